Background: an optimization exercise with open tools, aiming at small area, a short achievable clock period and few clock cycles. Do not read the settings as production practice.
The RTL was checked by simulation tests, not by an equivalence proof against the original design.
Order is by start time. A run may have started before the one above it ended, and the first run may already hold edits.
Some runs may be left out. An edit can pass the tests and still lose a function that they never use.
Power is estimated from default activity; no workload was simulated.

[flow/design.v]
module emg_codec (
    input  wire        clk,
    input  wire        rst,             
    input  wire        cmd_valid,
    output wire        cmd_ready,
    input  wire [31:0] cmd_word,
    input  wire [31:0] cmd_arg0,
    input  wire [31:0] cmd_arg1,
    input  wire [31:0] cmd_arg2,
    output reg         done,
    output reg  [7:0]  err_code,
    output reg  [31:0] err_info,
    output reg  [2:0]  hdr_flags,       
    output reg  [31:0] crc_res,
    output reg  [31:0] out_bits,
    output reg  [31:0] out_bytes,
    output reg  [31:0] payload_addr,
    output reg  [31:0] hdr_magic,
    output reg  [7:0]  hdr_version,
    output reg  [7:0]  hdr_scheme,
    output reg  [15:0] hdr_rsvd,
    output reg  [31:0] hdr_len,
    output reg  [31:0] hdr_crc,
    output reg         mem_en,
    output reg         mem_we,
    output reg  [13:0] mem_addr,        
    output reg  [3:0]  mem_wstrb,
    output reg  [31:0] mem_wdata,
    input  wire [31:0] mem_rdata
);
    localparam [34:0] DMEM_SIZE = 35'd65536;
    localparam [31:0] MAGIC     = 32'h4D304D31;    
    localparam [7:0]  VERSION   = 8'h56;
    localparam [7:0] OP_NOP      = 8'h00;
    localparam [7:0] OP_REP3_ENC = 8'h10;
    localparam [7:0] OP_REP3_DEC = 8'h11;
    localparam [7:0] OP_CRC32    = 8'h20;
    localparam [7:0] OP_HDR_BLD  = 8'h21;
    localparam [7:0] OP_HDR_PRS  = 8'h22;
    localparam [7:0] E_NONE         = 8'd0;
    localparam [7:0] E_ILLEGAL      = 8'd1;
    localparam [7:0] E_RANGE        = 8'd2;
    localparam [7:0] E_OVERLAP      = 8'd3;
    localparam [7:0] E_BAD_ARG      = 8'd4;
    localparam [7:0] E_INSUFF_BITS  = 8'd5;
    localparam [7:0] E_TOO_SHORT    = 8'd6;
    localparam [7:0] E_BAD_MAGIC    = 8'd7;
    localparam [7:0] E_BAD_LENGTH   = 8'd8;
    localparam [7:0] E_CRC_MISMATCH = 8'd9;
    localparam [7:0] E_UNSUP_SCHEME = 8'd10;
    localparam [3:0] S_IDLE    = 4'd0,
                     S_CHECK   = 4'd1,
                     S_HDR_RD  = 4'd2,
                     S_HDR_CHK = 4'd3,
                     S_CRC     = 4'd4,
                     S_CRC_END = 4'd5,
                     S_HDR_WR  = 4'd6,
                     S_ENC     = 4'd7,
                     S_DEC     = 4'd8,
                     S_FLUSH   = 4'd9,
                     S_FINISH  = 4'd10;
    reg [3:0]  state;
    reg [31:0] cmd, arg0, arg1, arg2;
    reg [15:0] rp;
    reg [2:0]  rb;
    reg [31:0] rbuf;
    reg [13:0] rbuf_addr;
    reg        rbuf_valid;
    reg        fetch;             
    reg        fetch2;            
    reg [15:0] wp;
    reg [7:0]  acc;
    reg [3:0]  acc_cnt;
    reg [31:0] remain;            
    reg [1:0]  rep;               
    reg [1:0]  trip;               
    reg [31:0] crc;
    reg [127:0] hdr;              
    reg [4:0]  cnt;
    assign cmd_ready = (state == S_IDLE);
    wire [7:0]  opc     = cmd[7:0];
    wire        cmd_mbz = (cmd[31:8] == 24'd0);
    wire [32:0] enc_nb_in  = ({1'b0, arg1} + 33'd7) >> 3;
    wire [33:0] enc_n_out  = {2'b00, arg1} * 34'd3;
    wire [33:0] enc_nb_out = (enc_n_out + 34'd7) >> 3;
    wire [32:0] dec_nb_in  = ({1'b0, arg1} + 33'd7) >> 3;
    wire [19:0] dec_q      = arg1[19:0] / 20'd3;
    wire [31:0] dec_n_out  = {12'd0, dec_q};
    wire [32:0] dec_nb_out = ({1'b0, dec_n_out} + 33'd7) >> 3;
    wire [33:0] rep_nb_in  = (opc == OP_REP3_ENC) ? {1'b0, enc_nb_in}  : {1'b0, dec_nb_in};
    wire [33:0] rep_nb_out = (opc == OP_REP3_ENC) ? enc_nb_out         : {1'b0, dec_nb_out};
    wire [34:0] src_end = {3'b000, arg0} + {1'b0, rep_nb_in};
    wire [34:0] dst_end = {3'b000, arg2} + {1'b0, rep_nb_out};
    wire        src_ok  = (src_end <= DMEM_SIZE);
    wire        dst_ok  = (dst_end <= DMEM_SIZE);
    wire        overlap = (rep_nb_in != 34'd0) && (rep_nb_out != 34'd0) &&
                          ({3'b000, arg0} < dst_end) && ({3'b000, arg2} < src_end);
    wire [34:0] a_n_end = {3'b000, arg0} + {3'b000, arg1};
    wire        a_n_ok  = (a_n_end <= DMEM_SIZE);
    wire [34:0] bld_end = a_n_end + 35'd16;
    wire        bld_ok  = (bld_end <= DMEM_SIZE);
    wire        rhit   = rbuf_valid && (rbuf_addr == rp[15:2]);
    wire [7:0]  rbyte  = rbuf[8*rp[1:0] +: 8];
    wire        rbit   = rbyte[3'd7 - rb];
    function [31:0] crc_byte;
        input [31:0] c_in;
        input [7:0]  b;
        integer i;
        reg [31:0] c;
        begin
            c = c_in ^ {24'd0, b};
            for (i = 0; i < 8; i = i + 1)
                c = c[0] ? ((c >> 1) ^ 32'hEDB88320) : (c >> 1);
            crc_byte = c;
        end
    endfunction
    wire [31:0] crc_next  = crc_byte(crc, rbyte);
    wire [31:0] crc_final = ~crc;
    wire [31:0] h_magic = hdr[127:96];
    wire [7:0]  h_ver   = hdr[95:88];
    wire [7:0]  h_sch   = hdr[87:80];
    wire [15:0] h_rsvd  = hdr[79:64];
    wire [31:0] h_len   = hdr[63:32];
    wire [31:0] h_crc   = hdr[31:0];
    wire [32:0] h_end   = {1'b0, h_len} + 33'd16;
    reg [7:0] wr_hbyte;
    always @(*) begin
        case (cnt[3:0])
            4'd0:  wr_hbyte = MAGIC[31:24];
            4'd1:  wr_hbyte = MAGIC[23:16];
            4'd2:  wr_hbyte = MAGIC[15:8];
            4'd3:  wr_hbyte = MAGIC[7:0];
            4'd4:  wr_hbyte = VERSION;
            4'd5:  wr_hbyte = arg2[7:0];
            4'd6:  wr_hbyte = 8'h00;
            4'd7:  wr_hbyte = 8'h00;
            4'd8:  wr_hbyte = arg1[31:24];
            4'd9:  wr_hbyte = arg1[23:16];
            4'd10: wr_hbyte = arg1[15:8];
            4'd11: wr_hbyte = arg1[7:0];
            4'd12: wr_hbyte = crc_final[31:24];
            4'd13: wr_hbyte = crc_final[23:16];
            4'd14: wr_hbyte = crc_final[15:8];
            default: wr_hbyte = crc_final[7:0];
        endcase
    end
    always @(posedge clk) begin
        if (rst) begin
            state        <= S_IDLE;
            cmd          <= 32'd0;
            arg0         <= 32'd0;
            arg1         <= 32'd0;
            arg2         <= 32'd0;
            rp           <= 16'd0;
            rb           <= 3'd0;
            rbuf         <= 32'd0;
            rbuf_addr    <= 14'd0;
            rbuf_valid   <= 1'b0;
            fetch        <= 1'b0;
            fetch2       <= 1'b0;
            wp           <= 16'd0;
            acc          <= 8'd0;
            acc_cnt      <= 4'd0;
            remain       <= 32'd0;
            rep          <= 2'd0;
            trip          <= 2'd0;
            crc          <= 32'hFFFFFFFF;
            hdr          <= 128'd0;
            cnt          <= 5'd0;
            done         <= 1'b0;
            err_code     <= 8'd0;
            err_info     <= 32'd0;
            hdr_flags    <= 3'd0;
            crc_res      <= 32'd0;
            out_bits     <= 32'd0;
            out_bytes    <= 32'd0;
            payload_addr <= 32'd0;
            hdr_magic    <= 32'd0;
            hdr_version  <= 8'd0;
            hdr_scheme   <= 8'd0;
            hdr_rsvd     <= 16'd0;
            hdr_len      <= 32'd0;
            hdr_crc      <= 32'd0;
            mem_en       <= 1'b0;
            mem_we       <= 1'b0;
            mem_addr     <= 14'd0;
            mem_wstrb    <= 4'd0;
            mem_wdata    <= 32'd0;
        end else begin
            done      <= 1'b0;
            mem_en    <= 1'b0;
            mem_we    <= 1'b0;
            mem_wstrb <= 4'd0;
            fetch  <= 1'b0;
            fetch2 <= fetch;
            if (fetch2) begin
                rbuf       <= mem_rdata;
                rbuf_valid <= 1'b1;
            end
            case (state)
            S_IDLE: begin
                if (cmd_valid) begin
                    cmd        <= cmd_word;
                    arg0       <= cmd_arg0;
                    arg1       <= cmd_arg1;
                    arg2       <= cmd_arg2;
                    err_code   <= E_NONE;
                    err_info   <= 32'd0;
                    hdr_flags  <= 3'd0;
                    rbuf_valid <= 1'b0;
                    state      <= S_CHECK;
                end
            end
            S_CHECK: begin
                crc     <= 32'hFFFFFFFF;
                acc     <= 8'd0;
                acc_cnt <= 4'd0;
                rb      <= 3'd0;
                rep     <= 2'd0;
                trip     <= 2'd0;
                cnt     <= 5'd0;
                state   <= S_FINISH;
                if (!cmd_mbz) begin
                    err_code <= E_ILLEGAL;
                    err_info <= cmd;
                end else begin
                    case (opc)
                    OP_NOP: ;
                    OP_REP3_ENC, OP_REP3_DEC: begin
                        if (opc == OP_REP3_DEC && arg1 < 32'd3) begin
                            err_code <= E_INSUFF_BITS;
                            err_info <= arg1;
                        end else if (!src_ok) begin
                            err_code <= E_RANGE;
                            err_info <= 32'd0;
                        end else if (!dst_ok) begin
                            err_code <= E_RANGE;
                            err_info <= 32'd2;
                        end else if (overlap) begin
                            err_code <= E_OVERLAP;
                            err_info <= 32'd0;
                        end else begin
                            rp <= arg0[15:0];
                            wp <= arg2[15:0];
                            if (opc == OP_REP3_ENC) begin
                                remain <= enc_n_out[31:0];
                                state  <= S_ENC;
                            end else begin
                                remain <= dec_n_out;
                                state  <= S_DEC;
                            end
                        end
                    end
                    OP_CRC32: begin
                        if (!a_n_ok) begin
                            err_code <= E_RANGE;
                            err_info <= 32'd0;
                        end else begin
                            rp     <= arg0[15:0];
                            remain <= arg1;
                            state  <= S_CRC;
                        end
                    end
                    OP_HDR_BLD: begin
                        if (arg2[31:8] != 24'd0) begin
                            err_code <= E_BAD_ARG;
                            err_info <= 32'd2;
                        end else if (arg2[7:0] != 8'h01) begin
                            err_code <= E_UNSUP_SCHEME;
                            err_info <= {24'd0, arg2[7:0]};
                        end else if (!bld_ok) begin
                            err_code <= E_RANGE;
                            err_info <= 32'd0;
                        end else begin
                            rp     <= arg0[15:0] + 16'd16;
                            remain <= arg1;
                            state  <= S_CRC;
                        end
                    end
                    OP_HDR_PRS: begin
                        if (!a_n_ok) begin
                            err_code <= E_RANGE;
                            err_info <= 32'd0;
                        end else if (arg1 < 32'd16) begin
                            err_code <= E_TOO_SHORT;
                            err_info <= arg1;
                        end else begin
                            rp    <= arg0[15:0];
                            state <= S_HDR_RD;
                        end
                    end
                    default: begin
                        err_code <= E_ILLEGAL;
                        err_info <= cmd;
                    end
                    endcase
                end
            end
            S_HDR_RD: begin
                if (rhit) begin
                    hdr <= {hdr[119:0], rbyte};
                    rp  <= rp + 16'd1;
                    cnt <= cnt + 5'd1;
                    if (cnt == 5'd15)
                        state <= S_HDR_CHK;
                end else if (!fetch && !fetch2) begin
                    mem_en   <= 1'b1;
                    mem_addr <= rp[15:2];
                    rbuf_addr  <= rp[15:2];
                    rbuf_valid <= 1'b0;
                    fetch      <= 1'b1;
                end
            end
            S_HDR_CHK: begin
                hdr_magic   <= h_magic;
                hdr_version <= h_ver;
                hdr_scheme  <= h_sch;
                hdr_rsvd    <= h_rsvd;
                hdr_len     <= h_len;
                hdr_crc     <= h_crc;
                hdr_flags   <= {h_rsvd != 16'd0, h_sch != 8'h01, h_ver != VERSION};
                if (h_magic != MAGIC) begin
                    err_code <= E_BAD_MAGIC;
                    err_info <= h_magic;
                    state    <= S_FINISH;
                end else if (h_end > {1'b0, arg1}) begin
                    err_code <= E_BAD_LENGTH;
                    err_info <= h_len;
                    state    <= S_FINISH;
                end else begin
                    remain <= h_len;
                    state  <= S_CRC;
                end
            end
            S_CRC: begin
                if (remain == 32'd0) begin
                    state <= S_CRC_END;
                end else if (rhit) begin
                    crc    <= crc_next;
                    rp     <= rp + 16'd1;
                    remain <= remain - 32'd1;
                end else if (!fetch && !fetch2) begin
                    mem_en    <= 1'b1;
                    mem_addr  <= rp[15:2];
                    rbuf_addr  <= rp[15:2];
                    rbuf_valid <= 1'b0;
                    fetch      <= 1'b1;
                end
            end
            S_CRC_END: begin
                state <= S_FINISH;
                case (opc)
                OP_CRC32: begin
                    crc_res <= crc_final;
                end
                OP_HDR_BLD: begin
                    crc_res <= crc_final;
                    wp      <= arg0[15:0];
                    cnt     <= 5'd0;
                    state   <= S_HDR_WR;
                end
                default: begin  
                    crc_res <= crc_final;
                    if (crc_final != hdr_crc) begin
                        err_code <= E_CRC_MISMATCH;
                        err_info <= crc_final;
                    end else begin
                        payload_addr <= arg0 + 32'd16;
                        out_bits     <= 32'd0;
                        out_bytes    <= hdr_len;
                    end
                end
                endcase
            end
            S_HDR_WR: begin
                mem_en    <= 1'b1;
                mem_we    <= 1'b1;
                mem_addr  <= wp[15:2];
                mem_wstrb <= 4'b0001 << wp[1:0];
                mem_wdata <= {4{wr_hbyte}};
                wp        <= wp + 16'd1;
                cnt       <= cnt + 5'd1;
                if (cnt == 5'd15) begin
                    out_bits  <= 32'd0;
                    out_bytes <= arg1 + 32'd16;
                    state     <= S_FINISH;
                end
            end
            S_ENC: begin
                if (acc_cnt == 4'd8) begin
                    mem_en    <= 1'b1;
                    mem_we    <= 1'b1;
                    mem_addr  <= wp[15:2];
                    mem_wstrb <= 4'b0001 << wp[1:0];
                    mem_wdata <= {4{acc}};
                    wp        <= wp + 16'd1;
                    acc_cnt   <= 4'd0;
                end else if (remain == 32'd0) begin
                    state <= S_FLUSH;
                end else if (rhit) begin
                    acc     <= {acc[6:0], rbit};
                    acc_cnt <= acc_cnt + 4'd1;
                    remain  <= remain - 32'd1;
                    if (rep == 2'd2) begin
                        rep <= 2'd0;
                        rb  <= rb + 3'd1;
                        if (rb == 3'd7)
                            rp <= rp + 16'd1;
                    end else begin
                        rep <= rep + 2'd1;
                    end
                end else if (!fetch && !fetch2) begin
                    mem_en    <= 1'b1;
                    mem_addr  <= rp[15:2];
                    rbuf_addr  <= rp[15:2];
                    rbuf_valid <= 1'b0;
                    fetch      <= 1'b1;
                end
            end
            S_DEC: begin
                if (acc_cnt == 4'd8) begin
                    mem_en    <= 1'b1;
                    mem_we    <= 1'b1;
                    mem_addr  <= wp[15:2];
                    mem_wstrb <= 4'b0001 << wp[1:0];
                    mem_wdata <= {4{acc}};
                    wp        <= wp + 16'd1;
                    acc_cnt   <= 4'd0;
                end else if (remain == 32'd0) begin
                    state <= S_FLUSH;
                end else if (rhit) begin
                    rb <= rb + 3'd1;
                    if (rb == 3'd7)
                        rp <= rp + 16'd1;
                    if (rep == 2'd2) begin
                        acc     <= {acc[6:0], (trip[1] & trip[0]) | (trip[1] & rbit) | (trip[0] & rbit)};
                        acc_cnt <= acc_cnt + 4'd1;
                        remain  <= remain - 32'd1;
                        rep     <= 2'd0;
                    end else begin
                        trip <= {trip[0], rbit};
                        rep <= rep + 2'd1;
                    end
                end else if (!fetch && !fetch2) begin
                    mem_en    <= 1'b1;
                    mem_addr  <= rp[15:2];
                    rbuf_addr  <= rp[15:2];
                    rbuf_valid <= 1'b0;
                    fetch      <= 1'b1;
                end
            end
            S_FLUSH: begin
                if (acc_cnt != 4'd0) begin
                    mem_en    <= 1'b1;
                    mem_we    <= 1'b1;
                    mem_addr  <= wp[15:2];
                    mem_wstrb <= 4'b0001 << wp[1:0];
                    mem_wdata <= {4{acc << (4'd8 - acc_cnt)}};
                    wp        <= wp + 16'd1;
                end
                if (opc == OP_REP3_ENC) begin
                    out_bits  <= enc_n_out[31:0];
                    out_bytes <= enc_nb_out[31:0];
                end else begin
                    out_bits  <= dec_n_out;
                    out_bytes <= dec_nb_out[31:0];
                end
                state <= S_FINISH;
            end
            S_FINISH: begin
                done  <= 1'b1;
                state <= S_IDLE;
            end
            default: state <= S_IDLE;
            endcase
        end
    end
endmodule
[flow/run.sh]
#!/bin/bash
# synth_recipe.tcl (not shown) runs the flow's synth.tcl, then flattens the netlist and writes it again
# the make line also repeats each setting of config.mk as NAME=value (left out here)
make -C /OpenROAD-flow-scripts/flow DESIGN_CONFIG=/design/flow/config.mk WORK_HOME=/design/flow/orfs CLKGATE_MAP_FILE= SYNTH_SCRIPT=/design/flow/synth_recipe.tcl finish
[flow/config.mk]
export PLATFORM = sky130hd
export DESIGN_NAME = emg_codec
export DESIGN_NICKNAME = emg_codec
export VERILOG_FILES = /design/flow/design.v
export SDC_FILE = /design/flow/constraint.sdc
export NUM_CORES = 4
export LEC_CHECK = 0
export CAP_MARGIN = 20
export CORE_MARGIN = 2
export CORE_UTILIZATION = 40
export SLEW_MARGIN = 20
[flow/constraint.sdc]
create_clock -name core_clock -period 30.0 [get_ports {clk}]
set_input_delay 6.0000 -clock core_clock [delete_from_list [all_inputs] [get_ports {clk}]]
set_output_delay 6.0000 -clock core_clock [all_outputs]
set_load 0.01 [all_outputs]
==> reports/metrics.csv, run 1 <==
stage,metric,value,unit
sta,Fin. Hold Viols,0,
global_routing,total track usage,34.70,%
worst_hold_path,Hold Path Sink,hdr_version[0]$_SDFFE_PP0P_,
clocking,CTS H-tree lvls,3,
worst_hold_path,Hold Crit Depth,2,
routing,Routed Antenna Nets,0,
die,Initial Util,40.28,%
sta,final setup margin,1.454,ns
sta,FMAX,35.03,MHz
die,Die Area,145400,um2
global_routing,first-pass GRT wire length,382600,um
routing,wire per inst,26.68,um
setup_path,R2R Path End,err_info[18]$_SDFFE_PP0P_,
die,Core Region,141400,um2
synthesis,most frequent cells after synthesis,"nand2_1, a21oi_1, nor2_1, dfxtp_1, xnor2_1",
setup_path,Worst R2R Path Depth,112,
routing,DR iter-0 viols,6295,
layout,Area growth syn-to-layout,19.61,%
clocking,clock root buffer,clkbuf_16,
synthesis,cell taking the most area after synthesis,dfxtp_1,
synthesis,Syn Inst Count,7565,
placed_design,Post-Place Worst Slack,0.02810,ns
setup_path,slowest cell on the critical path,or4_1,
global_routing,pin count of the biggest net entering global routing,248,
layout,Reg with most FFs,hdr,
routing,Vias/cell,6.129,
die,die width,381.4,um
setup_path,worst reg2reg startpoint,arg1[1]$_SDFFE_PP0P_,
placed_design,HPWL after detailed placement,203700,um
synthesis,Yosys warning total,1,
global_routing,antenna violations before repair,13,
layout,nets,8407,
sta,min Tclk post-route,28.55,ns
synthesis,Synth async-reset ratio,0,%
synthesis,top-count cell post-synth,nand2_1,
job,max-cap viol count,0,
clocking,clk latency of the worst-skew pair,0.75,ns
setup_path,Crit Path Max Fanout,35,
sta,Tcrit/Tclk final,95.15,%
synthesis,"Avg Cell Area, Syn",7.529,um2
setup_path,Worst path max stage delay,0.68,ns
worst_hold_path,worst hold path class,reg -> reg,
worst_hold_path,worst hold start,hdr_version[0]$_SDFFE_PP0P_,
routing,Post-Route WL,265000,um
placed_design,GP Congestion,1.029,
placed_design,PortBufs,511,
die,row cnt,138,
sta,Final Max Slew Viols,0,
sta,clk_skew,0.07812,ns
sta,final setup fails,0,
clocking,CTS tree,done,
setup_path,most frequent CP cell,a21oi_1,
placed_design,placed instance area,64050,um2
clocking,CTS sink cnt,753,
setup_path,reg2reg setup slack,1.45,ns
global_routing,vias in the first global route,56830,
run_status,outcome,"complete, no violations",
routing,vias,60860,
die,# IOs,516,
setup_path,CP Class,reg -> reg,
global_routing,GRT overflow,0,
synthesis,Mapped Area,56960,um2
synthesis,number of synthesized flops with an enable pin,0,
layout,Largest register FFs,128,
setup_path,startpoint types,flop,
routing,residual DRC count,0,
setup_path,crit path DAT,29.19,ns
setup_path,CP endpoint kind,flop,
clocking,TritonCTS Buffers,84,
synthesis,post-synth top area share,26.47,%
layout,final instance area,68130,um2
synthesis,sequential area share after synthesis,26.47,%
die,Die Ht,381.4,um
sta,Worst Max-Slew Pin Slew,1.209,ns
synthesis,top_reg_cell synth,dfxtp_1,
synthesis,top post-synthesis cells by area,"dfxtp_1, a21oi_1, nand2_1",
sta,slew margin rel.,18.81,%
routing,1st-pass router iterations,6,
layout,share of layout cells above drive strength 1,9.795,%
setup_path,"Req. time, crit path",30.64,ns
synthesis,post-synth cell types,165,
clocking,"Clk pin slew, worst setup/hold paths",0.06,ns
clocking,clk buf depth,3,
synthesis,number of synthesized register bits,753,
critical path: cells and delay by family, from the launching register on:
kind	cells	cell delay [ns]
AO/OA/AOI/OAI	52	12.72
XOR/XNOR	4	0.86
adder cells (fa/ha/maj)	7	2.28
buffers and inverters	9	1.58
flip-flops	1	0.32
multiplexers	4	1.19
AND/OR/NAND/NOR	36	9.49
how the worst max path moves through the flow:
stage	start	endpoint	slack [ns]	depth (start not counted)
finish	arg1[1]$_SDFFE_PP0P_	err_info[18]$_SDFFE_PP0P_	1.45	112
global route	arg1[1]$_SDFFE_PP0P_	err_info[18]$_SDFFE_PP0P_	-0.22	124
CTS	arg1[3]$_SDFFE_PP0P_	err_info[18]$_SDFFE_PP0P_	0.008	114
detailed placement	arg1[3]$_SDFFE_PP0P_	err_info[29]$_SDFFE_PP0P_	0.03	118
global placement	arg1[3]$_SDFFE_PP0P_	err_info[0]$_SDFFE_PP0P_	-0.10	119
floorplan	arg1[1]$_SDFFE_PP0P_	err_info[12]$_SDFFE_PP0P_	4.04	124
metal layers:
metal | wire length, um | share of wire [%] | vias up | GRT usage [%]
met1 | 108300 | 41 | 29390 | 44.74
met4 | 14640 | 5.5 | 12 | 16.85
met2 | 119700 | 45 | 2873 | 55.89
met3 | 22270 | 8.4 | 653 | 6.058
li1 | - | - | 27930 | -
met5 | 72 | 0.027 | - | 0
cells by family (layout without fill, tap and decap cells):
group	Yosys count	count (layout)	synth area share, %
other	1	9	0.006584
buffers and inverters	661	1128	5.452
flip-flops	753	753	26.47
multiplexers	177	177	3.506
XOR/XNOR	567	567	8.835
AO/OA/AOI/OAI	2168	2168	25.10
AND/OR/NAND/NOR	2954	2954	24.37
adder cells (fa/ha/maj)	284	284	6.265
per-stage QoR:
step	std cells	hold slack, ns	TNS, ns	utilization, %
4_1_cts	9878	0.4574	0	47.38
2_1_floorplan	7568	0.4392	0	-
5_1_grt	9927	0.4750	-8.545	48.17
3_3_place_gp	9723	0.4455	-2.631	45.29
3_5_place_dp	9723	0.4487	0	45.29
6_report	9930	0.4545	0	48.18
cells in the final DEF, fill, tap and decap left out, drive strengths merged, types with 23 or more instances in the layout:
master | synthesis | final
clkbuf | 328 | 113
a22oi | 85 | 85
inv | 164 | 170
nand2 | 1148 | 1148
clkinv | 2 | 23
nor2b | 46 | 46
o31ai | 34 | 34
a21o | 58 | 58
ha | 274 | 274
or3 | 41 | 41
mux2i | 139 | 139
o21a | 31 | 31
o211ai | 46 | 46
a2111oi | 26 | 26
a21oi | 938 | 938
o21ai | 294 | 294
a31oi | 76 | 76
mux2 | 25 | 25
nor4 | 96 | 96
o22ai | 33 | 33
o311ai | 28 | 28
o21bai | 111 | 111
and2 | 50 | 50
dfxtp | 753 | 753
nand2b | 82 | 82
nor3 | 182 | 182
a211oi | 65 | 65
and3 | 89 | 89
clkdlybuf4s50 | 0 | 510
xnor2 | 428 | 428
a221oi | 52 | 52
nand3 | 186 | 186
or4 | 26 | 26
xor2 | 138 | 138
nor2 | 763 | 763
or2 | 42 | 42
buf | 160 | 296
o221ai | 55 | 55
nand4 | 82 | 82
area by class of cell:
type | instances | area [um2]
Fill cell | 14100 | 73280
Multi-Input combinational cell | 6154 | 39660
Sequential cell | 753 | 15080
Timing Repair Buffer | 807 | 7453
Tap cell | 1890 | 2365
Clock buffer | 112 | 2337
Inverter | 166 | 623.1
Clock inverter | 43 | 601.8
Antenna cell | 5 | 12.51
timing repair:
action                     CTS  global route
pin swaps                    0            34
setup buffers                0            45
hold buffers                 0             0
setup endpoints to repair   30           104
resized for setup            1           135
Testbench counts, summed over its fixed seeds: cycles 554,911.
Power of run 1 is left out: the tool's default activity adds up to more than one toggle a clock period on the data nets, which glitch-free logic cannot reach.
==> inputs of run 2 (changes only) <==
==> flow/design.v (replaced) <==
module emg_codec (
    input  wire        clk,
    input  wire        rst,             
    input  wire        cmd_valid,
    output wire        cmd_ready,
    input  wire [31:0] cmd_word,
    input  wire [31:0] cmd_arg0,
    input  wire [31:0] cmd_arg1,
    input  wire [31:0] cmd_arg2,
    output reg         done,
    output wire [7:0]  err_code,
    output reg  [31:0] err_info,
    output reg  [2:0]  hdr_flags,       
    output reg  [31:0] crc_res,
    output wire [31:0] out_bits,
    output wire [31:0] out_bytes,
    output wire [31:0] payload_addr,
    output reg  [31:0] hdr_magic,
    output reg  [7:0]  hdr_version,
    output reg  [7:0]  hdr_scheme,
    output reg  [15:0] hdr_rsvd,
    output reg  [31:0] hdr_len,
    output reg  [31:0] hdr_crc,
    output reg         mem_en,
    output reg         mem_we,
    output reg  [13:0] mem_addr,        
    output reg  [3:0]  mem_wstrb,
    output reg  [31:0] mem_wdata,
    input  wire [31:0] mem_rdata
);
    localparam [31:0] MAGIC   = 32'h4D304D31;
    localparam [7:0]  VERSION = 8'h56;
    localparam [3:0] S_IDLE = 4'd0,
                     S_CHK  = 4'd1,
                     S_CRC  = 4'd2,
                     S_HRD  = 4'd3,
                     S_HCHK = 4'd4,
                     S_PEND = 4'd5,
                     S_ENC  = 4'd6,
                     S_DEC  = 4'd7,
                     S_FIN  = 4'd8;
    reg [3:0]  state;
    reg        is_bld, is_prs;      
    reg [16:0] ea;  reg ea_hi;      
    reg [19:0] en;  reg en_hi;      
    reg [16:0] eb;  reg eb_hi;      
    reg        eb_hi8;              
    reg [3:0]  err_c;
    reg [20:0] obits;
    reg [16:0] obytes;
    reg [16:0] paddr;
    reg [13:0] raddr;
    reg [14:0] rcnt;                
    reg        rv1, rv;             
    reg [31:0] rdat;
    reg [23:0] rcar;                
    reg [1:0]  rs;                  
    reg        rprime;              
    reg        cfirst;              
    reg [1:0]  cj;                  
    reg [13:0] waddr;
    reg [16:0] wrem;                
    reg [1:0]  wd;                  
    reg        wfirst;
    reg [23:0] wcar;                
    reg [31:0] xw;                  
    reg        xv;                  
    reg        ycomp;               
    reg [2:0]  k3;                  
    reg [1:0]  lo;                  
    reg [1:0]  dr;                  
    reg [1:0]  dcnt;
    reg        dq;                  
    assign cmd_ready    = (state == S_IDLE);
    assign err_code     = {4'd0, err_c};
    assign out_bits     = {11'd0, obits};
    assign out_bytes    = {15'd0, obytes};
    assign payload_addr = {15'd0, paddr};
    function [31:0] crc_t32;
        input [31:0] v;
        begin
            crc_t32[0] = (v[0] ^ v[1] ^ v[2] ^ v[3] ^ v[4] ^ v[6] ^ v[7] ^ v[8] ^ v[16] ^ v[20] ^ v[22] ^ v[23] ^ v[26]);
            crc_t32[1] = (v[1] ^ v[2] ^ v[3] ^ v[4] ^ v[5] ^ v[7] ^ v[8] ^ v[9] ^ v[17] ^ v[21] ^ v[23] ^ v[24] ^ v[27]);
            crc_t32[2] = ~(v[0] ^ v[2] ^ v[3] ^ v[4] ^ v[5] ^ v[6] ^ v[8] ^ v[9] ^ v[10] ^ v[18] ^ v[22] ^ v[24] ^ v[25] ^ v[28]);
            crc_t32[3] = ~(v[1] ^ v[3] ^ v[4] ^ v[5] ^ v[6] ^ v[7] ^ v[9] ^ v[10] ^ v[11] ^ v[19] ^ v[23] ^ v[25] ^ v[26] ^ v[29]);
            crc_t32[4] = ~(v[2] ^ v[4] ^ v[5] ^ v[6] ^ v[7] ^ v[8] ^ v[10] ^ v[11] ^ v[12] ^ v[20] ^ v[24] ^ v[26] ^ v[27] ^ v[30]);
            crc_t32[5] = (v[0] ^ v[3] ^ v[5] ^ v[6] ^ v[7] ^ v[8] ^ v[9] ^ v[11] ^ v[12] ^ v[13] ^ v[21] ^ v[25] ^ v[27] ^ v[28] ^ v[31]);
            crc_t32[6] = (v[0] ^ v[2] ^ v[3] ^ v[9] ^ v[10] ^ v[12] ^ v[13] ^ v[14] ^ v[16] ^ v[20] ^ v[23] ^ v[28] ^ v[29]);
            crc_t32[7] = (v[1] ^ v[3] ^ v[4] ^ v[10] ^ v[11] ^ v[13] ^ v[14] ^ v[15] ^ v[17] ^ v[21] ^ v[24] ^ v[29] ^ v[30]);
            crc_t32[8] = ~(v[0] ^ v[2] ^ v[4] ^ v[5] ^ v[11] ^ v[12] ^ v[14] ^ v[15] ^ v[16] ^ v[18] ^ v[22] ^ v[25] ^ v[30] ^ v[31]);
            crc_t32[9] = ~(v[0] ^ v[2] ^ v[4] ^ v[5] ^ v[7] ^ v[8] ^ v[12] ^ v[13] ^ v[15] ^ v[17] ^ v[19] ^ v[20] ^ v[22] ^ v[31]);
            crc_t32[10] = ~(v[0] ^ v[2] ^ v[4] ^ v[5] ^ v[7] ^ v[9] ^ v[13] ^ v[14] ^ v[18] ^ v[21] ^ v[22] ^ v[26]);
            crc_t32[11] = ~(v[1] ^ v[3] ^ v[5] ^ v[6] ^ v[8] ^ v[10] ^ v[14] ^ v[15] ^ v[19] ^ v[22] ^ v[23] ^ v[27]);
            crc_t32[12] = ~(v[2] ^ v[4] ^ v[6] ^ v[7] ^ v[9] ^ v[11] ^ v[15] ^ v[16] ^ v[20] ^ v[23] ^ v[24] ^ v[28]);
            crc_t32[13] = (v[0] ^ v[3] ^ v[5] ^ v[7] ^ v[8] ^ v[10] ^ v[12] ^ v[16] ^ v[17] ^ v[21] ^ v[24] ^ v[25] ^ v[29]);
            crc_t32[14] = ~(v[0] ^ v[1] ^ v[4] ^ v[6] ^ v[8] ^ v[9] ^ v[11] ^ v[13] ^ v[17] ^ v[18] ^ v[22] ^ v[25] ^ v[26] ^ v[30]);
            crc_t32[15] = ~(v[1] ^ v[2] ^ v[5] ^ v[7] ^ v[9] ^ v[10] ^ v[12] ^ v[14] ^ v[18] ^ v[19] ^ v[23] ^ v[26] ^ v[27] ^ v[31]);
            crc_t32[16] = (v[1] ^ v[4] ^ v[7] ^ v[10] ^ v[11] ^ v[13] ^ v[15] ^ v[16] ^ v[19] ^ v[22] ^ v[23] ^ v[24] ^ v[26] ^ v[27] ^ v[28]);
            crc_t32[17] = (v[2] ^ v[5] ^ v[8] ^ v[11] ^ v[12] ^ v[14] ^ v[16] ^ v[17] ^ v[20] ^ v[23] ^ v[24] ^ v[25] ^ v[27] ^ v[28] ^ v[29]);
            crc_t32[18] = ~(v[0] ^ v[3] ^ v[6] ^ v[9] ^ v[12] ^ v[13] ^ v[15] ^ v[17] ^ v[18] ^ v[21] ^ v[24] ^ v[25] ^ v[26] ^ v[28] ^ v[29] ^ v[30]);
            crc_t32[19] = (v[0] ^ v[1] ^ v[4] ^ v[7] ^ v[10] ^ v[13] ^ v[14] ^ v[16] ^ v[18] ^ v[19] ^ v[22] ^ v[25] ^ v[26] ^ v[27] ^ v[29] ^ v[30] ^ v[31]);
            crc_t32[20] = (v[0] ^ v[3] ^ v[4] ^ v[5] ^ v[6] ^ v[7] ^ v[11] ^ v[14] ^ v[15] ^ v[16] ^ v[17] ^ v[19] ^ v[22] ^ v[27] ^ v[28] ^ v[30] ^ v[31]);
            crc_t32[21] = (v[0] ^ v[2] ^ v[3] ^ v[5] ^ v[12] ^ v[15] ^ v[17] ^ v[18] ^ v[22] ^ v[26] ^ v[28] ^ v[29] ^ v[31]);
            crc_t32[22] = ~(v[2] ^ v[7] ^ v[8] ^ v[13] ^ v[18] ^ v[19] ^ v[20] ^ v[22] ^ v[26] ^ v[27] ^ v[29] ^ v[30]);
            crc_t32[23] = (v[0] ^ v[3] ^ v[8] ^ v[9] ^ v[14] ^ v[19] ^ v[20] ^ v[21] ^ v[23] ^ v[27] ^ v[28] ^ v[30] ^ v[31]);
            crc_t32[24] = ~(v[2] ^ v[3] ^ v[6] ^ v[7] ^ v[8] ^ v[9] ^ v[10] ^ v[15] ^ v[16] ^ v[21] ^ v[23] ^ v[24] ^ v[26] ^ v[28] ^ v[29] ^ v[31]);
            crc_t32[25] = (v[1] ^ v[2] ^ v[6] ^ v[9] ^ v[10] ^ v[11] ^ v[17] ^ v[20] ^ v[23] ^ v[24] ^ v[25] ^ v[26] ^ v[27] ^ v[29] ^ v[30]);
            crc_t32[26] = (v[2] ^ v[3] ^ v[7] ^ v[10] ^ v[11] ^ v[12] ^ v[18] ^ v[21] ^ v[24] ^ v[25] ^ v[26] ^ v[27] ^ v[28] ^ v[30] ^ v[31]);
            crc_t32[27] = (v[0] ^ v[1] ^ v[2] ^ v[6] ^ v[7] ^ v[11] ^ v[12] ^ v[13] ^ v[16] ^ v[19] ^ v[20] ^ v[23] ^ v[25] ^ v[27] ^ v[28] ^ v[29] ^ v[31]);
            crc_t32[28] = (v[0] ^ v[4] ^ v[6] ^ v[12] ^ v[13] ^ v[14] ^ v[16] ^ v[17] ^ v[21] ^ v[22] ^ v[23] ^ v[24] ^ v[28] ^ v[29] ^ v[30]);
            crc_t32[29] = ~(v[0] ^ v[1] ^ v[5] ^ v[7] ^ v[13] ^ v[14] ^ v[15] ^ v[17] ^ v[18] ^ v[22] ^ v[23] ^ v[24] ^ v[25] ^ v[29] ^ v[30] ^ v[31]);
            crc_t32[30] = (v[3] ^ v[4] ^ v[7] ^ v[14] ^ v[15] ^ v[18] ^ v[19] ^ v[20] ^ v[22] ^ v[24] ^ v[25] ^ v[30] ^ v[31]);
            crc_t32[31] = (v[0] ^ v[1] ^ v[2] ^ v[3] ^ v[5] ^ v[6] ^ v[7] ^ v[15] ^ v[19] ^ v[21] ^ v[22] ^ v[25] ^ v[31]);
        end
    endfunction
    function integer sp;
        input integer k;
        begin
            sp = 8 * (k / 8) + 7 - (k % 8);
        end
    endfunction
    function [31:0] smask;
        input [19:0] r;
        integer k;
        begin
            for (k = 0; k < 32; k = k + 1)
                smask[sp(k)] = (r[19:5] != 15'd0) || (r[4:0] > k);
        end
    endfunction
    function [31:0] enc_word;
        input [31:0] x;
        input [1:0]  p;
        integer u;
        reg [31:0] o0, o1, o2;
        begin
            for (u = 0; u < 32; u = u + 1) begin
                o0[sp(u)] = x[sp(u / 3)];
                o1[sp(u)] = x[sp((32 + u) / 3)];
                o2[sp(u)] = x[sp((64 + u) / 3)];
            end
            enc_word = (p == 2'd0) ? o0 : (p == 2'd1) ? o1 : o2;
        end
    endfunction
    function maj3;
        input a, b, c;
        begin
            maj3 = (a & b) | (a & c) | (b & c);
        end
    endfunction
    function [6:0] div5;
        input [1:0] r_in;
        input [4:0] b;
        integer i;
        reg [2:0] r;
        reg [4:0] q;
        begin
            r = {1'b0, r_in};
            for (i = 4; i >= 0; i = i - 1) begin
                r = {r[1:0], b[i]};
                if (r >= 3'd3) begin
                    q[i] = 1'b1;
                    r = r - 3'd3;
                end else begin
                    q[i] = 1'b0;
                end
            end
            div5 = {r[1:0], q};
        end
    endfunction
    wire [7:0] opc    = err_info[7:0];
    wire       mbz    = (err_info[31:8] == 24'd0);
    wire       op_nop = mbz && opc == 8'h00;
    wire       op_enc = mbz && opc == 8'h10;
    wire       op_dec = mbz && opc == 8'h11;
    wire       op_crc = mbz && opc == 8'h20;
    wire       op_bld = mbz && opc == 8'h21;
    wire       op_prs = mbz && opc == 8'h22;
    wire [20:0] a8     = {1'b0, ea, 3'b000};
    wire [20:0] b8     = {1'b0, eb, 3'b000};
    wire [20:0] s_src  = a8 + {1'b0, en};                        
    wire        src_ok = !ea_hi && !en_hi && (s_src <= 21'd524288);
    wire [21:0] n3     = {2'b00, en} + {1'b0, en, 1'b0};         
    wire [22:0] s_edst = {2'b00, b8} + {1'b0, n3};               
    wire        e_dst  = !eb_hi && (s_edst <= 23'd524288);
    wire        e_ovl  = (en != 20'd0) && ({2'b00, a8} < s_edst) && (b8 < s_src);
    wire [22:0] b24    = {2'b00, eb, 4'b0000} + {3'b000, eb, 3'b000};
    wire [22:0] a24p3  = {2'b00, ea, 4'b0000} + {3'b000, ea, 3'b000} + 23'd3;
    wire [22:0] s_ddst = b24 + {3'b000, en};                     
    wire        d_dst  = !eb_hi && (s_ddst <= 23'd1572866);
    wire        d_ovl  = (a24p3 <= s_ddst) && (b8 < s_src);
    wire [17:0] s_an   = {1'b0, ea} + {1'b0, en[16:0]};
    wire        rng_an = !ea_hi && !en_hi && en[19:17] == 3'd0 && (s_an <= 18'd65536);
    wire        rng_bl = !ea_hi && !en_hi && en[19:17] == 3'd0 && (s_an <= 18'd65520);
    wire [18:0] enc_nb = n3[21:3] + {18'd0, n3[2:0] != 3'd0};    
    wire [15:0] cb_base = (state == S_CHK && op_crc) ? ea[15:0] : (ea[15:0] + 16'd16);
    wire [16:0] cb_len  = (state == S_CHK) ? en[16:0] : hdr_len[16:0];
    wire [1:0]  cb_j    = {cb_len[1] ^ cb_len[0], cb_len[0]};
    wire [15:0] cb_st   = cb_base - {14'd0, cb_j};
    wire [14:0] cb_ns   = cb_len[16:2] + {14'd0, cb_len[1:0] != 2'd0};
    reg  [31:0] cb_init;
    always @(*) begin
        case (cb_j)
            2'd0: cb_init = 32'h00000000;
            2'd1: cb_init = 32'h0f6a7026;
            2'd2: cb_init = 32'h65e3626f;
            default: cb_init = 32'h5cd1d97e;
        endcase
    end
    reg [13:0] ss_word;
    reg [1:0]  ss_rs;
    reg [14:0] ss_ns;
    always @(*) begin
        if (state == S_HCHK || op_crc || op_bld) begin
            ss_word = cb_st[15:2];
            ss_rs   = cb_st[1:0];
            ss_ns   = cb_ns;
        end else if (op_prs) begin
            ss_word = ea[15:2];
            ss_rs   = ea[1:0];
            ss_ns   = 15'd4;
        end else begin
            ss_word = ea[15:2];
            ss_rs   = ea[1:0];
            ss_ns   = en[19:5] + {14'd0, en[4:0] != 5'd0};
        end
    end
    wire        ss_any   = (ss_ns != 15'd0);
    wire [14:0] ss_rcnt  = ss_ns - 15'd1 + {14'd0, ss_rs != 2'd0};
    reg [31:0] sw;
    always @(*) begin
        case (rs)
            2'd0: sw = rdat;
            2'd1: sw = {rdat[7:0],  rcar[23:0]};
            2'd2: sw = {rdat[15:0], rcar[23:8]};
            default: sw = {rdat[23:0], rcar[23:16]};
        endcase
    end
    wire       rd_st1   = mem_en && !mem_we;
    wire       sv       = rv && !rprime;                      
    wire       pend0    = !(rd_st1 || rv1 || rv);
    wire       last_arr = sv && rcnt == 15'd0 && !rd_st1 && !rv1;
    wire [1:0] pendn    = {1'b0, rd_st1} + {1'b0, rv1} + {1'b0, rv};
    reg [31:0] cmask;
    always @(*) begin
        case (cfirst ? cj : 2'd0)
            2'd0: cmask = 32'hFFFFFFFF;
            2'd1: cmask = 32'hFFFFFF00;
            2'd2: cmask = 32'hFFFF0000;
            default: cmask = 32'hFF000000;
        endcase
    end
    wire [31:0] crc_nx = crc_t32(crc_res ^ (sw & cmask));
    reg [31:0] dec_v;               
    reg [31:0] dec_e;               
    integer t;
    always @(*) begin
        dec_v = 32'd0;
        dec_e = 32'd0;
        case (k3[1:0])
            2'd0: begin
                for (t = 0; t < 10; t = t + 1) begin
                    dec_v[sp(t)] = maj3(sw[sp(3*t)], sw[sp(3*t+1)], sw[sp(3*t+2)]);
                    dec_e[sp(t)] = 1'b1;
                end
            end
            2'd1: begin
                dec_v[sp(10)] = maj3(lo[1], lo[0], sw[sp(0)]);
                dec_e[sp(10)] = 1'b1;
                for (t = 11; t < 21; t = t + 1) begin
                    dec_v[sp(t)] = maj3(sw[sp(3*t-32)], sw[sp(3*t-31)], sw[sp(3*t-30)]);
                    dec_e[sp(t)] = 1'b1;
                end
            end
            default: begin
                dec_v[sp(21)] = maj3(lo[0], sw[sp(0)], sw[sp(1)]);
                dec_e[sp(21)] = 1'b1;
                for (t = 22; t < 32; t = t + 1) begin
                    dec_v[sp(t)] = maj3(sw[sp(3*t-64)], sw[sp(3*t-63)], sw[sp(3*t-62)]);
                    dec_e[sp(t)] = 1'b1;
                end
            end
        endcase
    end
    wire st_enc = (state == S_ENC);
    wire st_dec = (state == S_DEC);
    wire st_crc = (state == S_CRC);
    wire st_hrd = (state == S_HRD);
    wire rc_nz  = (rcnt != 15'd0);
    wire wr_nz  = (wrem != 17'd0);
    wire enc_rd = st_enc && rc_nz &&
                  ((!xv && (pend0 || (pendn == 2'd1 && rprime))) ||
                   (xv && k3 == 3'd0 && pend0));
    wire enc_wr = st_enc && wr_nz && !enc_rd && (xv || (!rc_nz && pend0));
    wire dec_wr = st_dec && dq && wr_nz && (ycomp || (!rc_nz && pend0));
    wire dec_rd = st_dec && rc_nz && !dec_wr;
    wire bld_wr = st_crc && is_bld && !rc_nz && wr_nz && (k3 < 3'd3 || pend0);
    wire rd_go  = enc_rd || dec_rd || (st_crc && rc_nz) || (st_hrd && rc_nz);
    wire wr_go  = enc_wr || dec_wr || bld_wr;
    wire wr_last = (wrem <= 17'd4);
    reg [31:0] ow;
    always @(*) begin
        if (st_enc)
            ow = enc_word(xw, k3[1:0]);
        else if (st_dec)
            ow = xw & smask(en);
        else begin
            case (k3)
                3'd0: ow = 32'h314D304D;                        
                3'd1: ow = 32'h00000156;                        
                3'd2: ow = {en[7:0], en[15:8], 7'd0, en[16], 8'd0};    
                default: ow = {crc_res[7:0], crc_res[15:8], crc_res[23:16], crc_res[31:24]};
            endcase
        end
    end
    reg [31:0] orot;
    always @(*) begin
        case (wd)
            2'd0: orot = ow;
            2'd1: orot = {ow[23:0], ow[31:24]};
            2'd2: orot = {ow[15:0], ow[31:16]};
            default: orot = {ow[7:0], ow[31:8]};
        endcase
    end
    wire [31:0] wdat;
    wire [3:0]  wstb;
    genvar gl;
    generate
        for (gl = 0; gl < 4; gl = gl + 1) begin : g_lane
            if (gl < 3) begin : g_c
                assign wdat[8*gl +: 8] = (gl < wd) ? wcar[8*gl +: 8] : orot[8*gl +: 8];
            end else begin : g_n
                assign wdat[31:24] = orot[31:24];
            end
            assign wstb[gl] = (wrem > gl) && !(wfirst && gl < wd);
        end
    endgenerate
    wire [6:0]  dstep  = div5((state == S_CHK) ? 2'd0 : dr, en[19:15]);
    wire [16:0] dec_nb = en[19:3] + {16'd0, en[2:0] != 3'd0};    
    always @(posedge clk) begin
        if (rst) begin
            state     <= S_IDLE;
            done      <= 1'b0;
            err_c     <= 4'd0;
            err_info  <= 32'd0;
            hdr_flags <= 3'd0;
            crc_res   <= 32'd0;
            obits     <= 21'd0;
            obytes    <= 17'd0;
            paddr     <= 17'd0;
            hdr_magic <= 32'd0;
            hdr_version <= 8'd0;
            hdr_scheme  <= 8'd0;
            hdr_rsvd  <= 16'd0;
            hdr_len   <= 32'd0;
            hdr_crc   <= 32'd0;
            mem_en    <= 1'b0;
            mem_we    <= 1'b0;
            rv1       <= 1'b0;
            rv        <= 1'b0;
        end else begin
            done <= 1'b0;
            rv1  <= rd_st1 && (state != S_IDLE);
            rv   <= rv1 && (state != S_IDLE);
            rdat <= mem_rdata;
            if (rv) begin
                rcar <= rdat[31:8];
                rprime <= 1'b0;
            end
            if (wr_go) begin
                mem_en    <= 1'b1;
                mem_we    <= 1'b1;
                mem_addr  <= waddr;
                mem_wstrb <= wstb;
                mem_wdata <= wdat;
                waddr     <= waddr + 14'd1;
                wrem      <= wr_last ? 17'd0 : (wrem - 17'd4);
                wfirst    <= 1'b0;
                wcar      <= orot[23:0];
                if (wr_last) begin
                    state <= S_FIN;
                    rcnt  <= 15'd0;
                end
            end else if (rd_go) begin
                mem_en   <= 1'b1;
                mem_we   <= 1'b0;
                mem_addr <= raddr;
                raddr    <= raddr + 14'd1;
                rcnt     <= rcnt - 15'd1;
            end else begin
                mem_en <= 1'b0;
                mem_we <= 1'b0;
            end
            case (state)
            S_IDLE: begin
                ea     <= cmd_arg0[16:0];
                ea_hi  <= (cmd_arg0[31:17] != 15'd0);
                en     <= cmd_arg1[19:0];
                en_hi  <= (cmd_arg1[31:20] != 12'd0);
                eb     <= cmd_arg2[16:0];
                eb_hi  <= (cmd_arg2[31:17] != 15'd0);
                eb_hi8 <= (cmd_arg2[31:8] != 24'd0);
                if (cmd_valid) begin
                    err_info <= cmd_word;
                    state    <= S_CHK;
                end
            end
            S_CHK: begin
                if (ss_any && (op_enc || op_dec || op_crc || op_bld || op_prs)) begin
                    mem_en   <= 1'b1;
                    mem_we   <= 1'b0;
                    mem_addr <= ss_word;
                end
                raddr   <= ss_word + 14'd1;
                rcnt    <= ss_any ? ss_rcnt : 15'd0;
                rs      <= ss_rs;
                rprime  <= (ss_rs != 2'd0);
                cfirst  <= 1'b1;
                cj      <= cb_j;
                xv      <= 1'b0;
                ycomp   <= 1'b0;
                k3      <= 3'd0;
                wfirst  <= 1'b1;
                dq      <= 1'b0;
                dr      <= dstep[6:5];
                dcnt    <= 2'd3;
                is_bld  <= op_bld;
                is_prs  <= op_prs;
                hdr_flags <= 3'd0;
                err_c    <= 4'd0;
                err_info <= 32'd0;
                state    <= S_FIN;
                if (!mbz) begin
                    err_c    <= 4'd1;
                    err_info <= err_info;
                end else if (op_nop) begin
                end else if (op_enc || op_dec) begin
                    if (op_dec && en_hi == 1'b0 && en < 20'd3) begin
                        err_c    <= 4'd5;
                        err_info <= {12'd0, en};
                    end else if (!src_ok) begin
                        err_c    <= 4'd2;
                    end else if (op_enc ? !e_dst : !d_dst) begin
                        err_c    <= 4'd2;
                        err_info <= 32'd2;
                    end else if (op_enc ? e_ovl : d_ovl) begin
                        err_c    <= 4'd3;
                    end else begin
                        waddr <= eb[15:2];
                        wd    <= eb[1:0];
                        if (op_enc) begin
                            obits  <= n3[20:0];
                            obytes <= enc_nb[16:0];
                            wrem   <= enc_nb[16:0] + {15'd0, eb[1:0]};
                            if (en != 20'd0)
                                state <= S_ENC;
                        end else begin
                            en    <= {en[14:0], dstep[4:0]};
                            state <= S_DEC;
                        end
                    end
                end else if (op_crc) begin
                    if (!rng_an) begin
                        err_c <= 4'd2;
                    end else begin
                        crc_res <= cb_init;
                        if (ss_any)
                            state <= S_CRC;
                    end
                end else if (op_bld) begin
                    if (eb_hi8) begin
                        err_c    <= 4'd4;
                        err_info <= 32'd2;
                    end else if (eb[7:0] != 8'h01) begin
                        err_c    <= 4'd10;
                        err_info <= {24'd0, eb[7:0]};
                    end else if (!rng_bl) begin
                        err_c    <= 4'd2;
                    end else begin
                        crc_res <= cb_init;
                        obits   <= 21'd0;
                        obytes  <= en[16:0] + 17'd16;
                        waddr   <= ea[15:2];
                        wd      <= ea[1:0];
                        wrem    <= 17'd16 + {15'd0, ea[1:0]};
                        state   <= S_CRC;
                    end
                end else if (op_prs) begin
                    if (!rng_an) begin
                        err_c    <= 4'd2;
                    end else if (en[19:4] == 16'd0) begin
                        err_c    <= 4'd6;
                        err_info <= {12'd0, en};
                    end else begin
                        state <= S_HRD;
                    end
                end else begin
                    err_c    <= 4'd1;
                    err_info <= err_info;
                end
            end
            S_CRC: begin
                if (sv) begin
                    crc_res <= crc_nx;
                    cfirst  <= 1'b0;
                end
                if (bld_wr)
                    k3 <= k3 + 3'd1;
                if (last_arr && !is_bld) begin
                    if (is_prs) begin
                        state <= S_PEND;
                    end else begin
                        done  <= 1'b1;
                        state <= S_IDLE;
                    end
                end
            end
            S_HRD: begin
                if (sv) begin
                    k3 <= k3 + 3'd1;
                    case (k3[1:0])
                        2'd0: hdr_magic <= {sw[7:0], sw[15:8], sw[23:16], sw[31:24]};
                        2'd1: begin
                            hdr_version <= sw[7:0];
                            hdr_scheme  <= sw[15:8];
                            hdr_rsvd    <= {sw[23:16], sw[31:24]};
                        end
                        2'd2: hdr_len <= {sw[7:0], sw[15:8], sw[23:16], sw[31:24]};
                        default: begin
                            hdr_crc <= {sw[7:0], sw[15:8], sw[23:16], sw[31:24]};
                            state   <= S_HCHK;
                        end
                    endcase
                end
            end
            S_HCHK: begin
                hdr_flags <= {hdr_rsvd != 16'd0, hdr_scheme != 8'h01, hdr_version != VERSION};
                if (ss_any) begin
                    mem_en   <= 1'b1;
                    mem_we   <= 1'b0;
                    mem_addr <= ss_word;
                end
                raddr  <= ss_word + 14'd1;
                rcnt   <= ss_any ? ss_rcnt : 15'd0;
                rs     <= ss_rs;
                rprime <= (ss_rs != 2'd0);
                cfirst <= 1'b1;
                cj     <= cb_j;
                if (hdr_magic != MAGIC) begin
                    err_c    <= 4'd7;
                    err_info <= hdr_magic;
                    state    <= S_FIN;
                end else if (hdr_len[31:17] != 15'd0 ||
                             ({1'b0, hdr_len[16:0]} + 18'd16) > {1'b0, en[16:0]}) begin
                    err_c    <= 4'd8;
                    err_info <= hdr_len;
                    state    <= S_FIN;
                end else begin
                    crc_res <= cb_init;
                    state   <= ss_any ? S_CRC : S_PEND;
                end
            end
            S_PEND: begin
                if (crc_res != hdr_crc) begin
                    err_c    <= 4'd9;
                    err_info <= crc_res;
                end else begin
                    paddr  <= ea + 17'd16;
                    obits  <= 21'd0;
                    obytes <= hdr_len[16:0];
                end
                done  <= 1'b1;
                state <= S_IDLE;
            end
            S_ENC: begin
                if (enc_wr && xv) begin
                    k3 <= k3 + 3'd1;
                    if (k3 == 3'd2)
                        xv <= 1'b0;
                end
                if (sv) begin
                    xw <= sw & smask(en);
                    en <= en - 20'd32;
                    xv <= 1'b1;
                    k3 <= 3'd0;
                end
            end
            S_DEC: begin
                if (dcnt != 2'd0) begin
                    en   <= {en[14:0], dstep[4:0]};
                    dr   <= dstep[6:5];
                    dcnt <= dcnt - 2'd1;
                end else if (!dq) begin
                    dq     <= 1'b1;
                    obits  <= {1'b0, en};
                    obytes <= dec_nb;
                    wrem   <= dec_nb + {15'd0, wd};
                end
                if (dec_wr) begin
                    ycomp <= 1'b0;
                    en    <= en - 20'd32;
                end
                if (sv) begin
                    xw <= (xw & ~dec_e) | dec_v;
                    if (k3[1:0] == 2'd0)
                        lo <= {sw[sp(30)], sw[sp(31)]};
                    else if (k3[1:0] == 2'd1)
                        lo[0] <= sw[sp(31)];
                    k3 <= (k3[1:0] == 2'd2) ? 3'd0 : k3 + 3'd1;
                    if (k3[1:0] == 2'd2 || last_arr)
                        ycomp <= 1'b1;
                end
            end
            S_FIN: begin
                if (pend0) begin
                    done  <= 1'b1;
                    state <= S_IDLE;
                end
            end
            default: state <= S_IDLE;
            endcase
        end
    end
endmodule
==> run 2 against run 1 <==
Synthesized area down 22%. Final cell count fell by 28%. Highest routed layer unchanged. Via count shrank 26%. Design area fell by 22%. Largest cell class unchanged. Core utilization decreased by 0.093 points.
==> reports/metrics.csv, run 2 <==
stage,metric,value,unit
synthesis,Syn Inst Count,5270,
setup_path,Worst Setup EP,obits[0]$_SDFFE_PP0P_,
sta,Fin. Hold Viols,0,
sta,Final Max Slew Viols,0,
clocking,clk buf depth,3,
die,row cnt,122,
setup_path,Crit Path Max Fanout,74,
global_routing,vias in the first global route,40600,
layout,"commonest non-fill, non-tap cell in the layout",nor2_1,
clocking,total setup buffers inserted after CTS,0,
setup_path,"Req. time, crit path",30.51,ns
synthesis,top post-synthesis cells by area,"edfxtp_1, dfxtp_1, xnor2_1",
synthesis,number of synthesized flops with an enable pin,303,
global_routing,GRT overflow,0,
layout,share of layout cells above drive strength 1,6.642,%
placed_design,HPWL after detailed placement,160900,um
synthesis,post-synth top area share,20.50,%
sta,FMAX,111.3,MHz
synthesis,"Avg Cell Area, Syn",8.420,um2
sta,Worst Max-Slew Pin Slew,1.178,ns
synthesis,Mapped Area,44370,um2
power_and_ir_drop,Power Density,68.26,nW/um2
sta,final setup fails,0,
synthesis,most frequent cells after synthesis,"nor2_1, nand2_1, xnor2_1, a21oi_1, edfxtp_1",
synthesis,top-count cell post-synth,nor2_1,
global_routing,first-pass GRT wire length,295400,um
sta,min Tclk post-route,8.981,ns
clocking,CTS sink cnt,566,
setup_path,slowest cell on the critical path,o211a_1,
job,max-cap viol count,0,
synthesis,Synth async-reset ratio,0,%
die,Initial Util,40.21,%
setup_path,Crit. Startpoint,en[1]$_DFFE_PP_,
die,# IOs,516,
routing,Vias/cell,6.231,
synthesis,number of synthesized register bits,566,
sta,Setup TNS,0,ns
placed_design,GP Congestion,1.032,
die,Die Area,113600,um2
power_and_ir_drop,leak pwr,0.01919,uW
sta,RSZ-0062 raised after global routing,no,
setup_path,Worst path max stage delay,0.88,ns
layout,"commonest non-fill, non-tap cells in the layout","nor2_1, clkdlybuf4s50_1, nand2_1",
routing,wire per inst,29.47,um
die,Die Ht,337.1,um
clocking,TritonCTS Buffers,70,
die,Core Region,110400,um2
setup_path,crit path DAT,9.49,ns
sta,Tcrit/Tclk final,29.94,%
clocking,CTS Hold Bufs,0,
layout,Layout fillers,10670,
setup_path,reg2reg setup slack,21.02,ns
layout,Final Util,48.08,%
synthesis,top_reg_cell synth,edfxtp_1,
synthesis,Yosys warning total,1,
setup_path,worst reg2reg startpoint,en[1]$_DFFE_PP_,
layout,non-filler instance count after layout,7184,
global_routing,antenna violations before repair,19,
setup_path,Worst R2R Path Depth,30,
run_status,outcome,"complete, no violations",
sta,clk_skew,0.04716,ns
global_routing,pin count of the biggest net entering global routing,85,
setup_path,R2R Path End,obits[0]$_SDFFE_PP0P_,
global_routing,total track usage,35.99,%
routing,Post-Route WL,211700,um
routing,vias,44770,
layout,nets,6071,
synthesis,sequential area share after synthesis,32.37,%
power_and_ir_drop,Peak VDD IR,0.04065,mV
die,die width,337.1,um
setup_path,most frequent CP cell,o21ai_0,
routing,residual DRC count,0,
clocking,Post-CTS Resized,0,
sta,slew margin rel.,21.26,%
layout,Area growth syn-to-layout,19.59,%
clocking,CTS H-tree lvls,3,
clocking,"Clk pin slew, worst setup/hold paths",0.06,ns
synthesis,cell taking the most area after synthesis,edfxtp_1,
routing,DR iter-0 viols,7346,
clocking,clk latency of the worst-skew pair,0.69,ns
setup_path,CP endpoint kind,flop,
sta,final hold slack,0.4563,ns
clocking,CTS tree,done,
clocking,clock root buffer,clkbuf_16,
power_and_ir_drop,total power,3622,uW
placed_design,dpl cells,7047,
setup_path,CP Class,reg -> reg,
placed_design,PortBufs,470,
synthesis,post-synth cell types,102,
worst_hold_path,worst hold path class,reg -> reg,
setup_path,startpoint types,flop,
routing,Routed Antenna Nets,0,
routing,1st-pass router iterations,9,
## run 2: layer usage
| metal | vias up | global-route usage (%) | part of all wire, % |
|---|---|---|---|
| met5 | - | 0 | 0.076 |
| met4 | 26 | 14.19 | 4.4 |
| met1 | 21550 | 52.50 | 43 |
| li1 | 19820 | - | - |
| met2 | 2900 | 49.36 | 40 |
| met3 | 473 | 10.12 | 13 |
## run 2: logic make-up after synthesis
group / Yosys count / share of synthesized area (%)
flip-flops: 566 / 32.37
XOR/XNOR: 556 / 10.97
adder cells (fa/ha/maj): 304 / 8.848
AND/OR/NAND/NOR: 1956 / 20.50
other: 1 / 0.008451
AO/OA/AOI/OAI: 1276 / 18.76
multiplexers: 131 / 3.874
buffers and inverters: 480 / 4.664
## run 2: area by class of cell
class                      count  area, um2  share of cell area, %
antenna                        5      12.51                0.02358
inverter                     126      479.2                 0.9030
multi-input combinational   4268      28240                  53.22
clock inverter                28      330.3                 0.6225
sequential                   566      14360                  27.07
timing repair buffer         601       5719                  10.78
clock buffer                 102       2058                  3.879
tap                         1488       1862                  3.508
## run 2: where the power goes
part | total (uW) | switching (uW) | internal (uW)
logic | 1810 | 1120 | 691
clock network | 877 | 374 | 503
registers | 935 | 62.8 | 872
total | 3620 | 1560 | 2070
## run 2: stage by stage
stage               worst slack [ns]  instance area, um2
floorplan                      20.22               44540
global placement               21.10               50590
detailed placement             21.09               50600
CTS                            21.25               52990
global route                   20.34               53060
finish                         21.02               53070
## run 2: critical path, delay by kind of cell (launching register included)
family	cells	cell delay [ns]
fa+ha+maj	4	1.72
compound gates	15	3.81
mux	1	0.26
xor+xnor	2	0.79
flops	1	0.52
simple gates	5	0.66
buf+inv	3	1.00
## run 2: how the worst min path moves through the flow
| stage | startpoint | endpoint | slack (ns) | cells past startpoint |
|---|---|---|---|---|
| floorplan | rdat[24]$_DFFE_PN_ | rcar[16]$_DFFE_PP_ | 0.42 | 0 |
| global placement | rdat[30]$_DFFE_PN_ | rcar[22]$_DFFE_PP_ | 0.43 | 0 |
| detailed placement | rdat[24]$_DFFE_PN_ | rcar[16]$_DFFE_PP_ | 0.43 | 0 |
| CTS | rdat[24]$_DFFE_PN_ | rcar[16]$_DFFE_PP_ | 0.44 | 0 |
| global route | rdat[24]$_DFFE_PN_ | rcar[16]$_DFFE_PP_ | 0.46 | 0 |
| finish | rdat[24]$_DFFE_PN_ | rcar[16]$_DFFE_PP_ | 0.46 | 0 |
Testbench counts for the RTL of run 2, summed over its fixed seeds: cycles 28,095.
==> inputs of run 3 (changes only) <==
--- a/flow/design.v
+++ b/flow/design.v
@@ -43,5 +43,5 @@
     reg        is_bld, is_prs;      
     reg [16:0] ea;  reg ea_hi;      
-    reg [19:0] en;  reg en_hi;      
+    reg [20:0] en;  reg en_hi;      
     reg [16:0] eb;  reg eb_hi;      
     reg        eb_hi8;              
@@ -60,5 +60,5 @@
     reg [1:0]  cj;                  
     reg [13:0] waddr;
-    reg [16:0] wrem;                
+    reg [16:0] wend;                
     reg [1:0]  wd;                  
     reg        wfirst;
@@ -71,5 +71,6 @@
     reg [1:0]  dr;                  
     reg [1:0]  dcnt;
-    reg        dq;                  
+    reg        dchk;                
+    reg        ovl2;                
     assign cmd_ready    = (state == S_IDLE);
     assign err_code     = {4'd0, err_c};
@@ -121,9 +122,9 @@
     endfunction
     function [31:0] smask;
-        input [19:0] r;
+        input [20:0] r;
         integer k;
         begin
             for (k = 0; k < 32; k = k + 1)
-                smask[sp(k)] = (r[19:5] != 15'd0) || (r[4:0] > k);
+                smask[sp(k)] = (r[20:5] != 16'd0) || (r[4:0] > k);
         end
     endfunction
@@ -176,26 +177,26 @@
     wire       op_bld = mbz && opc == 8'h21;
     wire       op_prs = mbz && opc == 8'h22;
-    wire [20:0] a8     = {1'b0, ea, 3'b000};
-    wire [20:0] b8     = {1'b0, eb, 3'b000};
-    wire [20:0] s_src  = a8 + {1'b0, en};                        
-    wire        src_ok = !ea_hi && !en_hi && (s_src <= 21'd524288);
-    wire [21:0] n3     = {2'b00, en} + {1'b0, en, 1'b0};         
-    wire [22:0] s_edst = {2'b00, b8} + {1'b0, n3};               
-    wire        e_dst  = !eb_hi && (s_edst <= 23'd524288);
-    wire        e_ovl  = (en != 20'd0) && ({2'b00, a8} < s_edst) && (b8 < s_src);
-    wire [22:0] b24    = {2'b00, eb, 4'b0000} + {3'b000, eb, 3'b000};
-    wire [22:0] a24p3  = {2'b00, ea, 4'b0000} + {3'b000, ea, 3'b000} + 23'd3;
-    wire [22:0] s_ddst = b24 + {3'b000, en};                     
-    wire        d_dst  = !eb_hi && (s_ddst <= 23'd1572866);
-    wire        d_ovl  = (a24p3 <= s_ddst) && (b8 < s_src);
-    wire [17:0] s_an   = {1'b0, ea} + {1'b0, en[16:0]};
-    wire        rng_an = !ea_hi && !en_hi && en[19:17] == 3'd0 && (s_an <= 18'd65536);
-    wire        rng_bl = !ea_hi && !en_hi && en[19:17] == 3'd0 && (s_an <= 18'd65520);
-    wire [18:0] enc_nb = n3[21:3] + {18'd0, n3[2:0] != 3'd0};    
-    wire [15:0] cb_base = (state == S_CHK && op_crc) ? ea[15:0] : (ea[15:0] + 16'd16);
-    wire [16:0] cb_len  = (state == S_CHK) ? en[16:0] : hdr_len[16:0];
-    wire [1:0]  cb_j    = {cb_len[1] ^ cb_len[0], cb_len[0]};
-    wire [15:0] cb_st   = cb_base - {14'd0, cb_j};
-    wire [14:0] cb_ns   = cb_len[16:2] + {14'd0, cb_len[1:0] != 2'd0};
+    wire       op_rep = op_enc || op_dec;
+    wire       op_mem = op_rep || op_crc || op_bld || op_prs;
+    wire st_chk = (state == S_CHK);
+    wire st_enc = (state == S_ENC);
+    wire st_dec = (state == S_DEC);
+    wire st_crc = (state == S_CRC);
+    wire st_hrd = (state == S_HRD);
+    wire [16:0] ck_a   = st_chk ? ea : eb;
+    wire [17:0] ck_b   = !st_chk ? en[20:3] : op_rep ? {1'b0, en[19:3]} : en[17:0];
+    wire        ck_ci  = (!st_chk || op_rep) && (en[2:0] != 3'd0);
+    wire [18:0] ck_s   = {2'b00, ck_a} + {1'b0, ck_b} + {18'd0, ck_ci};
+    wire [16:0] ck_c   = st_chk ? eb : ea;
+    wire        ck_gt  = (ck_s > {2'b00, ck_c});
+    wire        ck_le  = (ck_s <= 19'd65536);
+    wire        ck_leh = (ck_s <= 19'd65520);
+    wire        n_sml  = !en_hi && en[19:18] == 2'd0;       
+    wire [21:0] n3     = {1'b0, en} + {en, 1'b0};            
+    wire [17:0] ea16   = {1'b0, ea} + 18'd16;
+    wire [16:0] cb_len = st_chk ? en[16:0] : hdr_len[16:0];
+    wire [1:0]  cb_j   = {cb_len[1] ^ cb_len[0], cb_len[0]};
+    wire [5:0]  cb_off = ((st_chk && op_crc) ? 6'd0 : 6'd16) - {4'd0, cb_j};
+    wire [15:0] cb_st  = ea[15:0] + {{10{cb_off[5]}}, cb_off};
     reg  [31:0] cb_init;
     always @(*) begin
@@ -209,22 +210,27 @@
     reg [13:0] ss_word;
     reg [1:0]  ss_rs;
-    reg [14:0] ss_ns;
+    reg [14:0] ss_base;             
+    reg        ss_x;
     always @(*) begin
-        if (state == S_HCHK || op_crc || op_bld) begin
+        if (!st_chk || op_crc || op_bld) begin
             ss_word = cb_st[15:2];
             ss_rs   = cb_st[1:0];
-            ss_ns   = cb_ns;
+            ss_base = cb_len[16:2];
+            ss_x    = (cb_len[1:0] != 2'd0);
         end else if (op_prs) begin
             ss_word = ea[15:2];
             ss_rs   = ea[1:0];
-            ss_ns   = 15'd4;
+            ss_base = 15'd4;
+            ss_x    = 1'b0;
         end else begin
             ss_word = ea[15:2];
             ss_rs   = ea[1:0];
-            ss_ns   = en[19:5] + {14'd0, en[4:0] != 5'd0};
+            ss_base = en[19:5];
+            ss_x    = (en[4:0] != 5'd0);
         end
     end
-    wire        ss_any   = (ss_ns != 15'd0);
-    wire [14:0] ss_rcnt  = ss_ns - 15'd1 + {14'd0, ss_rs != 2'd0};
+    wire        ss_p    = (ss_rs != 2'd0);
+    wire        ss_any  = (ss_base != 15'd0) || ss_x;
+    wire [14:0] ss_left = ss_base + {{14{!ss_x && !ss_p}}, !(ss_x ^ ss_p)};
     reg [31:0] sw;
     always @(*) begin
@@ -282,24 +288,20 @@
         endcase
     end
-    wire st_enc = (state == S_ENC);
-    wire st_dec = (state == S_DEC);
-    wire st_crc = (state == S_CRC);
-    wire st_hrd = (state == S_HRD);
     wire rc_nz  = (rcnt != 15'd0);
-    wire wr_nz  = (wrem != 17'd0);
     wire enc_rd = st_enc && rc_nz &&
                   ((!xv && (pend0 || (pendn == 2'd1 && rprime))) ||
                    (xv && k3 == 3'd0 && pend0));
-    wire enc_wr = st_enc && wr_nz && !enc_rd && (xv || (!rc_nz && pend0));
-    wire dec_wr = st_dec && dq && wr_nz && (ycomp || (!rc_nz && pend0));
+    wire enc_wr = st_enc && !dchk && !enc_rd && (xv || (!rc_nz && pend0));
+    wire dec_wr = st_dec && !dchk && (ycomp || (!rc_nz && pend0));
     wire dec_rd = st_dec && rc_nz && !dec_wr;
-    wire bld_wr = st_crc && is_bld && !rc_nz && wr_nz && (k3 < 3'd3 || pend0);
+    wire bld_wr = st_crc && is_bld && !rc_nz && (k3 < 3'd3 || pend0);
     wire rd_go  = enc_rd || dec_rd || (st_crc && rc_nz) || (st_hrd && rc_nz);
     wire wr_go  = enc_wr || dec_wr || bld_wr;
-    wire wr_last = (wrem <= 17'd4);
+    wire [16:0] wend_m1 = wend - 17'd1;
+    wire        wr_last = (waddr == wend_m1[15:2]);
     reg [31:0] ow;
     always @(*) begin
         if (st_enc)
-            ow = enc_word(xw, k3[1:0]);
+            ow = enc_word(xw, k3[1:0]) & smask(en);
         else if (st_dec)
             ow = xw & smask(en);
@@ -332,9 +334,9 @@
                 assign wdat[31:24] = orot[31:24];
             end
-            assign wstb[gl] = (wrem > gl) && !(wfirst && gl < wd);
+            assign wstb[gl] = (!wr_last || gl <= wend_m1[1:0]) && !(wfirst && gl < wd);
         end
     endgenerate
-    wire [6:0]  dstep  = div5((state == S_CHK) ? 2'd0 : dr, en[19:15]);
-    wire [16:0] dec_nb = en[19:3] + {16'd0, en[2:0] != 3'd0};    
+    wire [6:0]  dstep = div5(st_chk ? 2'd0 : dr, en[19:15]);
+    wire [17:0] en_nb = en[20:3] + {17'd0, en[2:0] != 3'd0};    
     always @(posedge clk) begin
         if (rst) begin
@@ -374,5 +376,4 @@
                 mem_wdata <= wdat;
                 waddr     <= waddr + 14'd1;
-                wrem      <= wr_last ? 17'd0 : (wrem - 17'd4);
                 wfirst    <= 1'b0;
                 wcar      <= orot[23:0];
@@ -384,5 +385,5 @@
                 mem_en   <= 1'b1;
                 mem_we   <= 1'b0;
-                mem_addr <= raddr;
+                mem_addr <= raddr + 14'd1;
                 raddr    <= raddr + 14'd1;
                 rcnt     <= rcnt - 15'd1;
@@ -395,5 +396,5 @@
                 ea     <= cmd_arg0[16:0];
                 ea_hi  <= (cmd_arg0[31:17] != 15'd0);
-                en     <= cmd_arg1[19:0];
+                en     <= {1'b0, cmd_arg1[19:0]};
                 en_hi  <= (cmd_arg1[31:20] != 12'd0);
                 eb     <= cmd_arg2[16:0];
@@ -406,13 +407,13 @@
             end
             S_CHK: begin
-                if (ss_any && (op_enc || op_dec || op_crc || op_bld || op_prs)) begin
+                if (ss_any && op_mem) begin
                     mem_en   <= 1'b1;
                     mem_we   <= 1'b0;
                     mem_addr <= ss_word;
                 end
-                raddr   <= ss_word + 14'd1;
-                rcnt    <= ss_any ? ss_rcnt : 15'd0;
+                raddr   <= ss_word;
+                rcnt    <= ss_any ? ss_left : 15'd0;
                 rs      <= ss_rs;
-                rprime  <= (ss_rs != 2'd0);
+                rprime  <= ss_p;
                 cfirst  <= 1'b1;
                 cj      <= cb_j;
@@ -421,9 +422,13 @@
                 k3      <= 3'd0;
                 wfirst  <= 1'b1;
-                dq      <= 1'b0;
+                dchk    <= 1'b1;
+                ovl2    <= ck_gt;
                 dr      <= dstep[6:5];
                 dcnt    <= 2'd3;
                 is_bld  <= op_bld;
                 is_prs  <= op_prs;
+                waddr   <= op_bld ? ea[15:2] : eb[15:2];
+                wd      <= op_bld ? ea[1:0] : eb[1:0];
+                wend    <= ea16[16:0];
                 hdr_flags <= 3'd0;
                 err_c    <= 4'd0;
@@ -434,31 +439,19 @@
                     err_info <= err_info;
                 end else if (op_nop) begin
-                end else if (op_enc || op_dec) begin
-                    if (op_dec && en_hi == 1'b0 && en < 20'd3) begin
+                end else if (op_rep) begin
+                    if (op_dec && !en_hi && en[19:0] < 20'd3) begin
                         err_c    <= 4'd5;
-                        err_info <= {12'd0, en};
-                    end else if (!src_ok) begin
-                        err_c    <= 4'd2;
-                    end else if (op_enc ? !e_dst : !d_dst) begin
+                        err_info <= {11'd0, en};
+                    end else if (ea_hi || en_hi || !ck_le) begin
                         err_c    <= 4'd2;
-                        err_info <= 32'd2;
-                    end else if (op_enc ? e_ovl : d_ovl) begin
-                        err_c    <= 4'd3;
+                    end else if (op_enc) begin
+                        en    <= n3[20:0];
+                        state <= S_ENC;
                     end else begin
-                        waddr <= eb[15:2];
-                        wd    <= eb[1:0];
-                        if (op_enc) begin
-                            obits  <= n3[20:0];
-                            obytes <= enc_nb[16:0];
-                            wrem   <= enc_nb[16:0] + {15'd0, eb[1:0]};
-                            if (en != 20'd0)
-                                state <= S_ENC;
-                        end else begin
-                            en    <= {en[14:0], dstep[4:0]};
-                            state <= S_DEC;
-                        end
+                        en    <= {1'b0, en[14:0], dstep[4:0]};
+                        state <= S_DEC;
                     end
                 end else if (op_crc) begin
-                    if (!rng_an) begin
+                    if (ea_hi || !n_sml || !ck_le) begin
                         err_c <= 4'd2;
                     end else begin
@@ -474,5 +467,5 @@
                         err_c    <= 4'd10;
                         err_info <= {24'd0, eb[7:0]};
-                    end else if (!rng_bl) begin
+                    end else if (ea_hi || !n_sml || !ck_leh) begin
                         err_c    <= 4'd2;
                     end else begin
@@ -480,15 +473,12 @@
                         obits   <= 21'd0;
                         obytes  <= en[16:0] + 17'd16;
-                        waddr   <= ea[15:2];
-                        wd      <= ea[1:0];
-                        wrem    <= 17'd16 + {15'd0, ea[1:0]};
                         state   <= S_CRC;
                     end
                 end else if (op_prs) begin
-                    if (!rng_an) begin
+                    if (ea_hi || !n_sml || !ck_le) begin
                         err_c    <= 4'd2;
                     end else if (en[19:4] == 16'd0) begin
                         err_c    <= 4'd6;
-                        err_info <= {12'd0, en};
+                        err_info <= {11'd0, en};
                     end else begin
                         state <= S_HRD;
@@ -540,8 +530,8 @@
                     mem_addr <= ss_word;
                 end
-                raddr  <= ss_word + 14'd1;
-                rcnt   <= ss_any ? ss_rcnt : 15'd0;
+                raddr  <= ss_word;
+                rcnt   <= ss_any ? ss_left : 15'd0;
                 rs     <= ss_rs;
-                rprime <= (ss_rs != 2'd0);
+                rprime <= ss_p;
                 cfirst <= 1'b1;
                 cj     <= cb_j;
@@ -565,5 +555,5 @@
                     err_info <= crc_res;
                 end else begin
-                    paddr  <= ea + 17'd16;
+                    paddr  <= ea16[16:0];
                     obits  <= 21'd0;
                     obytes <= hdr_len[16:0];
@@ -572,41 +562,52 @@
                 state <= S_IDLE;
             end
-            S_ENC: begin
-                if (enc_wr && xv) begin
-                    k3 <= k3 + 3'd1;
-                    if (k3 == 3'd2)
-                        xv <= 1'b0;
-                end
-                if (sv) begin
-                    xw <= sw & smask(en);
-                    en <= en - 20'd32;
-                    xv <= 1'b1;
-                    k3 <= 3'd0;
-                end
-            end
-            S_DEC: begin
-                if (dcnt != 2'd0) begin
-                    en   <= {en[14:0], dstep[4:0]};
+            S_ENC, S_DEC: begin
+                if (st_dec && dcnt != 2'd0) begin
+                    en   <= {1'b0, en[14:0], dstep[4:0]};
                     dr   <= dstep[6:5];
                     dcnt <= dcnt - 2'd1;
-                end else if (!dq) begin
-                    dq     <= 1'b1;
-                    obits  <= {1'b0, en};
-                    obytes <= dec_nb;
-                    wrem   <= dec_nb + {15'd0, wd};
-                end
-                if (dec_wr) begin
-                    ycomp <= 1'b0;
-                    en    <= en - 20'd32;
+                end else if (dchk) begin
+                    dchk <= 1'b0;
+                    if (eb_hi || !ck_le) begin
+                        err_c    <= 4'd2;
+                        err_info <= 32'd2;
+                        state    <= S_FIN;
+                    end else if (ck_gt && ovl2 && en != 21'd0) begin
+                        err_c    <= 4'd3;
+                        state    <= S_FIN;
+                    end else begin
+                        obits  <= en;
+                        obytes <= en_nb[16:0];
+                        wend   <= ck_s[16:0];
+                        if (en == 21'd0)
+                            state <= S_FIN;
+                    end
                 end
-                if (sv) begin
-                    xw <= (xw & ~dec_e) | dec_v;
-                    if (k3[1:0] == 2'd0)
-                        lo <= {sw[sp(30)], sw[sp(31)]};
-                    else if (k3[1:0] == 2'd1)
-                        lo[0] <= sw[sp(31)];
-                    k3 <= (k3[1:0] == 2'd2) ? 3'd0 : k3 + 3'd1;
-                    if (k3[1:0] == 2'd2 || last_arr)
-                        ycomp <= 1'b1;
+                if (wr_go)
+                    en <= en - 21'd32;
+                if (st_enc) begin
+                    if (enc_wr && xv) begin
+                        k3 <= k3 + 3'd1;
+                        if (k3 == 3'd2)
+                            xv <= 1'b0;
+                    end
+                    if (sv) begin
+                        xw <= sw;
+                        xv <= 1'b1;
+                        k3 <= 3'd0;
+                    end
+                end else begin
+                    if (dec_wr)
+                        ycomp <= 1'b0;
+                    if (sv) begin
+                        xw <= (xw & ~dec_e) | dec_v;
+                        if (k3[1:0] == 2'd0)
+                            lo <= {sw[sp(30)], sw[sp(31)]};
+                        else if (k3[1:0] == 2'd1)
+                            lo[0] <= sw[sp(31)];
+                        k3 <= (k3[1:0] == 2'd2) ? 3'd0 : k3 + 3'd1;
+                        if (k3[1:0] == 2'd2 || last_arr)
+                            ycomp <= 1'b1;
+                    end
                 end
             end
==> run 3 against run 2 <==
Core utilization up 0.77 points. Hold slack lost 0.016 ns. Die area down 13%. Non-clock buffer count decreased by 14. Clock power down 0.7%. Routed wire length fell by 19%. Sequential power decreased by 6.2%. Design area shrank 11%. Sequential share of layout area increased by 3.5 points. Clock skew about the same.
==> reports/metrics.csv, run 3 <==
stage,metric,value,unit
sta,clk_skew,0.04681,ns
die,Core Region,96280,um2
power_and_ir_drop,Power Density,52.40,nW/um2
routing,M1 WL,68690,um
layout,Area growth syn-to-layout,21.48,%
setup_path,Crit Path Max Fanout,61,
layout,"commonest non-fill, non-tap cells in the layout","nor2_1, clkdlybuf4s50_1, nand2_1",
worst_hold_path,Hold Crit Depth,0,
die,Die Area,99300,um2
synthesis,sequential area share after synthesis,37.17,%
clocking,total setup buffers inserted after CTS,0,
die,row cnt,114,
synthesis,Mapped Area,38720,um2
setup_path,slowest cell on the critical path,clkdlybuf4s50_1,
sta,RSZ-0062 raised after global routing,no,
synthesis,post-synth cell types,109,
sta,Final Max Slew Viols,0,
setup_path,Critical Path Stages,4,
setup_path,Worst path max stage delay,0.72,ns
setup_path,CP endpoint kind,primary output,
synthesis,Yosys warning total,1,
clocking,CTS tree,done,
setup_path,startpoint types,flop,
clocking,CTS sink cnt,567,
setup_path,CP Class,reg -> out,
routing,Routed met3 length,17660,um
layout,Final Util,48.85,%
sta,Fin. Hold Viols,0,
clocking,clock root buffer,clkbuf_16,
global_routing,total track usage,33.41,%
setup_path,Buf/Inv on CP,3,
layout,nets,5118,
run_status,outcome,"complete, no violations",
synthesis,top-count cell post-synth,nor2_1,
die,die width,315.1,um
clocking,CTS H-tree lvls,3,
global_routing,vias in the first global route,34610,
job,max-cap viol count,0,
worst_hold_path,worst hold path class,reg -> reg,
routing,Vias/cell,6.093,
synthesis,Syn Inst Count,4419,
global_routing,GRT overflow,0,
clocking,CTS Hold Bufs,0,
routing,DR iter-0 viols,4412,
die,# IOs,516,
placed_design,HPWL after detailed placement,128500,um
setup_path,"delay-heaviest family, CP",buffers and inverters,
power_and_ir_drop,Peak VDD IR,0.04117,mV
synthesis,cell taking the most area after synthesis,edfxtp_1,
global_routing,antenna violations before repair,8,
setup_path,crit path DAT,2.55,ns
setup_path,"Req. time, crit path",24.00,ns
layout,"commonest non-fill, non-tap cell in the layout",nor2_1,
global_routing,pin count of the biggest net entering global routing,99,
synthesis,most frequent cells after synthesis,"nor2_1, nand2_1, a21oi_1, xnor2_1, edfxtp_1",
synthesis,post-synth top area share,23.58,%
sta,final setup fails,0,
routing,residual DRC count,0,
layout,share of layout cells above drive strength 1,7.792,%
synthesis,top_reg_cell synth,edfxtp_1,
sta,min Tclk post-route,8.545,ns
routing,Max Used Layer,met5,
routing,wire per inst,28.06,um
sta,slew margin rel.,12.78,%
setup_path,most frequent CP cell,buf_4,
synthesis,number of synthesized flops with an enable pin,304,
clocking,"Clk pin slew, worst setup/hold paths",0.06,ns
sta,Tcrit/Tclk final,28.48,%
synthesis,top post-synthesis cells by area,"edfxtp_1, dfxtp_1, xnor2_1",
sta,FMAX,117.0,MHz
synthesis,number of synthesized register bits,567,
placed_design,GP Congestion,1.033,
global_routing,first-pass GRT wire length,243600,um
power_and_ir_drop,leak pwr,0.01742,uW
setup_path,worst path cell trace,buf_4 -> nor4_1 -> buf_4 -> clkdlybuf4s50_1,
routing,Post-Route WL,172000,um
routing,vias,37340,
routing,Routed Antenna Nets,0,
sta,Worst Max-Slew Pin Slew,1.300,ns
sta,Setup TNS,0,ns
setup_path,Worst R2R Path Depth,26,
clocking,clk buf depth,3,
synthesis,Synth async-reset ratio,0,%
clocking,clk latency of the worst-skew pair,0.68,ns
die,Initial Util,40.22,%
clocking,Post-CTS Resized,0,
die,Die Ht,315.1,um
synthesis,"Avg Cell Area, Syn",8.762,um2
routing,met2 WL,75710,um
routing,1st-pass router iterations,9,
clocking,TritonCTS Buffers,68,
placed_design,PortBufs,470,
==> run 3: cells by family after synthesis <==
kind of cell | after synthesis | synth area share [%]
DFF | 567 | 37.17
other | 1 | 0.009685
muxes | 166 | 4.957
adders and majority gates | 182 | 5.849
buffers and inverters | 443 | 4.951
AOI/OAI and AO/OA | 1176 | 19.65
xor gates and xnor gates | 460 | 10.63
and+or+nand+nor | 1424 | 16.78
==> run 3: final cells by class <==
type,count,area (um2)
Antenna cell,1,2.502
Clock buffer,89,1901
Clock inverter,36,426.7
Fill cell,9247,49240
Inverter,119,447.9
Multi-Input combinational cell,3453,22680
Sequential cell,567,14400
Tap cell,1276,1597
Timing Repair Buffer,587,5587
==> run 3: final timing paths <==
kind	from	end	slack, ns
max	state[0]$_SDFF_PP0_	cmd_ready	21.45
min	rdat[28]$_DFFE_PN_	rcar[20]$_DFFE_PP_	0.44
max reg2reg	state[1]$_SDFF_PP0_	wend[8]$_DFFE_PP_	21.72
min reg2reg	rdat[28]$_DFFE_PN_	rcar[20]$_DFFE_PP_	0.44
==> run 3: routing by layer <==
layer | track usage [%] | vias to the layer above
met5 | 0 | -
met4 | 17.56 | 10
met3 | 8.407 | 482
met2 | 51.52 | 2161
met1 | 43.04 | 17890
li1 | - | 16790
==> run 3: power by group <==
part           switching [uW]  total, uW  internal (uW)  leakage [uW]
registers                32.9        877            844       0.00493
clock network             366        871            505       0.00114
logic                     435        717            282        0.0113
==> run 3: stage by stage <==
stage / hold WS [ns] / instances / total power, uW / area, um2 / setup WS (ns)
CTS: 0.4416 / 6125 / 2458 / 46980 / 21.49
global route: 0.4590 / 6127 / 2549 / 47030 / 21.28
floorplan: 0.4187 / 4463 / 1365 / 38880 / 20.37
global placement: 0.4276 / 6000 / 1591 / 44650 / 21.23
detailed placement: 0.4287 / 6000 / 1592 / 44650 / 21.17
finish: 0.4407 / 6128 / 2465 / 47040 / 21.45
Testbench counts for the RTL of run 3, summed over its fixed seeds: cycles 28,095.
==> inputs of run 4 (changes only) <==
--- a/flow/design.v
+++ b/flow/design.v
@@ -73,5 +73,6 @@
     reg        dchk;                
     reg        ovl2;                
-    assign cmd_ready    = (state == S_IDLE);
+    reg        rdy;                 
+    assign cmd_ready    = rdy;
     assign err_code     = {4'd0, err_c};
     assign out_bits     = {11'd0, obits};
@@ -169,12 +170,5 @@
         end
     endfunction
-    wire [7:0] opc    = err_info[7:0];
-    wire       mbz    = (err_info[31:8] == 24'd0);
-    wire       op_nop = mbz && opc == 8'h00;
-    wire       op_enc = mbz && opc == 8'h10;
-    wire       op_dec = mbz && opc == 8'h11;
-    wire       op_crc = mbz && opc == 8'h20;
-    wire       op_bld = mbz && opc == 8'h21;
-    wire       op_prs = mbz && opc == 8'h22;
+    reg        op_nop, op_enc, op_dec, op_crc, op_bld, op_prs;
     wire       op_rep = op_enc || op_dec;
     wire       op_mem = op_rep || op_crc || op_bld || op_prs;
@@ -340,28 +334,8 @@
     wire [17:0] en_nb = en[20:3] + {17'd0, en[2:0] != 3'd0};    
     always @(posedge clk) begin
-        if (rst) begin
-            state     <= S_IDLE;
-            done      <= 1'b0;
-            err_c     <= 4'd0;
-            err_info  <= 32'd0;
-            hdr_flags <= 3'd0;
-            crc_res   <= 32'd0;
-            obits     <= 21'd0;
-            obytes    <= 17'd0;
-            paddr     <= 17'd0;
-            hdr_magic <= 32'd0;
-            hdr_version <= 8'd0;
-            hdr_scheme  <= 8'd0;
-            hdr_rsvd  <= 16'd0;
-            hdr_len   <= 32'd0;
-            hdr_crc   <= 32'd0;
-            mem_en    <= 1'b0;
-            mem_we    <= 1'b0;
-            rv1       <= 1'b0;
-            rv        <= 1'b0;
-        end else begin
+        begin
             done <= 1'b0;
-            rv1  <= rd_st1 && (state != S_IDLE);
-            rv   <= rv1 && (state != S_IDLE);
+            rv1  <= rd_st1 && !rdy;
+            rv   <= rv1 && !rdy;
             rdat <= mem_rdata;
             if (rv) begin
@@ -401,5 +375,12 @@
                 eb_hi  <= (cmd_arg2[31:17] != 15'd0);
                 eb_hi8 <= (cmd_arg2[31:8] != 24'd0);
+                op_nop <= (cmd_word == 32'h00);
+                op_enc <= (cmd_word == 32'h10);
+                op_dec <= (cmd_word == 32'h11);
+                op_crc <= (cmd_word == 32'h20);
+                op_bld <= (cmd_word == 32'h21);
+                op_prs <= (cmd_word == 32'h22);
                 if (cmd_valid) begin
+                    rdy      <= 1'b0;
                     err_info <= cmd_word;
                     state    <= S_CHK;
@@ -435,8 +416,5 @@
                 err_info <= 32'd0;
                 state    <= S_FIN;
-                if (!mbz) begin
-                    err_c    <= 4'd1;
-                    err_info <= err_info;
-                end else if (op_nop) begin
+                if (op_nop) begin
                 end else if (op_rep) begin
                     if (op_dec && !en_hi && en[19:0] < 20'd3) begin
@@ -501,4 +479,5 @@
                     end else begin
                         done  <= 1'b1;
+                        rdy   <= 1'b1;
                         state <= S_IDLE;
                     end
@@ -560,4 +539,5 @@
                 end
                 done  <= 1'b1;
+                rdy   <= 1'b1;
                 state <= S_IDLE;
             end
@@ -615,9 +595,35 @@
                 if (pend0) begin
                     done  <= 1'b1;
+                    rdy   <= 1'b1;
                     state <= S_IDLE;
                 end
             end
-            default: state <= S_IDLE;
+            default: begin
+                state <= S_IDLE;
+                rdy   <= 1'b1;
+            end
             endcase
+            if (rst) begin
+                state     <= S_IDLE;
+                done      <= 1'b0;
+                err_c     <= 4'd0;
+                err_info  <= 32'd0;
+                hdr_flags <= 3'd0;
+                crc_res   <= 32'd0;
+                obits     <= 21'd0;
+                obytes    <= 17'd0;
+                paddr     <= 17'd0;
+                hdr_magic <= 32'd0;
+                hdr_version <= 8'd0;
+                hdr_scheme  <= 8'd0;
+                hdr_rsvd  <= 16'd0;
+                hdr_len   <= 32'd0;
+                hdr_crc   <= 32'd0;
+                mem_en    <= 1'b0;
+                mem_we    <= 1'b0;
+                rv1       <= 1'b0;
+                rv        <= 1'b0;
+                rdy       <= 1'b1;
+            end
         end
     end
==> flow/flow/run.sh (new file) <==
#!/bin/bash
# The standard ORFS layout (standard.sh, unchanged synthesis), with two
# changes in how the layout is made:
#  - the port buffers that buffer_ports inserts are sky130_fd_sc_hd__buf_2
#    (its default pick is the clkdlybuf4s50_1 delay cell);
#  - repair_timing (after placement, CTS and global routing) aims at a setup
#    slack of 22.5 ns against the design's 30 ns clock, so it sizes the
#    longest paths instead of stopping at 0 ns.
# The SDC, clock period, floorplan, power grid and CTS are the standard flow's.
set -euo pipefail
cd "$(dirname "$0")/.."
bash standard.sh "BUFFER_PORTS_ARGS=-buffer_cell sky130_fd_sc_hd__buf_2" \
    SETUP_SLACK_MARGIN=22.5 finish > flow_make.log 2>&1
==> flow/standard.sh (new file) <==
#!/bin/bash
# synth_recipe.tcl (not shown) runs the flow's synth.tcl, then flattens the netlist and writes it again
# the make line also repeats each setting of config.mk as NAME=value (left out here)
make -C /OpenROAD-flow-scripts/flow DESIGN_CONFIG=/design/flow/config.mk WORK_HOME=/design/flow/orfs CLKGATE_MAP_FILE= SYNTH_SCRIPT=/design/flow/synth_recipe.tcl "${@:-finish}"
removed: flow/run.sh
==> run 4 against run 3 <==
Still clean on timing, DRC and antenna. Core utilization shrank 2.6 points. First-iteration DRC count grew 4.3%. Combinational power grew 26%. Synthesized area shrank 1.4%. Non-clock buffer count shrank 26. Critical path type unchanged. Largest power group unchanged.
==> reports/metrics.csv, run 4 <==
stage,metric,value,unit
run_status,outcome,"complete, no violations",
setup_path,Buf/Inv on CP,1,
routing,Routed Antenna Nets,0,
sta,final setup margin,22.51,ns
clocking,clk buf depth,3,
synthesis,Mapped Area,38190,um2
sta,Final Max Slew Viols,0,
die,Die Ht,313.0,um
clocking,CTS H-tree lvls,3,
layout,share of layout cells above drive strength 1,17.22,%
synthesis,sequential area share after synthesis,36.98,%
global_routing,antenna violations before repair,8,
sta,min Tclk post-route,7.489,ns
die,Initial Util,40.25,%
clocking,clk latency of the worst-skew pair,0.67,ns
clocking,CTS tree,done,
setup_path,worst reg2reg startpoint,state[3]$_SDFF_PP0_,
die,Core Region,94870,um2
global_routing,vias in the first global route,33820,
setup_path,R2R Path End,wend[6]$_DFFE_PP_,
setup_path,crit path DAT,1.49,ns
power_and_ir_drop,Peak VDD IR,0.05357,mV
setup_path,slowest cell on the critical path,dfxtp_2,
synthesis,top post-synthesis cells by area,"edfxtp_1, dfxtp_1, xnor2_1",
worst_hold_path,Hold Path Sink,rcar[18]$_DFFE_PP_,
power_and_ir_drop,Power Density,60.63,nW/um2
power_and_ir_drop,leak pwr,0.01755,uW
layout,Area growth syn-to-layout,14.96,%
worst_hold_path,worst hold path class,reg -> reg,
worst_hold_path,worst hold start,rdat[26]$_DFF_P_,
synthesis,top_reg_cell synth,dfxtp_1,
setup_path,startpoint types,flop,
synthesis,cell taking the most area after synthesis,edfxtp_1,
routing,vias,36570,
sta,clk_skew,0.03372,ns
global_routing,first-pass GRT wire length,237000,um
worst_hold_path,Hold Crit Depth,0,
global_routing,GRT overflow,0,
synthesis,Yosys warning total,1,
setup_path,worst path cell trace,buf_2,
die,# IOs,516,
placed_design,PortBufs,470,
routing,residual DRC count,0,
sta,RSZ-0062 raised after global routing,no,
job,max-cap viol count,0,
setup_path,"delay-heaviest family, CP",flip-flops,
clocking,TritonCTS Buffers,69,
synthesis,post-synth cell types,103,
routing,Vias/cell,6.027,
layout,"commonest non-fill, non-tap cells in the layout","nor2_1, buf_2, nand2_1",
setup_path,Worst R2R Path Depth,22,
setup_path,CP Class,reg -> out,
layout,"commonest non-fill, non-tap cell in the layout",nor2_1,
clocking,clock root buffer,clkbuf_16,
sta,final hold slack,0.4267,ns
global_routing,total track usage,32.81,%
synthesis,"Avg Cell Area, Syn",8.661,um2
sta,Tcrit/Tclk final,24.96,%
setup_path,CP endpoint kind,primary output,
sta,FMAX,133.5,MHz
synthesis,top-count cell post-synth,nor2_1,
routing,DR iter-0 viols,4601,
global_routing,pin count of the biggest net entering global routing,95,
synthesis,Synth async-reset ratio,0,%
clocking,CTS sink cnt,574,
placed_design,GP Congestion,1.048,
placed_design,Post-Place Worst Slack,21.52,ns
synthesis,Syn Inst Count,4409,
die,die width,313.0,um
sta,slew margin rel.,7.398,%
routing,Post-Route WL,166800,um
synthesis,number of synthesized flops with an enable pin,263,
sta,Worst Max-Slew Pin Slew,1.377,ns
synthesis,number of synthesized register bits,574,
synthesis,most frequent cells after synthesis,"nor2_1, nand2_1, a21oi_1, dfxtp_1, xnor2_1",
placed_design,HPWL after detailed placement,124200,um
sta,Fin. Hold Viols,0,
die,row cnt,113,
setup_path,Crit Path Max Fanout,6,
routing,wire per inst,27.49,um
layout,nets,5062,
setup_path,Worst path max stage delay,0.60,ns
die,Die Area,97960,um2
sta,Setup TNS,0,ns
routing,1st-pass router iterations,9,
setup_path,Crit. Startpoint,crc_res[21]$_SDFFE_PP0P_,
sta,final setup fails,0,
setup_path,"Req. time, crit path",24.00,ns
clocking,"Clk pin slew, worst setup/hold paths",0.06,ns
synthesis,post-synth top area share,20.68,%
setup_path,reg2reg setup slack,22.87,ns
-- run 4: changes by cell type in the layout (fill, tap and decap cells not counted), sizes merged, moves of 35 or more --
| cell | previous run | this run |
|---|---|---|
| clkdlybuf4s50 | 469 | 0 |
| buf | 115 | 559 |
| nor3 | 84 | 167 |
| nand2 | 403 | 454 |
| a21oi | 383 | 335 |
| dfxtp | 263 | 311 |
| edfxtp | 304 | 263 |
| mux2 | 53 | 18 |
-- run 4: where the power goes --
| group | total [uW] | switching, uW | internal, uW |
|---|---|---|---|
| logic | 902 | 553 | 349 |
| registers | 911 | 49.7 | 861 |
| clock network | 849 | 369 | 480 |
-- run 4: area by class of cell --
class	instances	area, um2
tap	1265	1583
antenna	7	17.52
sequential	574	14160
clock buffer	93	1982
timing repair buffer	561	3095
multi-input combinational	3428	22370
inverter	106	401.6
fill	9384	50970
clock inverter	34	285.3
-- run 4: worst max-delay path by stage --
stage                                           end  slack (ns)  cells after the start
after global routing              wend[1]$_DFFE_PP_       22.50                     22
final                                   crc_res[21]       22.51                      1
after CTS                               crc_res[13]       22.51                      1
after global placement    err_info[20]$_SDFFE_PP0P_       21.53                      4
after floorplan           err_info[25]$_SDFFE_PP0P_       22.59                      7
after detailed placement   hdr_len[14]$_SDFFE_PP0P_       21.52                      4
-- run 4: stage by stage --
stage | util, % | area [um2] | total power [uW] | cells
floorplan | - | 38350 | 1536 | 4453
global placement | 43.68 | 41440 | 1803 | 5930
detailed placement | 43.71 | 41470 | 1802 | 5931
CTS | 46.17 | 43800 | 2651 | 6058
global route | 46.26 | 43880 | 2765 | 6061
finish | 46.27 | 43900 | 2662 | 6068
-- run 4: timing repair --
item | 4_1_cts | 5_1_grt
endpoints found under the setup margin | 190 | 163
setup buffers | 0 | 2
gates cloned | 0 | 0
resized for setup | 34 | 14
hold buffers | 0 | 0
-- run 4: per-layer routing --
metal | track usage [%] | up-vias | wire, um
met4 | 20.08 | 10 | 11990
li1 | - | 16420 | -
met5 | 0 | - | 60
met1 | 42.35 | 17390 | 65900
met3 | 6.881 | 544 | 16500
met2 | 50.37 | 2212 | 72340
-- run 4: cell families (layout without fill, tap and decap cells) --
group	count (synthesis)	count (layout)	share of synthesized area [%]
flops	574	574	36.98
xor+xnor	470	470	10.80
fa+ha+maj	185	185	6.009
simple gates	1547	1547	18.34
mux	154	154	5.078
compound gates	1027	1027	17.64
other cells	1	52	0.009820
buf+inv	451	794	5.134
Testbench counts for the RTL of run 4, summed over its fixed seeds: cycles 28,095.
==> inputs of run 5 (changes only) <==
==> flow/run.sh (new file) <==
#!/bin/bash
# synth_recipe.tcl (not shown) runs the flow's synth.tcl, then flattens the netlist and writes it again
# the make line also repeats each setting of config.mk as NAME=value (left out here)
make -C /OpenROAD-flow-scripts/flow DESIGN_CONFIG=/design/flow/config.mk WORK_HOME=/design/flow/orfs CLKGATE_MAP_FILE= SYNTH_SCRIPT=/design/flow/synth_recipe.tcl finish
removed: flow/flow/run.sh
removed: flow/standard.sh
==> run 5 against run 4 <==
Still clean. Clock skew rose by 0.0028 ns. Largest cell class unchanged. Synthesized area did not move. Critical path depth rose by 26. Via count fell by 0.63%. Global-route usage rose by 1.2 points. Clock power rose by 3.8%. Highest routed layer unchanged. Register-to-register slack got worse by 1.4 ns. Total power rose by 2.3%. Flip-flop and latch count did not move. Critical path type is now reg -> reg.
==> reports/metrics.csv, run 5 <==
stage,metric,value,unit
setup_path,most frequent CP cell,buf_4,
placed_design,GP Congestion,0.9935,
clocking,total setup buffers inserted after CTS,0,
sta,final setup fails,0,
setup_path,"delay-heaviest family, CP",compound AO/OA/AOI/OAI gates,
sta,Tcrit/Tclk final,28.46,%
sta,final setup margin,21.46,ns
run_status,outcome,"complete, no violations",
synthesis,post-synth top area share,20.68,%
clocking,clock root buffer,clkbuf_16,
layout,Area growth syn-to-layout,20.96,%
layout,"commonest non-fill, non-tap cell in the layout",nor2_1,
die,Die Ht,313.0,um
clocking,TritonCTS Buffers,69,
routing,Vias/cell,5.992,
job,max-cap viol count,0,
global_routing,first-pass GRT wire length,244000,um
setup_path,"Req. time, crit path",30.56,ns
die,Core Region,94870,um2
sta,min Tclk post-route,8.537,ns
placed_design,PortBufs,470,
synthesis,top_reg_cell synth,dfxtp_1,
power_and_ir_drop,leak pwr,0.01701,uW
synthesis,top post-synthesis cells by area,"edfxtp_1, dfxtp_1, xnor2_1",
clocking,CTS tree,done,
routing,vias,36340,
synthesis,number of synthesized register bits,574,
global_routing,vias in the first global route,33870,
routing,1st-pass router iterations,9,
routing,residual DRC count,0,
sta,Worst Max-Slew Pin Slew,1.373,ns
setup_path,crit path DAT,9.10,ns
layout,share of layout cells above drive strength 1,6.751,%
sta,Setup TNS,0,ns
synthesis,Mapped Area,38190,um2
setup_path,Worst path max stage delay,0.63,ns
placed_design,HPWL after detailed placement,129100,um
power_and_ir_drop,Power Density,58.95,nW/um2
layout,"commonest non-fill, non-tap cells in the layout","nor2_1, clkdlybuf4s50_1, nand2_1",
setup_path,startpoint types,flop,
sta,RSZ-0062 raised after global routing,no,
sta,FMAX,117.1,MHz
placed_design,Post-Place Worst Slack,21.47,ns
clocking,"Clk pin slew, worst setup/hold paths",0.06,ns
die,Initial Util,40.25,%
routing,DR iter-0 viols,4331,
synthesis,most frequent cells after synthesis,"nor2_1, nand2_1, a21oi_1, dfxtp_1, xnor2_1",
synthesis,Synth async-reset ratio,0,%
sta,slew margin rel.,7.497,%
global_routing,antenna violations before repair,9,
die,die width,313.0,um
die,# IOs,516,
clocking,Post-CTS Resized,0,
synthesis,Yosys warning total,1,
clocking,CTS sink cnt,574,
synthesis,Syn Inst Count,4409,
die,Die Area,97960,um2
sta,clk_skew,0.03654,ns
synthesis,post-synth cell types,103,
layout,final instance area,46190,um2
sta,Fin. Hold Viols,0,
sta,final hold slack,0.4272,ns
clocking,clk buf depth,3,
setup_path,CP Class,reg -> reg,
synthesis,top-count cell post-synth,nor2_1,
synthesis,cell taking the most area after synthesis,edfxtp_1,
die,row cnt,113,
layout,nets,5065,
routing,Post-Route WL,172800,um
clocking,CTS H-tree lvls,3,
power_and_ir_drop,Peak VDD IR,0.04911,mV
clocking,CTS Hold Bufs,0,
worst_hold_path,worst hold path class,reg -> reg,
placed_design,placed instance area,43820,um2
global_routing,total track usage,34.05,%
power_and_ir_drop,total power,2723,uW
global_routing,GRT overflow,0,
setup_path,Crit Path Max Fanout,73,
sta,Final Max Slew Viols,0,
synthesis,number of synthesized flops with an enable pin,263,
setup_path,slowest cell on the critical path,or4b_2,
routing,Routed Antenna Nets,0,
setup_path,CP endpoint kind,flop,
synthesis,sequential area share after synthesis,36.98,%
routing,wire per inst,28.50,um
global_routing,pin count of the biggest net entering global routing,92,
clocking,clk latency of the worst-skew pair,0.68,ns
synthesis,"Avg Cell Area, Syn",8.661,um2
setup_path,Buf/Inv on CP,6,
-- run 5: report_power, final --
group / leakage (uW) / switching (uW) / internal (uW)
Combinational: 0.0109 / 553 / 375
Clock: 0.00112 / 372 / 510
Sequential: 0.00499 / 52.4 / 861
-- run 5: cell type report --
cell class / instances / area, um2
flip-flops and latches: 574 / 14120
well taps: 1265 / 1583
diodes: 1 / 2.502
clock inverters: 39 / 455.4
multi-input cells: 3428 / 22340
inverters: 106 / 397.9
fillers: 9066 / 48680
clock buffers: 88 / 1881
repair buffers: 564 / 5411
-- run 5: layer usage --
metal / vias up / routed length, um / global-route usage [%]
met5: - / 35 / 0
met4: 6 / 11190 / 18.83
met3: 504 / 15540 / 7.252
met2: 1930 / 76370 / 52.92
met1: 17500 / 69690 / 44.11
li1: 16410 / - / -
-- run 5: cell families after synthesis --
logic type | after synthesis | share of synthesized area (%)
XOR/XNOR | 470 | 10.80
flip-flops | 574 | 36.98
AO/OA/AOI/OAI | 1027 | 17.64
adder cells (fa/ha/maj) | 185 | 6.009
other | 1 | 0.009820
AND/OR/NAND/NOR | 1547 | 18.34
multiplexers | 154 | 5.078
buffers and inverters | 451 | 5.134
-- run 5: final timing paths --
check                                    startpoint                endpoint  slack [ns]  depth (start not counted)
worst max-delay path            state[0]$_SDFF_PP0_  obytes[5]$_SDFFE_PP0P_       21.46                         27
worst max register to register  state[0]$_SDFF_PP0_  obytes[5]$_SDFFE_PP0P_       21.46                         27
worst min register to register     rdat[24]$_DFF_P_      rcar[16]$_DFFE_PP_        0.43                          0
worst min-delay path               rdat[24]$_DFF_P_      rcar[16]$_DFFE_PP_        0.43                          0
-- run 5: through the flow --
step / std cells / utilization [%]
3_3_place_gp: 5934 / 46.19
2_1_floorplan: 4453 / -
4_1_cts: 6061 / 48.65
3_5_place_dp: 5934 / 46.19
5_1_grt: 6064 / 48.69
6_report: 6065 / 48.69
==> inputs of run 6 (changes only) <==
--- a/flow/design.v
+++ b/flow/design.v
@@ -41,5 +41,4 @@
                      S_FIN  = 4'd8;
     reg [3:0]  state;
-    reg        is_bld, is_prs;      
     reg [16:0] ea;  reg ea_hi;      
     reg [20:0] en;  reg en_hi;      
@@ -52,6 +51,7 @@
     reg [13:0] raddr;
     reg [14:0] rcnt;                
-    reg        rv1, rv;             
-    reg [31:0] rdat;
+    reg        rv1;                 
+    reg        svr;                 
+    reg [31:0] swr;
     reg [23:0] rcar;                
     reg [1:0]  rs;                  
@@ -230,15 +230,16 @@
     always @(*) begin
         case (rs)
-            2'd0: sw = rdat;
-            2'd1: sw = {rdat[7:0],  rcar[23:0]};
-            2'd2: sw = {rdat[15:0], rcar[23:8]};
-            default: sw = {rdat[23:0], rcar[23:16]};
+            2'd0: sw = mem_rdata;
+            2'd1: sw = {mem_rdata[7:0],  rcar[23:0]};
+            2'd2: sw = {mem_rdata[15:0], rcar[23:8]};
+            default: sw = {mem_rdata[23:0], rcar[23:16]};
         endcase
     end
     wire       rd_st1   = mem_en && !mem_we;
-    wire       sv       = rv && !rprime;                      
-    wire       pend0    = !(rd_st1 || rv1 || rv);
-    wire       last_arr = sv && rcnt == 15'd0 && !rd_st1 && !rv1;
-    wire [1:0] pendn    = {1'b0, rd_st1} + {1'b0, rv1} + {1'b0, rv};
+    wire       sv       = rv1 && !rprime;
+    wire       pend0e   = !(rd_st1 || rv1);
+    wire       pend0    = pend0e && !svr;
+    wire       last_arr = sv && rcnt == 15'd0 && !rd_st1;
+    wire       last_crc = svr && rcnt == 15'd0 && !rd_st1 && !rv1;
     reg [31:0] cmask;
     always @(*) begin
@@ -250,5 +251,5 @@
         endcase
     end
-    wire [31:0] crc_nx = crc_t32(crc_res ^ (sw & cmask));
+    wire [31:0] crc_nx = crc_t32(crc_res ^ (swr & cmask));
     reg [31:0] dec_v;               
     reg [31:0] dec_e;               
@@ -284,10 +285,10 @@
     wire rc_nz  = (rcnt != 15'd0);
     wire enc_rd = st_enc && rc_nz &&
-                  ((!xv && (pend0 || (pendn == 2'd1 && rprime))) ||
-                   (xv && k3 == 3'd0 && pend0));
-    wire enc_wr = st_enc && !dchk && !enc_rd && (xv || (!rc_nz && pend0));
-    wire dec_wr = st_dec && !dchk && (ycomp || (!rc_nz && pend0));
+                  ((!xv && (pend0e || (rd_st1 && !rv1 && rprime))) ||
+                   (xv && k3 == 3'd1 && pend0e));
+    wire enc_wr = st_enc && !dchk && !enc_rd && (xv || (!rc_nz && pend0e));
+    wire dec_wr = st_dec && !dchk && (ycomp || (!rc_nz && pend0e));
     wire dec_rd = st_dec && rc_nz && !dec_wr;
-    wire bld_wr = st_crc && is_bld && !rc_nz && (k3 < 3'd3 || pend0);
+    wire bld_wr = st_crc && op_bld && !rc_nz && (k3 < 3'd3 || pend0);
     wire rd_go  = enc_rd || dec_rd || (st_crc && rc_nz) || (st_hrd && rc_nz);
     wire wr_go  = enc_wr || dec_wr || bld_wr;
@@ -337,16 +338,16 @@
             done <= 1'b0;
             rv1  <= rd_st1 && !rdy;
-            rv   <= rv1 && !rdy;
-            rdat <= mem_rdata;
-            if (rv) begin
-                rcar <= rdat[31:8];
+            svr  <= sv && !rdy;
+            swr  <= sw;
+            if (rv1) begin
+                rcar <= mem_rdata[31:8];
                 rprime <= 1'b0;
             end
+            mem_wstrb <= wstb;
+            mem_wdata <= wdat;
+            mem_addr  <= wr_go ? waddr : (raddr + 14'd1);
             if (wr_go) begin
                 mem_en    <= 1'b1;
                 mem_we    <= 1'b1;
-                mem_addr  <= waddr;
-                mem_wstrb <= wstb;
-                mem_wdata <= wdat;
                 waddr     <= waddr + 14'd1;
                 wfirst    <= 1'b0;
@@ -359,5 +360,4 @@
                 mem_en   <= 1'b1;
                 mem_we   <= 1'b0;
-                mem_addr <= raddr + 14'd1;
                 raddr    <= raddr + 14'd1;
                 rcnt     <= rcnt - 15'd1;
@@ -407,6 +407,4 @@
                 dr      <= dstep[6:5];
                 dcnt    <= 2'd3;
-                is_bld  <= op_bld;
-                is_prs  <= op_prs;
                 waddr   <= op_bld ? ea[15:2] : eb[15:2];
                 wd      <= op_bld ? ea[1:0] : eb[1:0];
@@ -468,5 +466,5 @@
             end
             S_CRC: begin
-                if (sv) begin
+                if (svr) begin
                     crc_res <= crc_nx;
                     cfirst  <= 1'b0;
@@ -474,6 +472,6 @@
                 if (bld_wr)
                     k3 <= k3 + 3'd1;
-                if (last_arr && !is_bld) begin
-                    if (is_prs) begin
+                if (last_crc && !op_bld) begin
+                    if (op_prs) begin
                         state <= S_PEND;
                     end else begin
@@ -623,5 +621,5 @@
                 mem_we    <= 1'b0;
                 rv1       <= 1'b0;
-                rv        <= 1'b0;
+                svr       <= 1'b0;
                 rdy       <= 1'b1;
             end
==> flow/flow/run.sh (new file) <==
#!/bin/bash
# The standard ORFS layout (standard.sh, unchanged synthesis), with two
# changes in how the layout is made:
#  - the port buffers that buffer_ports inserts are sky130_fd_sc_hd__buf_1
#    (its default pick is the larger and slower clkdlybuf4s50_1 delay cell);
set -euo pipefail
cd "$(dirname "$0")/.."
bash standard.sh "BUFFER_PORTS_ARGS=-buffer_cell sky130_fd_sc_hd__buf_1" \
    SETUP_SLACK_MARGIN=22.5 finish > flow_make.log 2>&1
==> flow/standard.sh (new file) <==
#!/bin/bash
# synth_recipe.tcl (not shown) runs the flow's synth.tcl, then flattens the netlist and writes it again
# the make line also repeats each setting of config.mk as NAME=value (left out here)
make -C /OpenROAD-flow-scripts/flow DESIGN_CONFIG=/design/flow/config.mk WORK_HOME=/design/flow/orfs CLKGATE_MAP_FILE= SYNTH_SCRIPT=/design/flow/synth_recipe.tcl "${@:-finish}"
--- a/flow/config.mk
+++ b/flow/config.mk
@@ -8,4 +8,4 @@
 export CAP_MARGIN = 20
 export CORE_MARGIN = 2
-export CORE_UTILIZATION = 40
+export CORE_UTILIZATION = 65
 export SLEW_MARGIN = 20
removed: flow/run.sh
==> run 6 against run 5 <==
Fmax up 13%. Final cell count down 7.5%. Hold slack better by 0.021 ns. Global-route usage up 17 points. Flip-flop and latch count down 2. Via count up 6.6%. Critical endpoint is now hdr_len[14]. First-iteration DRC count up 41%. Design area down 8.0%. Worst setup slack better by 1.0 ns. Highest routed layer unchanged. Largest cell class unchanged. Still clean on timing, DRC and antenna.
==> reports/metrics.csv, run 6 <==
stage,metric,value,unit
run_status,outcome,"complete, no violations",
setup_path,worst path cell trace,buf_1,
routing,Routed Antenna Nets,0,
setup_path,CP Class,reg -> out,
routing,1st-pass router iterations,11,
layout,Layout fillers,4424,
setup_path,Worst path max stage delay,0.66,ns
power_and_ir_drop,Gate power share,42.2,%
routing,DR iter-0 viols,6094,
sta,Fin. Hold Viols,0,
placed_design,HPWL after detailed placement,115200,um
global_routing,total track usage,50.74,%
power_and_ir_drop,sw power,1193,uW
die,Initial Util,66.12,%
synthesis,Yosys warning total,1,
synthesis,largest family of logic cells by synthesized area,simple AND/OR/NAND/NOR gates,
layout,"commonest non-fill, non-tap cells in the layout","nor2_1, buf_1, nand2_1",
sta,Tcrit/Tclk final,25.12,%
clocking,clock root buffer,clkbuf_16,
power_and_ir_drop,sequential share of power,32.0,%
global_routing,first-pass GRT wire length,229200,um
synthesis,Syn Inst Count,4473,
global_routing,antenna violations before repair,18,
routing,Post-Route WL,159100,um
global_routing,GRT overflow,0,
die,row cnt,88,
layout,Final Util,73.39,%
setup_path,crit path DAT,1.54,ns
layout,Area growth syn-to-layout,11.00,%
sta,RSZ-0062 raised after global routing,no,
clocking,"Clk pin slew, worst setup/hold paths",0.06,ns
setup_path,startpoint types,flop,
power_and_ir_drop,Power Density,69.26,nW/um2
synthesis,post-synth top area share,18.14,%
synthesis,multiplexer share of the synthesized area,6.731,%
die,Die Ht,246.7,um
synthesis,most frequent cells after synthesis,"nor2_1, nand2_1, dfxtp_1, a21oi_1, xnor2_1",
setup_path,slowest cell on the critical path,dfxtp_2,
sta,slew margin rel.,23.05,%
die,Core Region,57920,um2
setup_path,Buf/Inv on CP,1,
synthesis,post-synthesis xor/xnor area fraction,10.41,%
clocking,CTS tree,done,
synthesis,number of synthesized flops with an enable pin,225,
die,die width,246.7,um
job,max-cap viol count,0,
routing,vias,38750,
sta,Final Max Slew Viols,0,
sta,min Tclk post-route,7.536,ns
clocking,clk latency of the worst-skew pair,0.66,ns
power_and_ir_drop,Peak VDD IR,0.05158,mV
global_routing,pin count of the biggest net entering global routing,87,
synthesis,top-count cell post-synth,nor2_1,
power_and_ir_drop,leak pwr,0.01618,uW
global_routing,vias in the first global route,35950,
sta,Setup TNS,0,ns
die,Die Area,60870,um2
synthesis,top_reg_cell synth,dfxtp_1,
routing,Vias/cell,6.907,
routing,wire per inst,28.35,um
synthesis,cell taking the most area after synthesis,dfxtp_1,
clocking,Post-CTS Resized,31,
routing,residual DRC count,0,
synthesis,Synth async-reset ratio,0,%
sta,clk_skew,0.02633,ns
synthesis,"Avg Cell Area, Syn",8.561,um2
setup_path,"delay-heaviest family, CP",flip-flops,
synthesis,number of synthesized register bits,572,
clocking,total setup buffers inserted after CTS,0,
setup_path,CP endpoint kind,primary output,
clocking,CTS H-tree lvls,2,
clocking,clk buf depth,3,
synthesis,Compound-Gate Fraction of Synth Area,16.44,%
worst_hold_path,worst hold path class,reg -> reg,
synthesis,top post-synthesis cells by area,"dfxtp_1, edfxtp_1, xnor2_1",
layout,share of layout cells above drive strength 1,6.948,%
layout,"commonest non-fill, non-tap cell in the layout",nor2_1,
clocking,TritonCTS Buffers,58,
setup_path,Crit Path Max Fanout,8,
synthesis,post-synth cell types,90,
synthesis,Mapped Area,38290,um2
synthesis,post-synthesis simple-gate area fraction,19.46,%
placed_design,PortBufs,470,
clocking,CTS sink cnt,572,
layout,FF+latch area,13740,um2
clocking,CTS Hold Bufs,0,
power_and_ir_drop,clock power share,25.9,%
layout,nets,5113,
power_and_ir_drop,Int Power,1751,uW
die,# IOs,516,
power_and_ir_drop,Switching Fraction,40.52,%
sta,Worst Max-Slew Pin Slew,1.145,ns
sta,final setup fails,0,
setup_path,"Req. time, crit path",24.00,ns
synthesis,adder-cell share of the synthesized area,6.163,%
placed_design,GP Congestion,1.094,
synthesis,sequential area share after synthesis,35.79,%
sta,FMAX,132.7,MHz
layout,area of the multi-input gates,22960,um2
-- run 6: stage by stage --
step                      power (uW)  instance area, um2  std cells  setup slack (ns)  hold WS (ns)
after floorplan                 1782               38460       4517             22.51        0.3849
after global placement          2123               40420       5491             21.62        0.4232
after detailed placement        2131               40420       5491             21.70        0.4333
after CTS                       2877               42420       5601             22.50        0.4488
after global routing            3032               42490       5604             22.51        0.4586
final                           2944               42500       5610             22.46        0.4480
-- run 6: cell families after synthesis --
group | Yosys count
buf+inv | 454
simple gates | 1604
other cells | 1
flops | 572
xor+xnor | 455
mux | 207
fa+ha+maj | 191
compound gates | 989
-- run 6: path summary, 6_finish.rpt --
| check | to | depth (start not counted) | from | slack [ns] |
|---|---|---|---|---|
| worst max register to register | obytes[2]$_SDFFE_PP0P_ | 22 | en[2]$_DFFE_PP_ | 22.84 |
| worst max-delay path | hdr_len[14] | 1 | hdr_len[14]$_SDFFE_PP0P_ | 22.46 |
| worst min-delay path | mem_wdata[10]$_DFF_P_ | 2 | wcar[10]$_DFFE_PN_ | 0.45 |
| worst min register to register | mem_wdata[10]$_DFF_P_ | 2 | wcar[10]$_DFFE_PN_ | 0.45 |
-- run 6: power groups by stage --
stage                     combinational, uW  sequential, uW  clock (uW)
final                                  1240             941         761
after global routing                   1310             939         783
after CTS                              1190             933         754
after detailed placement               1180             949           0
after global placement                 1170             949           0
after floorplan                         865             917           0
-- run 6: layout make-up --
class | count | area share (%)
multi-input cells | 3491 | 54.01
flip-flops and latches | 572 | 32.34
repair buffers | 563 | 5.855
clock buffers | 84 | 4.030
well taps | 765 | 2.252
inverters | 100 | 0.8831
clock inverters | 26 | 0.5770
diodes | 9 | 0.05299
-- run 6: metal layers --
layer	global-route usage, %	vias up	wire, um	share of wire, %
met1	62.84	17850	54540	34
met5	0.7353	-	163	0.10
li1	-	16570	-	-
met2	73.78	3418	65740	41
met3	17.21	890	24310	15
met4	36.29	18	14320	9.0
Testbench counts for the RTL of run 6, summed over its fixed seeds: cycles 27,877.
==> inputs of run 7 (changes only) <==
--- a/flow/config.mk
+++ b/flow/config.mk
@@ -8,4 +8,4 @@
 export CAP_MARGIN = 20
 export CORE_MARGIN = 2
-export CORE_UTILIZATION = 65
+export CORE_UTILIZATION = 40
 export SLEW_MARGIN = 20
==> run 7 against run 6 <==
Still clean on timing, DRC and antenna. Fmax about the same. Sequential power down 2%. Register-to-register slack about the same. Routed wire length up 9.5%. Worst setup slack worse by 0.0016 ns. Critical endpoint is now hdr_len[16].
==> reports/metrics.csv, run 7 <==
stage,metric,value,unit
setup_path,startpoint types,flop,
routing,Vias/cell,6.124,
setup_path,Critical Path Stages,1,
setup_path,Crit Path Max Fanout,4,
sta,final setup fails,0,
clocking,CTS tree,done,
setup_path,Worst path max stage delay,0.67,ns
clocking,CTS sink cnt,572,
power_and_ir_drop,Switching Fraction,40.15,%
die,Initial Util,40.36,%
routing,1st-pass router iterations,9,
setup_path,Buf/Inv on CP,1,
power_and_ir_drop,sequential share of power,30.1,%
setup_path,Worst R2R Path Depth,24,
layout,Final Util,46.05,%
die,Die Area,98220,um2
setup_path,"Req. time, crit path",24.00,ns
synthesis,sequential area share after synthesis,35.79,%
worst_hold_path,Hold Crit Depth,2,
global_routing,pin count of the biggest net entering global routing,196,
synthesis,top_reg_cell synth,dfxtp_1,
synthesis,Synth async-reset ratio,0,%
sta,Fin. Hold Viols,0,
sta,FMAX,132.7,MHz
clocking,clock root buffer,clkbuf_16,
job,max-cap viol count,0,
layout,"commonest non-fill, non-tap cells in the layout","nor2_1, buf_1, nand2_1",
synthesis,top-count cell post-synth,nor2_1,
setup_path,reg2reg setup slack,22.84,ns
power_and_ir_drop,total power,3063,uW
run_status,outcome,"complete, no violations",
die,Die Ht,313.4,um
sta,Tcrit/Tclk final,25.13,%
sta,min Tclk post-route,7.538,ns
synthesis,Syn Inst Count,4473,
sta,Setup TNS,0,ns
synthesis,Mapped Area,38290,um2
routing,DR iter-0 viols,5054,
power_and_ir_drop,Peak VDD IR,0.03725,mV
layout,"commonest non-fill, non-tap cell in the layout",nor2_1,
layout,Area growth syn-to-layout,14.10,%
global_routing,total track usage,34.05,%
placed_design,HPWL after detailed placement,129200,um
placed_design,GP Congestion,1.021,
global_routing,GRT overflow,0,
die,die width,313.4,um
die,Core Region,94870,um2
setup_path,worst reg2reg startpoint,state[1]$_SDFF_PP0_,
layout,nets,5142,
global_routing,vias in the first global route,34320,
setup_path,CP endpoint kind,primary output,
power_and_ir_drop,Gate power share,41.6,%
synthesis,"Avg Cell Area, Syn",8.561,um2
die,# IOs,516,
sta,clk_skew,0.04764,ns
placed_design,PortBufs,470,
setup_path,crit path DAT,1.54,ns
clocking,clk buf depth,3,
clocking,CTS Hold Bufs,0,
clocking,"Clk pin slew, worst setup/hold paths",0.06,ns
setup_path,R2R Path End,obytes[16]$_SDFFE_PP0P_,
synthesis,most frequent cells after synthesis,"nor2_1, nand2_1, dfxtp_1, a21oi_1, xnor2_1",
routing,vias,37640,
synthesis,number of synthesized flops with an enable pin,225,
power_and_ir_drop,sw power,1230,uW
routing,Post-Route WL,174300,um
sta,RSZ-0062 raised after global routing,no,
synthesis,cell taking the most area after synthesis,dfxtp_1,
layout,share of layout cells above drive strength 1,7.473,%
sta,slew margin rel.,22.30,%
sta,Worst Max-Slew Pin Slew,1.153,ns
power_and_ir_drop,leak pwr,0.01644,uW
power_and_ir_drop,Int Power,1833,uW
synthesis,top post-synthesis cells by area,"dfxtp_1, edfxtp_1, xnor2_1",
clocking,CTS H-tree lvls,3,
routing,Routed Antenna Nets,0,
global_routing,first-pass GRT wire length,246200,um
routing,wire per inst,28.35,um
die,row cnt,113,
worst_hold_path,worst hold path class,reg -> reg,
synthesis,number of synthesized register bits,572,
worst_hold_path,Hold Path Sink,err_info[18]$_SDFFE_PP0P_,
routing,residual DRC count,0,
power_and_ir_drop,clock power share,28.3,%
setup_path,CP Class,reg -> out,
global_routing,antenna violations before repair,12,
setup_path,"delay-heaviest family, CP",flip-flops,
synthesis,post-synth top area share,18.14,%
setup_path,slowest cell on the critical path,dfxtp_1,
setup_path,worst path cell trace,buf_1,
clocking,TritonCTS Buffers,68,
synthesis,post-synth cell types,90,
clocking,clk latency of the worst-skew pair,0.66,ns
worst_hold_path,worst hold start,err_info[18]$_SDFFE_PP0P_,
synthesis,Yosys warning total,1,
power_and_ir_drop,Power Density,70.11,nW/um2
sta,Final Max Slew Viols,0,
[run 7: cell counts after synthesis]
Identical to the previous run, type by type.
[run 7: logic make-up after synthesis]
logic type / count (synthesis) / synth area share, %
muxes: 207 / 6.731
other: 1 / 0.009793
xor gates and xnor gates: 455 / 10.41
AOI/OAI and AO/OA: 989 / 16.44
and+or+nand+nor: 1604 / 19.46
buffers and inverters: 454 / 5.009
adders and majority gates: 191 / 6.163
DFF: 572 / 35.79
[run 7: how the worst max path moves through the flow]
| stage | startpoint | to |
|---|---|---|
| 4_1_cts | hdr_len[10]$_SDFFE_PP0P_ | hdr_len[10] |
| 6_report | hdr_len[16]$_SDFFE_PP0P_ | hdr_len[16] |
| 2_1_floorplan | cmd_valid | err_info[18]$_SDFFE_PP0P_ |
| 3_5_place_dp | cmd_valid | err_info[10]$_SDFFE_PP0P_ |
| 5_1_grt | state[1]$_SDFF_PP0_ | obytes[16]$_SDFFE_PP0P_ |
| 3_3_place_gp | cmd_valid | err_info[13]$_SDFFE_PP0P_ |
[run 7: metal layers]
layer  part of all wire, %  up-vias  global-route usage, %
met5                 0.022        -                      0
met2                    43     2553                  51.44
li1                      -    16600                      -
met3                    12      526                  7.778
met1                    39    17950                  45.00
met4                   6.4        6                  18.82
[run 7: layout make-up]
| class | count | area (um2) |
|---|---|---|
| repair buffers | 582 | 2655 |
| inverters | 100 | 375.4 |
| flip-flops and latches | 572 | 13750 |
| clock buffers | 98 | 1979 |
| diodes | 10 | 25.02 |
| clock inverters | 28 | 357.8 |
| well taps | 1265 | 1583 |
| fillers | 9390 | 51180 |
| multi-input cells | 3491 | 22970 |
[run 7: what timing repair did]
item	in CTS	in global routing
cloned	0	0
setup buffers	0	0
resized for setup	39	17
endpoints found under the setup margin	71	71
endpoints found under the hold margin	0	0
[run 7: stage by stage]
stage	instances	area (um2)	hold WS (ns)	setup WS, ns
final	6146	43690	0.4462	22.46
after global routing	6140	43680	0.4575	22.50
after CTS	6136	43590	0.4491	22.37
after detailed placement	6010	41190	0.4302	21.82
after global placement	6010	41190	0.4284	21.86
after floorplan	4517	38460	0.3849	22.51
[run 7: power by group through the flow]
| stage | clock [uW] | combinational [uW] | sequential, uW |
|---|---|---|---|
| finish | 867 | 1270 | 923 |
| global route | 903 | 1350 | 924 |
| CTS | 873 | 1230 | 919 |
| detailed placement | 0 | 1230 | 936 |
| global placement | 0 | 1230 | 935 |
| floorplan | 0 | 865 | 917 |

separate check: timing with driven ports:
In the flow no input, the clock included, has a driving cell. The finished layouts below were timed again as built, in two steps. Step 1: set_driving_cell puts a clkbuf_16 on clk and a buf_2 on each other input, an assumption about the parent block. Step 2, shift: input delay + t, output delay - t, t = (earliest + latest rising clock arrival at the registers) / 2. This alone moves slack from input paths to output paths. Three values: ideal ports, drivers, drivers and shift; two values: the first two.
run	t (ns)	slack for setup (ns)	worst setup path at the end
run 1	0.796	1.454 / 1.454 / 1.454	register to register
run 2	0.742	21.019 / 21.019 / 21.019	register to register
run 3	0.731	21.455 / 21.378 / 20.990	input to register
run 4	0.726	22.511 / 22.436 / 21.934	input to register
run 5	0.732	21.463 / 21.463 / 21.328	input to register
run 6	0.719	22.464 / 22.395 / 22.004	input to register
run 7	0.716	22.462 / 22.382 / 21.944	input to register
After both steps every run listed still meets setup and hold. For run 4, which loses most, drivers alone change the setup slack by -0.075 ns; drivers and shift together by -0.577 ns.
